This is an optimization exercise on Yosys and OpenROAD, whose aim is small area and a short achievable clock period, not a production implementation. Function was checked by simulation only, so behaviour that the tests miss may differ from the original. The runs stand in the order in which they began. Some may have run side by side, so a run need not build on the results above it, and the first need not be the original design. Not every run is shown, and edits may drop behaviour that the tests do not exercise.

`config.mk`:
```
export PLATFORM = sky130hd
export DESIGN_NAME = bam_servo
export DESIGN_NICKNAME = bam_servo
export VERILOG_FILES = /design/flow/design.v
export SDC_FILE = /design/flow/constraint.sdc
export NUM_CORES = 4
export LEC_CHECK = 0
export CAP_MARGIN = 20
export CORE_MARGIN = 2
export CORE_UTILIZATION = 40
export SLEW_MARGIN = 20
export SYNTH_MEMORY_MAX_BITS = 8192
```
`constraint.sdc`:
```
create_clock -name core_clock -period 110.0 [get_ports {clk}]
set_input_delay 22.0000 -clock core_clock [delete_from_list [all_inputs] [get_ports {clk}]]
set_output_delay 22.0000 -clock core_clock [all_outputs]
set_load 0.01 [all_outputs]
```
`design.v`:
```
module bam_cos_rom (
    input  wire [8:0]  addr,
    output reg  [15:0] data
);
    always @(*) begin
        case (addr)
            9'd0: data = 16'd32768;
            9'd1: data = 16'd32767;
            9'd2: data = 16'd32766;
            9'd3: data = 16'd32762;
            9'd4: data = 16'd32758;
            9'd5: data = 16'd32753;
            9'd6: data = 16'd32746;
            9'd7: data = 16'd32738;
            9'd8: data = 16'd32729;
            9'd9: data = 16'd32718;
            9'd10: data = 16'd32706;
            9'd11: data = 16'd32693;
            9'd12: data = 16'd32679;
            9'd13: data = 16'd32664;
            9'd14: data = 16'd32647;
            9'd15: data = 16'd32629;
            9'd16: data = 16'd32610;
            9'd17: data = 16'd32590;
            9'd18: data = 16'd32568;
            9'd19: data = 16'd32546;
            9'd20: data = 16'd32522;
            9'd21: data = 16'd32496;
            9'd22: data = 16'd32470;
            9'd23: data = 16'd32442;
            9'd24: data = 16'd32413;
            9'd25: data = 16'd32383;
            9'd26: data = 16'd32352;
            9'd27: data = 16'd32319;
            9'd28: data = 16'd32286;
            9'd29: data = 16'd32251;
            9'd30: data = 16'd32214;
            9'd31: data = 16'd32177;
            9'd32: data = 16'd32138;
            9'd33: data = 16'd32099;
            9'd34: data = 16'd32058;
            9'd35: data = 16'd32015;
            9'd36: data = 16'd31972;
            9'd37: data = 16'd31927;
            9'd38: data = 16'd31881;
            9'd39: data = 16'd31834;
            9'd40: data = 16'd31786;
            9'd41: data = 16'd31737;
            9'd42: data = 16'd31686;
            9'd43: data = 16'd31634;
            9'd44: data = 16'd31581;
            9'd45: data = 16'd31527;
            9'd46: data = 16'd31471;
            9'd47: data = 16'd31415;
            9'd48: data = 16'd31357;
            9'd49: data = 16'd31298;
            9'd50: data = 16'd31238;
            9'd51: data = 16'd31177;
            9'd52: data = 16'd31114;
            9'd53: data = 16'd31050;
            9'd54: data = 16'd30986;
            9'd55: data = 16'd30920;
            9'd56: data = 16'd30853;
            9'd57: data = 16'd30784;
            9'd58: data = 16'd30715;
            9'd59: data = 16'd30644;
            9'd60: data = 16'd30572;
            9'd61: data = 16'd30499;
            9'd62: data = 16'd30425;
            9'd63: data = 16'd30350;
            9'd64: data = 16'd30274;
            9'd65: data = 16'd30196;
            9'd66: data = 16'd30118;
            9'd67: data = 16'd30038;
            9'd68: data = 16'd29957;
            9'd69: data = 16'd29875;
            9'd70: data = 16'd29792;
            9'd71: data = 16'd29707;
            9'd72: data = 16'd29622;
            9'd73: data = 16'd29535;
            9'd74: data = 16'd29448;
            9'd75: data = 16'd29359;
            9'd76: data = 16'd29269;
            9'd77: data = 16'd29178;
            9'd78: data = 16'd29086;
            9'd79: data = 16'd28993;
            9'd80: data = 16'd28899;
            9'd81: data = 16'd28803;
            9'd82: data = 16'd28707;
            9'd83: data = 16'd28610;
            9'd84: data = 16'd28511;
            9'd85: data = 16'd28411;
            9'd86: data = 16'd28311;
            9'd87: data = 16'd28209;
            9'd88: data = 16'd28106;
            9'd89: data = 16'd28002;
            9'd90: data = 16'd27897;
            9'd91: data = 16'd27791;
            9'd92: data = 16'd27684;
            9'd93: data = 16'd27576;
            9'd94: data = 16'd27467;
            9'd95: data = 16'd27357;
            9'd96: data = 16'd27246;
            9'd97: data = 16'd27133;
            9'd98: data = 16'd27020;
            9'd99: data = 16'd26906;
            9'd100: data = 16'd26791;
            9'd101: data = 16'd26674;
            9'd102: data = 16'd26557;
            9'd103: data = 16'd26439;
            9'd104: data = 16'd26320;
            9'd105: data = 16'd26199;
            9'd106: data = 16'd26078;
            9'd107: data = 16'd25956;
            9'd108: data = 16'd25833;
            9'd109: data = 16'd25708;
            9'd110: data = 16'd25583;
            9'd111: data = 16'd25457;
            9'd112: data = 16'd25330;
            9'd113: data = 16'd25202;
            9'd114: data = 16'd25073;
            9'd115: data = 16'd24943;
            9'd116: data = 16'd24812;
            9'd117: data = 16'd24680;
            9'd118: data = 16'd24548;
            9'd119: data = 16'd24414;
            9'd120: data = 16'd24279;
            9'd121: data = 16'd24144;
            9'd122: data = 16'd24008;
            9'd123: data = 16'd23870;
            9'd124: data = 16'd23732;
            9'd125: data = 16'd23593;
            9'd126: data = 16'd23453;
            9'd127: data = 16'd23312;
            9'd128: data = 16'd23170;
            9'd129: data = 16'd23028;
            9'd130: data = 16'd22884;
            9'd131: data = 16'd22740;
            9'd132: data = 16'd22595;
            9'd133: data = 16'd22449;
            9'd134: data = 16'd22302;
            9'd135: data = 16'd22154;
            9'd136: data = 16'd22006;
            9'd137: data = 16'd21856;
            9'd138: data = 16'd21706;
            9'd139: data = 16'd21555;
            9'd140: data = 16'd21403;
            9'd141: data = 16'd21251;
            9'd142: data = 16'd21097;
            9'd143: data = 16'd20943;
            9'd144: data = 16'd20788;
            9'd145: data = 16'd20632;
            9'd146: data = 16'd20475;
            9'd147: data = 16'd20318;
            9'd148: data = 16'd20160;
            9'd149: data = 16'd20001;
            9'd150: data = 16'd19841;
            9'd151: data = 16'd19681;
            9'd152: data = 16'd19520;
            9'd153: data = 16'd19358;
            9'd154: data = 16'd19195;
            9'd155: data = 16'd19032;
            9'd156: data = 16'd18868;
            9'd157: data = 16'd18703;
            9'd158: data = 16'd18538;
            9'd159: data = 16'd18372;
            9'd160: data = 16'd18205;
            9'd161: data = 16'd18037;
            9'd162: data = 16'd17869;
            9'd163: data = 16'd17700;
            9'd164: data = 16'd17531;
            9'd165: data = 16'd17361;
            9'd166: data = 16'd17190;
            9'd167: data = 16'd17018;
            9'd168: data = 16'd16846;
            9'd169: data = 16'd16673;
            9'd170: data = 16'd16500;
            9'd171: data = 16'd16326;
            9'd172: data = 16'd16151;
            9'd173: data = 16'd15976;
            9'd174: data = 16'd15800;
            9'd175: data = 16'd15624;
            9'd176: data = 16'd15447;
            9'd177: data = 16'd15269;
            9'd178: data = 16'd15091;
            9'd179: data = 16'd14912;
            9'd180: data = 16'd14733;
            9'd181: data = 16'd14553;
            9'd182: data = 16'd14373;
            9'd183: data = 16'd14192;
            9'd184: data = 16'd14010;
            9'd185: data = 16'd13828;
            9'd186: data = 16'd13646;
            9'd187: data = 16'd13463;
            9'd188: data = 16'd13279;
            9'd189: data = 16'd13095;
            9'd190: data = 16'd12910;
            9'd191: data = 16'd12725;
            9'd192: data = 16'd12540;
            9'd193: data = 16'd12354;
            9'd194: data = 16'd12167;
            9'd195: data = 16'd11980;
            9'd196: data = 16'd11793;
            9'd197: data = 16'd11605;
            9'd198: data = 16'd11417;
            9'd199: data = 16'd11228;
            9'd200: data = 16'd11039;
            9'd201: data = 16'd10850;
            9'd202: data = 16'd10660;
            9'd203: data = 16'd10469;
            9'd204: data = 16'd10279;
            9'd205: data = 16'd10088;
            9'd206: data = 16'd9896;
            9'd207: data = 16'd9704;
            9'd208: data = 16'd9512;
            9'd209: data = 16'd9319;
            9'd210: data = 16'd9127;
            9'd211: data = 16'd8933;
            9'd212: data = 16'd8740;
            9'd213: data = 16'd8546;
            9'd214: data = 16'd8351;
            9'd215: data = 16'd8157;
            9'd216: data = 16'd7962;
            9'd217: data = 16'd7767;
            9'd218: data = 16'd7571;
            9'd219: data = 16'd7376;
            9'd220: data = 16'd7180;
            9'd221: data = 16'd6983;
            9'd222: data = 16'd6787;
            9'd223: data = 16'd6590;
            9'd224: data = 16'd6393;
            9'd225: data = 16'd6195;
            9'd226: data = 16'd5998;
            9'd227: data = 16'd5800;
            9'd228: data = 16'd5602;
            9'd229: data = 16'd5404;
            9'd230: data = 16'd5205;
            9'd231: data = 16'd5007;
            9'd232: data = 16'd4808;
            9'd233: data = 16'd4609;
            9'd234: data = 16'd4410;
            9'd235: data = 16'd4211;
            9'd236: data = 16'd4011;
            9'd237: data = 16'd3812;
            9'd238: data = 16'd3612;
            9'd239: data = 16'd3412;
            9'd240: data = 16'd3212;
            9'd241: data = 16'd3012;
            9'd242: data = 16'd2811;
            9'd243: data = 16'd2611;
            9'd244: data = 16'd2411;
            9'd245: data = 16'd2210;
            9'd246: data = 16'd2009;
            9'd247: data = 16'd1809;
            9'd248: data = 16'd1608;
            9'd249: data = 16'd1407;
            9'd250: data = 16'd1206;
            9'd251: data = 16'd1005;
            9'd252: data = 16'd804;
            9'd253: data = 16'd603;
            9'd254: data = 16'd402;
            9'd255: data = 16'd201;
            9'd256: data = 16'd0;
            default: data = 16'd0;
        endcase
    end
endmodule
module bam_kin (
    input  wire [9:0]  raw,
    input  wire [9:0]  offset,
    input  wire [9:0]  anchor,
    input  wire [15:0] l1,
    input  wire [15:0] l2,
    input  wire        kin_style,    
    output wire [16:0] len,
    output reg         fault
);
    wire [9:0] a = raw - offset;
    wire signed [11:0] w = (a <= 10'd512) ? $signed({2'b00, a}) : $signed({2'b00, a}) - 12'sd1024;
    reg signed [11:0] j;
    always @(*) begin
        if (!kin_style) begin
            j     = w + $signed({2'b00, anchor});
            fault = (j < 0) || (j > 12'sd512);
        end else begin
            if (w < 0)
                j = 12'sd0;
            else if (w > 12'sd256)
                j = 12'sd256;
            else
                j = w;
            fault = 1'b0;
        end
    end
    wire [9:0] k = j[9:0];
    reg  [8:0] rom_addr;
    reg        neg;
    always @(*) begin
        if (k <= 10'd256) begin
            rom_addr = k[8:0];
            neg      = 1'b0;
        end else if (k <= 10'd512) begin
            rom_addr = 9'(10'd512 - k);
            neg      = 1'b1;
        end else if (k <= 10'd768) begin
            rom_addr = 9'(k - 10'd512);
            neg      = 1'b1;
        end else begin
            rom_addr = 9'(11'd1024 - k);
            neg      = 1'b0;
        end
    end
    wire [15:0] rom_val;
    bam_cos_rom u_rom (.addr(rom_addr), .data(rom_val));
    wire signed [16:0] c = neg ? -$signed({1'b0, rom_val}) : $signed({1'b0, rom_val});
    wire [31:0] l1sq  = l1 * l1;
    wire [31:0] l2sq  = l2 * l2;
    wire [32:0] sumsq = l1sq + l2sq;
    wire [31:0] l1l2  = l1 * l2;
    wire signed [49:0] prod = $signed({1'b0, l1l2}) * c;
    wire signed [49:0] rad  = $signed({3'b000, sumsq, 14'b0}) - prod;
    wire [47:0] r = rad[47:0];
    reg [47:0] rem;
    reg [47:0] root;
    reg [47:0] bitv;
    integer i;
    always @(*) begin
        rem  = r;
        root = 48'd0;
        bitv = 48'd1 << 46;
        for (i = 0; i < 24; i = i + 1) begin
            if (rem >= root + bitv) begin
                rem  = rem - (root + bitv);
                root = (root >> 1) + bitv;
            end else begin
                root = root >> 1;
            end
            bitv = bitv >> 2;
        end
    end
    assign len = root[23:7];
endmodule
module bam_plaw (
    input  wire [16:0]        target,
    input  wire [16:0]        len,
    input  wire [23:0]        kp,
    input  wire [14:0]        duty_fs,
    output wire signed [15:0] duty
);
    wire signed [17:0] e     = $signed({1'b0, target}) - $signed({1'b0, len});
    wire               e_neg = e[17];
    wire [17:0]        e_abs = e_neg ? -e : e;
    wire [38:0] gain  = kp * duty_fs;
    wire [56:0] p_abs = gain * e_abs;
    wire [56:0] p_rnd = p_abs + (57'd1 << 27);
    wire [28:0] m     = p_rnd[56:28];
    wire [14:0] mc = (m > {14'd0, duty_fs}) ? duty_fs : m[14:0];
    assign duty = e_neg ? -$signed({1'b0, mc}) : $signed({1'b0, mc});
endmodule
module bam_servo (
    input  wire        clk,
    input  wire        rst,
    input  wire        cmd_valid,
    output wire        cmd_ready,
    input  wire [39:0] cmd_word,
    output reg         rsp_valid,
    output reg  [1:0]  rsp_status,
    output reg  [31:0] rsp_data,
    input  wire        tick_valid,
    input  wire [31:0] tick_now,
    input  wire        estop_req,
    input  wire [9:0]  enc_raw,
    output reg         enc_strobe,
    output wire [14:0] pwm_a,
    output wire [14:0] pwm_b,
    output wire        diag_irq
);
    localparam [3:0] OP_NOP   = 4'h0, OP_SET   = 4'h1, OP_ESTOP = 4'h2, OP_QUERY = 4'h3,
                     OP_TICK  = 4'h4, OP_CFGW  = 4'h5, OP_CFGR  = 4'h6, OP_STATR = 4'h7,
                     OP_CLR   = 4'h8;
    localparam [1:0] RSP_OK = 2'd0, RSP_ILLEGAL = 2'd1, RSP_REJECTED = 2'd2;
    localparam F_KIN = 0, F_CLAMP = 1, F_OVERRUN = 2, F_ILLEGAL = 3, F_REJECT = 4, F_ABORT = 5;
    reg        kin_style, fault_policy;
    reg [15:0] cfg_l1, cfg_l2;
    reg [9:0]  cfg_offset, cfg_anchor;
    reg [16:0] cfg_lmin, cfg_lmax;
    reg [23:0] cfg_kp;
    reg [14:0] cfg_duty_fs;
    reg [31:0] cfg_min_period;
    reg [5:0]  cfg_irq_mask;
    reg               st_enabled;
    reg        [16:0] st_target;
    reg        [31:0] st_last_update;
    reg signed [15:0] st_duty;
    reg        [14:0] out_pwm_a, out_pwm_b;
    reg        [5:0]  st_flags;
    reg               st_last_fault;
    reg        [16:0] st_last_length;
    reg        [9:0]  st_last_raw;
    reg        [31:0] st_tick_count;
    assign cmd_ready = ~rst;
    assign pwm_a     = out_pwm_a;
    assign pwm_b     = out_pwm_b;
    assign diag_irq  = |(st_flags & cfg_irq_mask);
    wire [3:0]  op   = cmd_word[39:36];
    wire [3:0]  idx  = cmd_word[35:32];
    wire [31:0] data = cmd_word[31:0];
    wire idx_op   = (op == OP_CFGW) || (op == OP_CFGR) || (op == OP_STATR);
    wire illegal  = (op > OP_CLR) || (!idx_op && idx != 4'd0) || (idx_op && idx > 4'd10);
    wire cmd_ok   = cmd_valid && !illegal;
    wire do_set   = cmd_ok && (op == OP_SET);
    wire do_estop = cmd_ok && (op == OP_ESTOP);
    wire do_query = cmd_ok && (op == OP_QUERY);
    wire do_tick  = cmd_ok && (op == OP_TICK);
    wire do_cfgw  = cmd_ok && (op == OP_CFGW);
    wire do_cfgr  = cmd_ok && (op == OP_CFGR);
    wire do_statr = cmd_ok && (op == OP_STATR);
    wire do_clr   = cmd_ok && (op == OP_CLR);
    wire [31:0] t_lo       = (data < {15'd0, cfg_lmin}) ? {15'd0, cfg_lmin} : data;
    wire [31:0] t_clamped  = (t_lo > {15'd0, cfg_lmax}) ? {15'd0, cfg_lmax} : t_lo;
    wire        set_clamp  = do_set && (t_clamped != data);
    wire cfg_reject = do_cfgw && st_enabled && (idx != 4'd10);
    wire cfg_write  = do_cfgw && !cfg_reject;
    wire [31:0] cmd_elapsed   = data - st_last_update;
    wire        cmd_tick_dis  = do_tick && !st_enabled;
    wire        cmd_tick_per  = do_tick && st_enabled && (cmd_elapsed < cfg_min_period);
    wire        cmd_tick_app  = do_tick && st_enabled && !(cmd_elapsed < cfg_min_period);
    wire        en_p1     = do_set ? 1'b1 : (do_estop ? 1'b0 : st_enabled);
    wire [16:0] target_p1 = do_set ? t_clamped[16:0] : st_target;
    wire stop_any = do_estop || estop_req;
    wire en_p2    = estop_req ? 1'b0 : en_p1;
    wire [31:0] port_elapsed = tick_now - st_last_update;
    wire        port_drop    = tick_valid && cmd_tick_app;
    wire        port_app     = tick_valid && !cmd_tick_app && en_p2 &&
                               !(port_elapsed < cfg_min_period);
    wire [16:0] kin_len;
    wire        kin_fault;
    bam_kin u_kin (
        .raw       (enc_raw),
        .offset    (cfg_offset),
        .anchor    (cfg_anchor),
        .l1        (cfg_l1),
        .l2        (cfg_l2),
        .kin_style (kin_style),
        .len       (kin_len),
        .fault     (kin_fault)
    );
    wire        tick_app = cmd_tick_app || port_app;
    wire [31:0] tick_ts  = cmd_tick_app ? data : tick_now;
    wire signed [15:0] plaw_duty;
    bam_plaw u_plaw (
        .target  (target_p1),
        .len     (kin_len),
        .kp      (cfg_kp),
        .duty_fs (cfg_duty_fs),
        .duty    (plaw_duty)
    );
    wire signed [15:0] tick_duty = kin_fault ? (fault_policy ? st_duty : 16'sd0) : plaw_duty;
    reg signed [15:0] duty_next;
    wire signed [15:0] duty_neg = -duty_next;
    always @(*) begin
        if (port_app)
            duty_next = tick_duty;
        else if (stop_any)
            duty_next = 16'sd0;
        else if (cmd_tick_app)
            duty_next = tick_duty;
        else
            duty_next = st_duty;
    end
    wire [5:0] flag_set;
    assign flag_set[F_KIN]     = tick_app && kin_fault;
    assign flag_set[F_CLAMP]   = set_clamp;
    assign flag_set[F_OVERRUN] = port_drop;
    assign flag_set[F_ILLEGAL] = cmd_valid && illegal;
    assign flag_set[F_REJECT]  = cfg_reject;
    assign flag_set[F_ABORT]   = 1'b0;
    wire [5:0] flag_clr = do_clr ? data[5:0] : 6'd0;
    reg [31:0] cfg_rdata;
    always @(*) begin
        case (idx)
            4'd0:    cfg_rdata = {30'd0, fault_policy, kin_style};
            4'd1:    cfg_rdata = {16'd0, cfg_l1};
            4'd2:    cfg_rdata = {16'd0, cfg_l2};
            4'd3:    cfg_rdata = {22'd0, cfg_offset};
            4'd4:    cfg_rdata = {22'd0, cfg_anchor};
            4'd5:    cfg_rdata = {15'd0, cfg_lmin};
            4'd6:    cfg_rdata = {15'd0, cfg_lmax};
            4'd7:    cfg_rdata = {8'd0, cfg_kp};
            4'd8:    cfg_rdata = {17'd0, cfg_duty_fs};
            4'd9:    cfg_rdata = cfg_min_period;
            4'd10:   cfg_rdata = {26'd0, cfg_irq_mask};
            default: cfg_rdata = 32'd0;
        endcase
    end
    reg [31:0] stat_rdata;
    always @(*) begin
        case (idx)
            4'd0:    stat_rdata = {28'd0, diag_irq, st_last_fault, 1'b0, st_enabled};
            4'd1:    stat_rdata = {26'd0, st_flags};
            4'd2:    stat_rdata = {15'd0, st_target};
            4'd3:    stat_rdata = {{16{st_duty[15]}}, st_duty};
            4'd4:    stat_rdata = {17'd0, out_pwm_a};
            4'd5:    stat_rdata = {17'd0, out_pwm_b};
            4'd6:    stat_rdata = {15'd0, st_last_length};
            4'd7:    stat_rdata = st_last_update;
            4'd8:    stat_rdata = st_tick_count;
            4'd9:    stat_rdata = {22'd0, st_last_raw};
            4'd10:   stat_rdata = 32'h42414D01;
            default: stat_rdata = 32'd0;
        endcase
    end
    reg [1:0]  rsp_status_next;
    reg [31:0] rsp_data_next;
    always @(*) begin
        rsp_status_next = RSP_OK;
        rsp_data_next   = 32'd0;
        if (illegal)
            rsp_status_next = RSP_ILLEGAL;
        else if (cfg_reject)
            rsp_status_next = RSP_REJECTED;
        else if (op == OP_CFGR)
            rsp_data_next = cfg_rdata;
        else if (op == OP_STATR)
            rsp_data_next = stat_rdata;
        else if (op == OP_QUERY)
            rsp_data_next = {kin_fault, 14'd0, kin_len};
        else if (op == OP_TICK)
            rsp_data_next = cmd_tick_dis ? 32'd1 : (cmd_tick_per ? 32'd2 : 32'd0);
    end
    always @(posedge clk) begin
        if (rst) begin
            kin_style      <= 1'b0;
            fault_policy   <= 1'b0;
            cfg_l1         <= 16'd13107;
            cfg_l2         <= 16'd3604;
            cfg_offset     <= 10'd0;
            cfg_anchor     <= 10'd0;
            cfg_lmin       <= 17'd9503;
            cfg_lmax       <= 17'd16679;
            cfg_kp         <= 24'd75776;
            cfg_duty_fs    <= 15'd1023;
            cfg_min_period <= 32'd0;
            cfg_irq_mask   <= 6'd0;
            st_enabled     <= 1'b0;
            st_target      <= 17'd0;
            st_last_update <= 32'd0;
            st_duty        <= 16'sd0;
            out_pwm_a      <= 15'd0;
            out_pwm_b      <= 15'd0;
            st_flags       <= 6'd0;
            st_last_fault  <= 1'b0;
            st_last_length <= 17'd0;
            st_last_raw    <= 10'd0;
            st_tick_count  <= 32'd0;
            rsp_valid      <= 1'b0;
            rsp_status     <= 2'd0;
            rsp_data       <= 32'd0;
            enc_strobe     <= 1'b0;
        end else begin
            if (cfg_write) begin
                case (idx)
                    4'd0:  {fault_policy, kin_style} <= data[1:0];
                    4'd1:  cfg_l1         <= data[15:0];
                    4'd2:  cfg_l2         <= data[15:0];
                    4'd3:  cfg_offset     <= data[9:0];
                    4'd4:  cfg_anchor     <= data[9:0];
                    4'd5:  cfg_lmin       <= data[16:0];
                    4'd6:  cfg_lmax       <= data[16:0];
                    4'd7:  cfg_kp         <= data[23:0];
                    4'd8:  cfg_duty_fs    <= data[14:0];
                    4'd9:  cfg_min_period <= data;
                    4'd10: cfg_irq_mask   <= data[5:0];
                    default: ;
                endcase
            end
            st_enabled <= en_p2;
            st_target  <= target_p1;
            if (tick_app) begin
                st_last_raw    <= enc_raw;
                st_last_length <= kin_len;
                st_last_fault  <= kin_fault;
                st_last_update <= tick_ts;
                st_tick_count  <= st_tick_count + 32'd1;
            end
            st_duty   <= duty_next;
            out_pwm_a <= (duty_next > 0) ? duty_next[14:0] : 15'd0;
            out_pwm_b <= (duty_next > 0) ? 15'd0 : duty_neg[14:0];
            st_flags <= (st_flags & ~flag_clr) | flag_set;
            rsp_valid  <= cmd_valid;
            rsp_status <= cmd_valid ? rsp_status_next : 2'd0;
            rsp_data   <= cmd_valid ? rsp_data_next : 32'd0;
            enc_strobe <= do_query || tick_app;
        end
    end
endmodule
```
`run.sh`:
```
#!/bin/bash
# synth_recipe.tcl (not shown) runs the flow's synth.tcl, then flattens the netlist and writes it again
# the make line also repeats each setting of config.mk as NAME=value (left out here)
make -C /OpenROAD-flow-scripts/flow DESIGN_CONFIG=/design/flow/config.mk WORK_HOME=/design/flow/orfs CLKGATE_MAP_FILE= SYNTH_SCRIPT=/design/flow/synth_recipe.tcl finish
```
==> results.cfg, run 1 <==
[finish]
design_area_um2 = 123000
syn_to_final_growth_pct = 7.46
fillers = 28528
post_route_cells_drive_above_1_share = 0.0509
nets = 17005
final_cell_mix = inv_1, fa_1, nand2_1
final_common_cell = inv_1

[drt]
drtIter0Drc = 10193
viasPerCell = 5.62
first_pass_iters = 10
vias = 99163
wirelength_um = 413000
drc = 0
routedWlPerCell_um = 23.4
final_antenna_net_count = 0

[yosys]
synth_ff_type = dfxtp_1
synth_warnings = 3
synthTopCellsByArea = fa_1, ha_1, inv_1
syn_inst = 13997
ys_seq_area_frac = 0.0636
synth_cell_types = 130
syn-num-nets = 17150
synth_edf_count = 0
async_reset_ff_frac = 0
syn_area_per_cell_um2 = 8.17
ys_ff_latch = 363
synth_top_area_frac = 0.341
yosysTopAreaCell = fa_1
syn_area_um2 = 114000

[grt]
grt_pass1_vias = 99251
grt_pass1_wl_um = 629000
grt_max_degree = 79
grt_use_total = 0.281
grt.overflow.total = 0
antenna_found_initial = 24

[placed_design]
hpwl_um = 327000
gp_congestion = 1.01
port_buffers = 154
dpl-instance-area_um2 = 121000

[setup_path]
path_class = in2reg
start_kind = input port
end_kind = flip-flop
crit_arrival_ns = 104.30
cpPeakStageDelay_ns = 0.70
crit_top_cell = a21oi_1
slowest_stage = clkdlybuf4s50_1
cp_max_fo = 39
worst-endpoint-required_ns = 110.48

[flow_run]
drv_cap = 0

[die]
fp-row-count = 196
start_util = 0.402
die_area_um2 = 290000
fp.dieW_um = 539
ios = 155
fp.coreArea_um2 = 285000
die_h_um = 539

[outcome]
status = timing/DRC/antenna clean

[timing]
finalHoldViolations = 0
worst_pin_slew_ns = 1.31
finalMaxSlewViolations = 0
fin_skew_ns = 0.0534
slew_headroom = 0.122
max_freq_ghz = 0.00963
fin_crit_ns = 103.82
fin_crit_sh = 0.944
setup_viol = 0

[cts]
cts_tree = done
clock-root-buffer = clkbuf_16
cts_made_buffers = 39
clk_latency_ns = 0.63
h-tree-depth = 2
clk_pin_slew_ns = 0.07
clockBufferDepth = 3
clock_sinks = 363

[min_path]
worstHoldPathType = reg2reg
-- flip-flops by register name (all words and copies together) (netlist names), 2 cells and up --
| signal | flops |
|---|---|
| cfg_min_period | 32 |
| rsp_data | 32 |
| st_last_update | 32 |
| st_tick_count | 32 |
| cfg_kp | 24 |
| cfg_lmax | 17 |
| cfg_lmin | 17 |
| st_last_length | 17 |
| st_target | 17 |
| cfg_l1 | 16 |
| cfg_l2 | 16 |
| st_duty | 16 |
| cfg_duty_fs | 15 |
| out_pwm_a | 15 |
| out_pwm_b | 15 |
| cfg_anchor | 10 |
| cfg_offset | 10 |
| st_last_raw | 10 |
| cfg_irq_mask | 6 |
| st_flags | 6 |
| rsp_status | 2 |
-- worst paths after layout --
check,from,end,slack [ns],depth (start not counted)
worst max-delay path,enc_raw[6],out_pwm_a[7]$_SDFF_PP0_,6.18,390
worst min-delay path,st_flags[5]$_SDFF_PP0_,st_flags[5]$_SDFF_PP0_,0.46,2
worst max register to register,cfg_offset[2]$_SDFFE_PP0P_,out_pwm_a[7]$_SDFF_PP0_,27.95,390
worst min register to register,st_flags[5]$_SDFF_PP0_,st_flags[5]$_SDFF_PP0_,0.46,2
-- metal layers --
| layer | vias to the layer above | track usage | part of all wire |
|---|---|---|---|
| met5 | - | 0 | 0.00025 |
| met4 | 18 | 0.109 | 0.048 |
| met2 | 4577 | 0.426 | 0.43 |
| met3 | 883 | 0.0522 | 0.094 |
| li1 | 44466 | - | - |
| met1 | 49219 | 0.396 | 0.43 |
-- Yosys cell counts (82+ instances only) --
| cell | count |
|---|---|
| and2_1 | 624 |
| xnor2_1 | 345 |
| nor3_1 | 126 |
| inv_1 | 2423 |
| nor2_1 | 889 |
| o21ai_0 | 397 |
| a21o_1 | 153 |
| nor2b_1 | 154 |
| clkbuf_1 | 585 |
| ha_1 | 1118 |
| dfxtp_1 | 363 |
| fa_1 | 1948 |
| nand4_1 | 105 |
| o21bai_1 | 151 |
| nand2_1 | 1887 |
| nand2b_1 | 185 |
| a21oi_1 | 736 |
| nand3_1 | 177 |
| a22oi_1 | 101 |
| xor2_1 | 195 |
| o211ai_1 | 82 |
-- per-stage QoR --
step / cells / hold WS (ns) / TNS [ns] / setup WS (ns) / utilization
after floorplan: 13997 / 0.425 / 0 / 11.29 / -
after global placement: 17548 / 0.439 / 0 / 2.32 / 0.424
after detailed placement: 17549 / 0.443 / 0 / 0.119 / 0.424
after CTS: 17617 / 0.457 / 0 / 0.357 / 0.429
after global routing: 17642 / 0.483 / -1.42 / -0.180 / 0.432
final: 17651 / 0.461 / 0 / 6.18 / 0.432
-- cell type report --
cell class,instances,area (um^2),area share
clock inverters,14,229,0.00186
multi-input cells,10522,96100,0.782
flip-flops and latches,363,7290,0.0594
diodes,10,25.0,0.000204
well taps,3762,4710,0.0383
repair buffers,485,4140,0.0337
clock buffers,54,1110,0.00905
inverters,2441,9240,0.0752
-- worst max-delay path, delay by kind of cell --
family / cells / cell delay [ns]
XOR/XNOR: 4 / 0.76
AND/OR/NAND/NOR: 123 / 22.33
AO/OA/AOI/OAI: 176 / 34.44
buffers and inverters: 39 / 7.28
multiplexers: 11 / 3.31
adder cells (fa/ha/maj): 37 / 13.80
-- repair_timing --
item                                    in CTS  in global routing
hold buffers                                 0                  0
setup buffers                                0                 19
endpoints found under the setup margin       0                 46
gates resized for setup                      0                127
-- cell families after synthesis --
| kind of cell | after synthesis | synth area share |
|---|---|---|
| xor+xnor | 542 | 0.0417 |
| buf+inv | 3115 | 0.104 |
| flops | 363 | 0.0636 |
| mux | 96 | 0.00893 |
| compound gates | 2339 | 0.135 |
| fa+ha+maj | 3067 | 0.463 |
| simple gates | 4475 | 0.184 |
Power of run 1 is not shown: default switching activity piles up to over one toggle a cycle in this logic, so the estimate is an artifact.
## Run 2: large edit since run 1, in outline
design.v: 596 -> 2533 lines; modules unchanged: 1
  bam_kin_front: new, 23 lines
  bam_isqrt34: new, 22 lines
  bam_kin_mul: new, 965 lines, shown in part
  bam_plaw: edited, 17 -> 39 lines
  bam_plaw_mul: new, 932 lines, not shown
  bam_servo: edited, 237 -> 285 lines
  removed: bam_kin
==> module bam_kin_front as of run 2 <==
module bam_kin_front (
    input  wire [9:0]  raw,
    input  wire [9:0]  offset,
    input  wire [9:0]  anchor,
    input  wire        kin_style,    
    output wire [15:0] rom_val,
    output wire        pos,          
    output wire        fault
);
    wire [9:0]  a    = raw - offset;
    wire        wneg = a[9] & (a[8:0] != 9'd0);
    wire [10:0] s    = {1'b0, a} + {1'b0, anchor};
    assign fault = ~kin_style & (wneg ? (~s[10] | (s[9] & (s[8:0] != 9'd0)))
                                      : (s[10] | (s[9] & (s[8:0] != 9'd0))));
    wire [9:0]  k0   = anchor - offset;
    wire [9:0]  kn1  = offset - anchor + 10'd1;
    wire [9:0]  kp   = raw + k0;
    wire [9:0]  kn   = ~raw + kn1;
    wire [8:0]  jc   = wneg ? 9'd0 : ((a > 10'd256) ? 9'd256 : a[8:0]);
    wire [8:0] rom_addr = kin_style ? jc : (kp[8] ? kn[8:0] : kp[8:0]);
    assign pos = kin_style | ~(kp[9] ^ kp[8]);
    bam_cos_rom u_rom (.addr(rom_addr), .data(rom_val));
endmodule
==> module bam_isqrt34 as of run 2 <==
module bam_isqrt34 (
    input  wire [33:0] d,
    output wire [16:0] q
);
    wire [19:0] rem [0:17];
    wire [16:0] qv  [0:17];
    assign rem[0] = 20'd0;
    assign qv[0]  = 17'd0;
    genvar m;
    generate
        for (m = 0; m < 17; m = m + 1) begin : st
            localparam integer W = m + 3;
            wire          pos = (m == 0) ? 1'b1 : ~rem[m][m+1];
            wire [W-1:0]  a   = {rem[m][m:0], d[33-2*m -: 2]};
            wire [W-1:0]  t   = {1'b0, qv[m][(m>0?m-1:0):0] & {(m>0?m:1){(m>0)}}, ~pos, 1'b1};
            wire [W-1:0]  r   = a + (t ^ {W{pos}}) + {{(W-1){1'b0}}, pos};
            assign rem[m+1] = {{(20-W){r[W-1]}}, r};
            assign qv[m+1]  = {qv[m][15:0], ~r[W-1]};
        end
    endgenerate
    assign q = qv[17];
endmodule
==> module bam_kin_mul as of run 2, first 34 of 965 lines <==
module bam_kin_mul (
    input  wire        kin,
    input  wire        flip,
    input  wire [31:0] x,
    input  wire [15:0] y,
    input  wire [31:0] d,
    output wire [47:0] sum
);
    wire [31:0] dk = d & {32{kin}};
    wire [31:0] mk = x & {32{kin}};
    wire b0_y_one = y[0] ^ 1'b0;
    wire b0_y_two = (y[1] & ~y[0] & ~1'b0) | (~y[1] & y[0] & 1'b0);
    wire b0_y_neg = y[1] ^ flip;
    wire n0 = ((b0_y_one & x[0])) ^ b0_y_neg;
    wire n1 = ((b0_y_one & x[1]) | (b0_y_two & x[0])) ^ b0_y_neg;
    wire n2 = ((b0_y_one & x[2]) | (b0_y_two & x[1])) ^ b0_y_neg;
    wire n3 = ((b0_y_one & x[3]) | (b0_y_two & x[2])) ^ b0_y_neg;
    wire n4 = ((b0_y_one & x[4]) | (b0_y_two & x[3])) ^ b0_y_neg;
    wire n5 = ((b0_y_one & x[5]) | (b0_y_two & x[4])) ^ b0_y_neg;
    wire n6 = ((b0_y_one & x[6]) | (b0_y_two & x[5])) ^ b0_y_neg;
    wire n7 = ((b0_y_one & x[7]) | (b0_y_two & x[6])) ^ b0_y_neg;
    wire n8 = ((b0_y_one & x[8]) | (b0_y_two & x[7])) ^ b0_y_neg;
    wire n9 = ((b0_y_one & x[9]) | (b0_y_two & x[8])) ^ b0_y_neg;
    wire n10 = ((b0_y_one & x[10]) | (b0_y_two & x[9])) ^ b0_y_neg;
    wire n11 = ((b0_y_one & x[11]) | (b0_y_two & x[10])) ^ b0_y_neg;
    wire n12 = ((b0_y_one & x[12]) | (b0_y_two & x[11])) ^ b0_y_neg;
    wire n13 = ((b0_y_one & x[13]) | (b0_y_two & x[12])) ^ b0_y_neg;
    wire n14 = ((b0_y_one & x[14]) | (b0_y_two & x[13])) ^ b0_y_neg;
    wire n15 = ((b0_y_one & x[15]) | (b0_y_two & x[14])) ^ b0_y_neg;
    wire n16 = ((b0_y_one & x[16]) | (b0_y_two & x[15])) ^ b0_y_neg;
    wire n17 = ((b0_y_one & x[17]) | (b0_y_two & x[16])) ^ b0_y_neg;
    wire n18 = ((b0_y_one & x[18]) | (b0_y_two & x[17])) ^ b0_y_neg;
    wire n19 = ((b0_y_one & x[19]) | (b0_y_two & x[18])) ^ b0_y_neg;
    wire n20 = ((b0_y_one & x[20]) | (b0_y_two & x[19])) ^ b0_y_neg;
==> module bam_plaw as of run 2 <==
module bam_plaw (
    input  wire [16:0] target,
    input  wire [16:0] len,
    input  wire [38:0] gain,
    input  wire [14:0] duty_fs,
    input  wire        sel,       
    input  wire [38:0] wa,
    input  wire [16:0] wb,
    output wire [44:0] prod,
    output wire        neg,
    output wire [14:0] mag
);
    wire [17:0] e_p   = {1'b0, target} - {1'b0, len};
    wire [16:0] e_n   = len - target;
    wire        e_neg = e_p[17];
    wire [16:0] e_abs = e_neg ? e_n : e_p[16:0];
    wire [38:0] ma = sel ? wa : gain;
    wire [16:0] mb = sel ? wb : e_abs;
    bam_plaw_mul u_mul (.rnd(~sel), .x(ma), .y(mb), .sum(prod));
    wire [38:0] gge;
    assign gge[38] = gain[38];
    genvar t;
    generate
        for (t = 37; t >= 0; t = t - 1) begin : sfx
            assign gge[t] = gge[t+1] | gain[t];
        end
    endgenerate
    wire [11:0] bigv;
    generate
        for (t = 5; t <= 16; t = t + 1) begin : bg
            assign bigv[t-5] = e_abs[t] & gge[43-t];
        end
    endgenerate
    wire big = |bigv;
    wire [16:0] m  = prod[44:28];
    wire        ov = big || (m > {2'd0, duty_fs});
    assign mag = ov ? duty_fs : m[14:0];
    assign neg = e_neg;
endmodule
==> module bam_servo, changes in run 2 <==
@@ -29,10 +29,12 @@
     reg [14:0] cfg_duty_fs;
     reg [31:0] cfg_min_period;
     reg [5:0]  cfg_irq_mask;
+    reg [31:0] drv_m;
+    reg [31:0] drv_d;
+    reg [38:0] drv_gain;
     reg               st_enabled;
     reg        [16:0] st_target;
     reg        [31:0] st_last_update;
-    reg signed [15:0] st_duty;
     reg        [14:0] out_pwm_a, out_pwm_b;
     reg        [5:0]  st_flags;
     reg               st_last_fault;
@@ -54,8 +56,6 @@
     wire do_query = cmd_ok && (op == OP_QUERY);
     wire do_tick  = cmd_ok && (op == OP_TICK);
     wire do_cfgw  = cmd_ok && (op == OP_CFGW);
-    wire do_cfgr  = cmd_ok && (op == OP_CFGR);
-    wire do_statr = cmd_ok && (op == OP_STATR);
     wire do_clr   = cmd_ok && (op == OP_CLR);
     wire [31:0] t_lo       = (data < {15'd0, cfg_lmin}) ? {15'd0, cfg_lmin} : data;
     wire [31:0] t_clamped  = (t_lo > {15'd0, cfg_lmax}) ? {15'd0, cfg_lmax} : t_lo;
@@ -74,41 +74,82 @@
     wire        port_drop    = tick_valid && cmd_tick_app;
     wire        port_app     = tick_valid && !cmd_tick_app && en_p2 &&
                                !(port_elapsed < cfg_min_period);
-    wire [16:0] kin_len;
+    wire wsel_op = (op == OP_CFGW) && !st_enabled;
+    wire wsel_l  = wsel_op && (idx == 4'd1 || idx == 4'd2);
+    wire wsel_p  = wsel_op && (idx == 4'd1 || idx == 4'd2 || idx == 4'd7 || idx == 4'd8);
+    wire [15:0] w_new   = data[15:0];
+    wire [15:0] w_other = (idx == 4'd1) ? cfg_l2 : cfg_l1;
+    wire [16:0] w_diff  = {1'b0, w_new} - {1'b0, w_other};
+    wire [15:0] w_adiff = w_diff[16] ? (16'd0 - w_diff[15:0]) : w_diff[15:0];
+    reg [38:0] p_wa;
+    reg [16:0] p_wb;
+    always @(*) begin
+        case (idx)
+            4'd7:    begin p_wa = {15'd0, data[23:0]};  p_wb = {2'd0, cfg_duty_fs}; end
+            4'd8:    begin p_wa = {15'd0, cfg_kp};      p_wb = {2'd0, data[14:0]};  end
+            default: begin p_wa = {23'd0, w_adiff};     p_wb = {1'b0, w_adiff};     end
+        endcase
+    end
+    wire [15:0] kin_rom;
+    wire        kin_pos;
     wire        kin_fault;
-    bam_kin u_kin (
+    bam_kin_front u_front (
         .raw       (enc_raw),
         .offset    (cfg_offset),
         .anchor    (cfg_anchor),
-        .l1        (cfg_l1),
-        .l2        (cfg_l2),
         .kin_style (kin_style),
-        .len       (kin_len),
+        .rom_val   (kin_rom),
+        .pos       (kin_pos),
         .fault     (kin_fault)
     );
+    wire [47:0] kin_sum;
+    bam_kin_mul u_mul (
+        .kin  (~wsel_l),
+        .flip (~wsel_l & kin_pos),
+        .x    (wsel_l ? {16'd0, w_other} : drv_m),
+        .y    (wsel_l ? w_new : kin_rom),
+        .d    (drv_d),
+        .sum (kin_sum)
+    );
+    wire [16:0] kin_len;
+    bam_isqrt34 u_sqrt (.d(kin_sum[47:14]), .q(kin_len));
     wire        tick_app = cmd_tick_app || port_app;
     wire [31:0] tick_ts  = cmd_tick_app ? data : tick_now;
-    wire signed [15:0] plaw_duty;
+    wire [44:0] plaw_prod;
+    wire        plaw_neg;
+    wire [14:0] plaw_mag;
     bam_plaw u_plaw (
         .target  (target_p1),
         .len     (kin_len),
-        .kp      (cfg_kp),
+        .gain    (drv_gain),
         .duty_fs (cfg_duty_fs),
-        .duty    (plaw_duty)
+        .sel     (wsel_p),
+        .wa      (p_wa),
+        .wb      (p_wb),
+        .prod    (plaw_prod),
+        .neg     (plaw_neg),
+        .mag     (plaw_mag)
     );
-    wire signed [15:0] tick_duty = kin_fault ? (fault_policy ? st_duty : 16'sd0) : plaw_duty;
-    reg signed [15:0] duty_next;
-    wire signed [15:0] duty_neg = -duty_next;
-    always @(*) begin
-        if (port_app)
-            duty_next = tick_duty;
-        else if (stop_any)
-            duty_next = 16'sd0;
-        else if (cmd_tick_app)
-            duty_next = tick_duty;
-        else
-            duty_next = st_duty;
-    end
+    wire        tick_zero = kin_fault & ~fault_policy;
+    wire        tick_hold = kin_fault &  fault_policy;
+    reg  [14:0] pwm_a_next, pwm_b_next;
+    always @(*) begin
+        pwm_a_next = out_pwm_a;
+        pwm_b_next = out_pwm_b;
+        if (port_app || (cmd_tick_app && !stop_any)) begin
+            if (tick_zero) begin
+                pwm_a_next = 15'd0;
+                pwm_b_next = 15'd0;
+            end else if (!tick_hold) begin
+                pwm_a_next = plaw_neg ? 15'd0 : plaw_mag;
+                pwm_b_next = plaw_neg ? plaw_mag : 15'd0;
+            end
+        end else if (stop_any) begin
+            pwm_a_next = 15'd0;
+            pwm_b_next = 15'd0;
+        end
+    end
+    wire [15:0] st_duty = {1'b0, out_pwm_a} | (16'd0 - {1'b0, out_pwm_b});
     wire [5:0] flag_set;
     assign flag_set[F_KIN]     = tick_app && kin_fault;
     assign flag_set[F_CLAMP]   = set_clamp;
@@ -183,10 +224,12 @@
             cfg_duty_fs    <= 15'd1023;
             cfg_min_period <= 32'd0;
             cfg_irq_mask   <= 6'd0;
+            drv_m          <= 32'd47237628;    
+            drv_d          <= 32'd90307009;    
+            drv_gain       <= 39'd77518848;    
             st_enabled     <= 1'b0;
             st_target      <= 17'd0;
             st_last_update <= 32'd0;
-            st_duty        <= 16'sd0;
             out_pwm_a      <= 15'd0;
             out_pwm_b      <= 15'd0;
             st_flags       <= 6'd0;
@@ -214,6 +257,12 @@
                     4'd10: cfg_irq_mask   <= data[5:0];
                     default: ;
                 endcase
+                if (idx == 4'd1 || idx == 4'd2) begin
+                    drv_m <= kin_sum[31:0];
+                    drv_d <= plaw_prod[31:0];
+                end
+                if (idx == 4'd7 || idx == 4'd8)
+                    drv_gain <= plaw_prod[38:0];
             end
             st_enabled <= en_p2;
             st_target  <= target_p1;
@@ -224,9 +273,8 @@
                 st_last_update <= tick_ts;
                 st_tick_count  <= st_tick_count + 32'd1;
             end
-            st_duty   <= duty_next;
-            out_pwm_a <= (duty_next > 0) ? duty_next[14:0] : 15'd0;
-            out_pwm_b <= (duty_next > 0) ? 15'd0 : duty_neg[14:0];
+            out_pwm_a <= pwm_a_next;
+            out_pwm_b <= pwm_b_next;
             st_flags <= (st_flags & ~flag_clr) | flag_set;
             rsp_valid  <= cmd_valid;
             rsp_status <= cmd_valid ? rsp_status_next : 2'd0;
--- a/config.mk
+++ b/config.mk
@@ -5,6 +5,7 @@
 export SDC_FILE = /design/flow/constraint.sdc
 export NUM_CORES = 4
 export LEC_CHECK = 0
+export ABC_AREA = 1
 export CAP_MARGIN = 20
 export CORE_MARGIN = 2
 export CORE_UTILIZATION = 40
==> run 2 against run 1 <==
Compared with the run above:
- sequential share of layout area increased by 5.8 points
- clock-buffer cell count increased by 18
- global-route usage is 5.8 points higher
- flip-flop and latch count grew 87
- largest cell class unchanged
- register-to-register slack better by 25 ns
- worst setup slack better by 25 ns
- clock skew up 0.0074 ns
- cell count is 31% lower
- die area down 37%
- utilization rose by 0.14 points
- final area shrank 37%
- synthesized area down 38%
==> results.cfg, run 2 <==
[drt]
first_pass_iters = 7
vias = 72568
viasPerCell = 5.92
drc = 0
drtIter0Drc = 7788
final_antenna_net_count = 0
wirelength_um = 316000
routedWlPerCell_um = 25.8

[finish]
largest-register = drv_gain
final_common_cell = inv_1
final_cell_mix = inv_1, nand2_1, xor2_1
layout.area.seq_um2 = 9010
nets = 11078
post_route_cells_drive_above_1_share = 0.0523
fillers = 18381
syn_to_final_growth_pct = 7.81
multi_input_area_um2 = 54300
layoutNonFillerInstCount = 12264
largest_reg_flops = 39
design_area_um2 = 77000

[placed_design]
dp_cells = 12162
hpwl_um = 241000
port_buffers = 154
post-place-ws_ns = 31.71
gp_congestion = 1.05
dpl-instance-area_um2 = 75100

[timing]
worst_pin_slew_ns = 1.16
fin_tns_setup_ns = 0
max_freq_ghz = 0.0127
finalWorstSetupSlack_ns = 31.35
fin_crit_sh = 0.715
setup_viol = 0
slew_headroom = 0.226
finalMaxSlewViolations = 0
fin_crit_ns = 78.65
fin_skew_ns = 0.0608
rsz0062_at_grt = no
finalHoldViolations = 0

[die]
ios = 155
fp.coreArea_um2 = 178000
die_h_um = 427
start_util = 0.402
fp-row-count = 155
fp.dieW_um = 427
die_area_um2 = 182000

[yosys]
syn_inst = 10003
synthTopCellsByArea = fa_1, dfxtp_1, xor2_1
synth_common_cells = inv_1, nand2_1, xor2_1
syn-num-nets = 11215
synth_ff_type = dfxtp_1
yosysTopAreaCell = fa_1
ys_ff_latch = 450
synth_cell_types = 91
syn_area_per_cell_um2 = 7.14
synth_warnings = 3
synth.most_common_cell = inv_1
async_reset_ff_frac = 0
ys_seq_area_frac = 0.126
synth_top_area_frac = 0.150
synth_edf_count = 0
syn_area_um2 = 71400

[setup_path]
crit_top_cell = nand2_1
path_class = in2reg
cpPeakStageDelay_ns = 1.05
worst-endpoint-required_ns = 110.54
cp_max_fo = 24
slowest_stage = o21ai_2
path_buf_inv = 32
crit_arrival_ns = 79.20
end_kind = flip-flop
start_kind = input port
crit_family = simple AND/OR/NAND/NOR gates

[min_path]
worstHoldPathType = reg2reg

[cts]
clk_pin_slew_ns = 0.06
clock_sinks = 450
cts_resized = 0
clockBufferDepth = 3
cts_setup_buffers = 0
clock-root-buffer = clkbuf_16
h-tree-depth = 2
cts_made_buffers = 56
clk_latency_ns = 0.71
cts-hold-fix-buffers = 0
cts_tree = done

[grt]
grt_max_degree = 168
grt_pass1_vias = 70563
grt.overflow.total = 0
antenna_found_initial = 19
grt_pass1_wl_um = 466000
grt_use_total = 0.339

[outcome]
status = timing/DRC/antenna clean

[flow_run]
drv_cap = 0
run 2: cell count changes in the layout (fill, tap and decap cells not counted), sizes merged, moves of 261 or more:
cell	previous run	this run
xor2	196	951
ha	1118	590
fa	1948	535
o21ai	422	683
nor2	891	532
nand2	1894	1563
o22ai	26	632
inv	2438	1589
and2	625	4
run 2: path summary, 6_finish.rpt:
check / start / end / slack (ns) / depth (start not counted)
worst min-delay path: drv_gain[2]$_SDFFE_PP0P_ / drv_gain[2]$_SDFFE_PP0P_ / 0.46 / 2
worst min register to register: drv_gain[2]$_SDFFE_PP0P_ / drv_gain[2]$_SDFFE_PP0P_ / 0.46 / 2
worst max-delay path: enc_raw[1] / out_pwm_b[5]$_SDFFE_PP0P_ / 31.35 / 287
worst max register to register: cfg_anchor[1]$_SDFFE_PP0P_ / out_pwm_b[5]$_SDFFE_PP0P_ / 52.68 / 286
run 2: metal layers:
metal / wire (um) / vias to the layer above / share of wire / GRT usage
met5: 79 / - / 0.00025 / 0
met4: 20800 / 12 / 0.066 / 0.185
met3: 28900 / 837 / 0.091 / 0.0645
met2: 139000 / 3837 / 0.44 / 0.531
met1: 128000 / 35035 / 0.40 / 0.439
li1: - / 32847 / - / -
run 2: worst reg2reg max path, delay by kind of cell (launching register included):
| family | cells | cell delay [ns] |
|---|---|---|
| AOI/OAI and AO/OA | 73 | 14.66 |
| DFF | 1 | 0.50 |
| adders and majority gates | 32 | 11.94 |
| xor gates and xnor gates | 18 | 4.50 |
| buffers and inverters | 31 | 6.21 |
| and+or+nand+nor | 132 | 19.34 |
run 2: layout make-up:
| cell class | count | share of cell area |
|---|---|---|
| well taps | 2355 | 0.0383 |
| inverters | 1640 | 0.0802 |
| diodes | 6 | 0.000195 |
| flip-flops and latches | 450 | 0.117 |
| clock buffers | 72 | 0.0196 |
| repair buffers | 312 | 0.0357 |
| clock inverters | 23 | 0.00400 |
| multi-input cells | 7406 | 0.705 |
run 2: logic make-up (layout without fill, tap and decap cells):
group | after synthesis | after routing | share of synthesized area
AND/OR/NAND/NOR | 2672 | 2672 | 0.164
AO/OA/AOI/OAI | 2554 | 2554 | 0.210
buffers and inverters | 2147 | 2047 | 0.117
adder cells (fa/ha/maj) | 1125 | 1125 | 0.253
XOR/XNOR | 1050 | 1050 | 0.130
flip-flops | 450 | 450 | 0.126
multiplexers | 5 | 5 | 0.000718
other | 0 | 6 | 0
run 2: metrics by stage:
stage / hold slack, ns / util
finish: 0.460 / 0.433
global route: 0.495 / 0.433
CTS: 0.461 / 0.433
detailed placement: 0.449 / 0.423
global placement: 0.436 / 0.423
floorplan: 0.422 / -
Power of run 2 is left out for the same reason.
==> inputs of run 3 (changes only) <==
--- a/design.v
+++ b/design.v
@@ -292,23 +292,40 @@
     input  wire [33:0] d,
     output wire [16:0] q
 );
-    wire [19:0] rem [0:17];
-    wire [16:0] qv  [0:17];
-    assign rem[0] = 20'd0;
-    assign qv[0]  = 17'd0;
-    genvar m;
+    wire        q16 = d[33] | d[32];
+    wire [1:0]  r0  = d[33:32] - {1'b0, q16};
+    wire [20:0] rr  [0:8];
+    wire [16:0] qq  [0:8];
+    wire [18:0] q3v [0:8];
+    assign rr[0]  = {19'd0, r0};
+    assign qq[0]  = {16'd0, q16};
+    assign q3v[0] = {17'd0, q16, q16};      
+    genvar s;
     generate
-        for (m = 0; m < 17; m = m + 1) begin : st
-            localparam integer W = m + 3;
-            wire          pos = (m == 0) ? 1'b1 : ~rem[m][m+1];
-            wire [W-1:0]  a   = {rem[m][m:0], d[33-2*m -: 2]};
-            wire [W-1:0]  t   = {1'b0, qv[m][(m>0?m-1:0):0] & {(m>0?m:1){(m>0)}}, ~pos, 1'b1};
-            wire [W-1:0]  r   = a + (t ^ {W{pos}}) + {{(W-1){1'b0}}, pos};
-            assign rem[m+1] = {{(20-W){r[W-1]}}, r};
-            assign qv[m+1]  = {qv[m][15:0], ~r[W-1]};
+        for (s = 0; s < 8; s = s + 1) begin : st
+            localparam integer M  = 1 + 2 * s;      
+            localparam integer WX = M + 5;          
+            wire [M:0]    r   = rr[s][M:0];         
+            wire [M-1:0]  qv  = qq[s][M-1:0];
+            wire [M+1:0]  q3  = q3v[s][M+1:0];      
+            wire [M+2:0]  q3p1 = {1'b0, q3} + 1'b1;
+            wire [M+2:0]  q3p2 = {1'b0, q3} + 2'd2;
+            wire [WX-1:0] x   = {r, d[31-4*s -: 4]};
+            wire [WX:0]   d1  = {1'b0, x} - {{(WX+1-M-3){1'b0}}, qv, 3'b001};
+            wire [WX:0]   d2  = {1'b0, x} - {{(WX+1-M-4){1'b0}}, qv, 4'b0100};
+            wire [WX:0]   d3  = {1'b0, x} - {{(WX+1-M-6){1'b0}}, q3p1, 3'b001};
+            wire          g3  = ~d3[WX];
+            wire          g2  = ~d2[WX];
+            wire          g1  = ~d1[WX];
+            wire [1:0]    dig = g3 ? 2'd3 : g2 ? 2'd2 : g1 ? 2'd1 : 2'd0;
+            wire [M+2:0]  rn  = g3 ? d3[M+2:0] : g2 ? d2[M+2:0] : g1 ? d1[M+2:0] : x[M+2:0];
+            wire [M+3:0]  q3n = g3 ? {q3p2, 2'b01} : g2 ? {q3p1, 2'b10} : g1 ? {1'b0, q3, 2'b11} : {1'b0, q3, 2'b00};
+            assign rr[s+1]  = {{(20-M-2){1'b0}}, rn};
+            assign qq[s+1]  = {qq[s][14:0], dig};
+            assign q3v[s+1] = q3n[M+3:0];
         end
     endgenerate
-    assign q = qv[17];
+    assign q = qq[8];
 endmodule
 module bam_kin_mul (
     input  wire        kin,
==> run 3 against run 2 <==
Compared with the run above:
- still clean
- worst setup slack better by 7.5 ns
- sequential share of layout area shrank 0.94 points
- critical path depth is 47 lower
- hold slack worse by 0.0077 ns
- fmax is 11% higher
- register-to-register slack gained 7.5 ns
- critical path type unchanged
==> results.cfg, run 3 <==
[timing]
finalMaxSlewViolations = 0
fin_tns_setup_ns = 0
setup_viol = 0
fin_crit_ns = 71.14
rsz0062_at_grt = no
slew_headroom = 0.173
max_freq_ghz = 0.0141
finalHoldViolations = 0
fin_skew_ns = 0.0669
fin_crit_sh = 0.647
worst_pin_slew_ns = 1.23

[yosys]
syn_inst = 11365
synth_ff_type = dfxtp_1
synthTopCellsByArea = fa_1, dfxtp_1, ha_1
synth.most_common_cell = nand2_1
synth_top_area_frac = 0.138
synth_common_cells = nand2_1, inv_1, a21oi_1
yosysTopAreaCell = fa_1
syn_area_per_cell_um2 = 6.83
ys_ff_latch = 450
async_reset_ff_frac = 0
synth_cell_types = 87
syn_area_um2 = 77600
ys_seq_area_frac = 0.116
syn-num-nets = 12646
synth_warnings = 3
synth_edf_count = 0

[die]
start_util = 0.403
fp-row-count = 161
fp.coreArea_um2 = 193000
die_h_um = 445
die_area_um2 = 198000
ios = 155
fp.dieW_um = 445

[flow_run]
drv_cap = 0

[grt]
grt.overflow.total = 0
grt_use_total = 0.346
grt_max_degree = 129
grt_pass1_vias = 79537
antenna_found_initial = 11
grt_pass1_wl_um = 521000

[cts]
cts_setup_buffers = 0
clockBufferDepth = 3
cts_made_buffers = 58
cts_tree = done
clk_pin_slew_ns = 0.06
cts_resized = 0
clock_sinks = 450
h-tree-depth = 2
cts-hold-fix-buffers = 0
clk_latency_ns = 0.70
clock-root-buffer = clkbuf_16

[finish]
largest-register = drv_gain
syn_to_final_growth_pct = 7.80
post_route_cells_drive_above_1_share = 0.0565
final_cell_mix = nand2_1, inv_1, a21oi_1
nets = 12526
final_common_cell = nand2_1
largest_reg_flops = 39

[setup_path]
crit_top_cell = nand2_1
worst-endpoint-required_ns = 110.61
path_class = in2reg
end_kind = flip-flop
cp-endpoint = out_pwm_a[2]$_SDFFE_PP0P_
critical_path.startpoint = enc_raw[1]
crit_arrival_ns = 71.75
cp_max_fo = 45
slowest_stage = inv_1
cpPeakStageDelay_ns = 0.70
r2r_cells = 239
start_kind = input port
reg2reg_to = out_pwm_a[2]$_SDFFE_PP0P_
timing.rr.start = cfg_anchor[1]$_SDFFE_PP0P_
ff2ff_setup_slack_ns = 60.19

[drt]
viasPerCell = 6.00
drtIter0Drc = 9161
wirelength_um = 356000
drc = 0
vias = 82950
routedWlPerCell_um = 25.7
first_pass_iters = 6
final_antenna_net_count = 0

[placed_design]
port_buffers = 154
hpwl_um = 277000
gp_congestion = 1.09

[outcome]
status = timing/DRC/antenna clean

[min_path]
worstHoldPathType = reg2reg
worstHoldStart = drv_gain[6]$_SDFFE_PP0P_
[run 3: cell families (layout without fill, tap and decap cells)]
| kind of cell | after synthesis | count (layout) | synth area share |
|---|---|---|---|
| xor+xnor | 968 | 968 | 0.109 |
| other cells | 0 | 4 | 0 |
| mux | 1 | 1 | 0.000129 |
| simple gates | 3640 | 3640 | 0.203 |
| compound gates | 2793 | 2793 | 0.211 |
| flops | 450 | 450 | 0.116 |
| buf+inv | 2319 | 2248 | 0.117 |
| fa+ha+maj | 1194 | 1194 | 0.244 |
[run 3: worst max-delay path: cells and delay by family]
| kind | cells | cell delay (ns) |
|---|---|---|
| AO/OA/AOI/OAI | 67 | 12.42 |
| XOR/XNOR | 6 | 1.28 |
| adder cells (fa/ha/maj) | 23 | 8.86 |
| buffers and inverters | 46 | 10.94 |
| AND/OR/NAND/NOR | 98 | 15.88 |
[run 3: routing by layer]
layer	routed length [um]	GRT usage
met1	143000	0.453
met2	155000	0.543
met3	34700	0.0595
met4	23000	0.185
met5	46	0
[run 3: how the worst min path moves through the flow]
stage / slack (ns) / to / depth (start not counted)
after floorplan: 0.42 / drv_gain[2]$_SDFFE_PP0P_ / 2
after global placement: 0.44 / drv_gain[2]$_SDFFE_PP0P_ / 2
after detailed placement: 0.44 / drv_gain[6]$_SDFFE_PP0P_ / 2
after CTS: 0.45 / drv_gain[6]$_SDFFE_PP0P_ / 2
after global routing: 0.46 / drv_gain[2]$_SDFFE_PP0P_ / 2
final: 0.45 / drv_gain[6]$_SDFFE_PP0P_ / 2
[run 3: through the flow]
step	cells	hold WS, ns	worst slack (ns)	instance area, um^2	utilization
after floorplan	11365	0.425	51.39	77600	-
after global placement	13707	0.435	39.43	81600	0.423
after detailed placement	13708	0.441	39.55	81600	0.423
after CTS	13817	0.450	40.07	83600	0.434
after global routing	13820	0.463	35.63	83700	0.434
final	13824	0.452	38.86	83700	0.434
[run 3: cell type report]
type	count	area, um^2
Inverter	1790	6730
Fill cell	20154	109000
Clock inverter	31	389
Sequential cell	450	9010
Multi-Input combinational cell	8596	59700
Timing Repair Buffer	349	3020
Clock buffer	78	1660
Tap cell	2526	3160
Antenna cell	4	10.0
Power of run 3 is left out for the same reason.
==> inputs of run 4 (changes only) <==
--- a/design.v
+++ b/design.v
@@ -292,40 +292,23 @@
     input  wire [33:0] d,
     output wire [16:0] q
 );
-    wire        q16 = d[33] | d[32];
-    wire [1:0]  r0  = d[33:32] - {1'b0, q16};
-    wire [20:0] rr  [0:8];
-    wire [16:0] qq  [0:8];
-    wire [18:0] q3v [0:8];
-    assign rr[0]  = {19'd0, r0};
-    assign qq[0]  = {16'd0, q16};
-    assign q3v[0] = {17'd0, q16, q16};      
-    genvar s;
+    wire [19:0] rem [0:17];
+    wire [16:0] qv  [0:17];
+    assign rem[0] = 20'd0;
+    assign qv[0]  = 17'd0;
+    genvar m;
     generate
-        for (s = 0; s < 8; s = s + 1) begin : st
-            localparam integer M  = 1 + 2 * s;      
-            localparam integer WX = M + 5;          
-            wire [M:0]    r   = rr[s][M:0];         
-            wire [M-1:0]  qv  = qq[s][M-1:0];
-            wire [M+1:0]  q3  = q3v[s][M+1:0];      
-            wire [M+2:0]  q3p1 = {1'b0, q3} + 1'b1;
-            wire [M+2:0]  q3p2 = {1'b0, q3} + 2'd2;
-            wire [WX-1:0] x   = {r, d[31-4*s -: 4]};
-            wire [WX:0]   d1  = {1'b0, x} - {{(WX+1-M-3){1'b0}}, qv, 3'b001};
-            wire [WX:0]   d2  = {1'b0, x} - {{(WX+1-M-4){1'b0}}, qv, 4'b0100};
-            wire [WX:0]   d3  = {1'b0, x} - {{(WX+1-M-6){1'b0}}, q3p1, 3'b001};
-            wire          g3  = ~d3[WX];
-            wire          g2  = ~d2[WX];
-            wire          g1  = ~d1[WX];
-            wire [1:0]    dig = g3 ? 2'd3 : g2 ? 2'd2 : g1 ? 2'd1 : 2'd0;
-            wire [M+2:0]  rn  = g3 ? d3[M+2:0] : g2 ? d2[M+2:0] : g1 ? d1[M+2:0] : x[M+2:0];
-            wire [M+3:0]  q3n = g3 ? {q3p2, 2'b01} : g2 ? {q3p1, 2'b10} : g1 ? {1'b0, q3, 2'b11} : {1'b0, q3, 2'b00};
-            assign rr[s+1]  = {{(20-M-2){1'b0}}, rn};
-            assign qq[s+1]  = {qq[s][14:0], dig};
-            assign q3v[s+1] = q3n[M+3:0];
+        for (m = 0; m < 17; m = m + 1) begin : st
+            localparam integer W = m + 3;
+            wire          pos = (m == 0) ? 1'b1 : ~rem[m][m+1];
+            wire [W-1:0]  a   = {rem[m][m:0], d[33-2*m -: 2]};
+            wire [W-1:0]  t   = {1'b0, qv[m][(m>0?m-1:0):0] & {(m>0?m:1){(m>0)}}, ~pos, 1'b1};
+            wire [W-1:0]  r   = a + (t ^ {W{pos}}) + {{(W-1){1'b0}}, pos};
+            assign rem[m+1] = {{(20-W){r[W-1]}}, r};
+            assign qv[m+1]  = {qv[m][15:0], ~r[W-1]};
         end
     endgenerate
-    assign q = qq[8];
+    assign q = qv[17];
 endmodule
 module bam_kin_mul (
     input  wire        kin,
==> flow/run.sh (new file) <==
#!/bin/bash
# Layout flow: the standard layout (standard.sh) with one change to synthesis.
# Full and half adders are extracted only inside the two multiplier modules
# (bam_kin_mul, bam_plaw_mul), which are kept as separate modules until then;
# the design is flattened just before flip-flop mapping, so ABC maps the square
# root and the rest of the logic as one network. Registers, their names and
# cell types are those of the standard synthesis.
set -euo pipefail
W=$(pwd)
MODS="bam_kin_mul bam_plaw_mul"
{
  echo "proc extract_fa {args} { yosys extract_fa {*}\$args $MODS }"
  echo 'proc dfflibmap {args} {'
  echo '  yosys setattr -mod -unset keep_hierarchy'
  echo '  yosys flatten'
  echo '  yosys opt -fast -purge'
  echo '  yosys dfflibmap {*}$args'
  echo '}'
  cat "$W/synth_recipe.tcl"
} > "$W/flow_synth.tcl"
bash "$W/standard.sh" "SYNTH_SCRIPT=$W/flow_synth.tcl" "SYNTH_KEEP_MODULES=$MODS" "${@:-finish}" > "$W/flow_make.log" 2>&1
==> standard.sh (new file) <==
#!/bin/bash
# synth_recipe.tcl (not shown) runs the flow's synth.tcl, then flattens the netlist and writes it again
# the make line also repeats each setting of config.mk as NAME=value (left out here)
make -C /OpenROAD-flow-scripts/flow DESIGN_CONFIG=/design/flow/config.mk WORK_HOME=/design/flow/orfs CLKGATE_MAP_FILE= SYNTH_SCRIPT=/design/flow/synth_recipe.tcl "${@:-finish}"
removed: run.sh
==> run 4 against run 3 <==
Compared with the run above:
- global-route usage fell by 1.3 points
- clock-buffer cell count decreased by 4
- cell count down 2.3%
- critical path type unchanged
- wire length decreased by 7.5%
- synthesized cell count is 2.0% lower
- register-to-register slack improved by 7.0 ns
- hold slack better by 0.0023 ns
- first-iteration DRC count decreased by 0.41%
- synthesized area is 4.1% lower
==> results.cfg, run 4 <==
[finish]
post_route_cells_drive_above_1_share = 0.107
largest-register = drv_gain
largest_reg_flops = 39
fillers = 19471
final_cell_mix = nand2_1, inv_1, nor2_1
final_common_cell = nand2_1
syn_to_final_growth_pct = 6.42
nets = 11745

[setup_path]
path_buf_inv = 30
worst-endpoint-required_ns = 110.57
r2r_cells = 237
start_kind = input port
slowest_stage = nand2_2
crit_top_cell = nand2_1
cpPeakStageDelay_ns = 0.70
path_class = in2reg
ff2ff_setup_slack_ns = 67.18
end_kind = flip-flop
reg2reg_to = out_pwm_a[4]$_SDFFE_PP0P_
cp_max_fo = 47
timing.critical_path.depth = 238
timing.rr.start = cfg_offset[1]$_SDFFE_PP0P_
crit_arrival_ns = 64.86
crit_family = simple AND/OR/NAND/NOR gates

[die]
fp.dieW_um = 435
fp.coreArea_um2 = 185000
start_util = 0.402
die_area_um2 = 190000
ios = 155
fp-row-count = 158
die_h_um = 435

[cts]
cts-hold-fix-buffers = 0
cts_made_buffers = 54
cts_tree = done
clock_sinks = 450
cts_resized = 0
clk_pin_slew_ns = 0.06
clk_latency_ns = 0.67
cts_setup_buffers = 0
clockBufferDepth = 3
h-tree-depth = 2
clock-root-buffer = clkbuf_16

[placed_design]
hpwl_um = 251000
gp_congestion = 1.00
port_buffers = 154

[drt]
final_antenna_net_count = 0
first_pass_iters = 9
routedWlPerCell_um = 24.4
drc = 0
wirelength_um = 329000
vias = 78466
viasPerCell = 5.81
drtIter0Drc = 9123

[yosys]
syn_inst = 11140
async_reset_ff_frac = 0
synth_common_cells = nand2_1, inv_1, nor2_1
syn_area_per_cell_um2 = 6.68
synth.most_common_cell = nand2_1
ys_ff_latch = 450
synth_cell_types = 109
ys_seq_area_frac = 0.121
synthTopCellsByArea = fa_1, dfxtp_1, nand2_1
syn_area_um2 = 74400
yosysTopAreaCell = fa_1
synth_warnings = 3
synth_edf_count = 0
synth_ff_type = dfxtp_1
synth_top_area_frac = 0.136
syn-num-nets = 11900

[min_path]
worstHoldPathCells = 2
worstHoldPathType = reg2reg
worstHoldStart = drv_d[4]$_SDFFE_PP0P_
whs_endpoint = drv_d[4]$_SDFFE_PP0P_

[grt]
grt_max_degree = 168
grt.overflow.total = 0
grt_pass1_vias = 73697
grt_pass1_wl_um = 484000
antenna_found_initial = 16
grt_use_total = 0.333

[timing]
worst_pin_slew_ns = 1.28
fin_crit_ns = 64.29
rsz0062_at_grt = no
fin_skew_ns = 0.0407
finalHoldViolations = 0
slew_headroom = 0.142
fin_crit_sh = 0.584
setup_viol = 0
fin_tns_setup_ns = 0
finalMaxSlewViolations = 0
max_freq_ghz = 0.0156

[outcome]
status = timing/DRC/antenna clean

[flow_run]
drv_cap = 0
-- run 4: kinds of logic (layout without fill, tap and decap cells) --
family,after synthesis,after routing,synth area share
other,0,2,0
adders and majority gates,679,679,0.165
buffers and inverters,2409,2298,0.143
xor gates and xnor gates,848,848,0.102
muxes,2,2,0.000269
and+or+nand+nor,4359,4359,0.275
AOI/OAI and AO/OA,2393,2393,0.194
DFF,450,450,0.121
-- run 4: layout make-up --
class                           instances  area [um^2]  area share
Sequential cell                       450         9010       0.114
Tap cell                             2480         3100      0.0392
Antenna cell                            2         5.00   0.0000632
Clock inverter                         26          375     0.00474
Timing Repair Buffer                  356         3080      0.0389
Clock buffer                           74         1590      0.0200
Inverter                             1842         7080      0.0894
Multi-Input combinational cell       8281        55000       0.694
-- run 4: metrics by stage --
step                      instances  area [um^2]   util  worst slack, ns  hold WS [ns]
final                         13511        79200  0.428            45.71         0.454
after global routing          13509        79200  0.428            42.24         0.477
after detailed placement      13409        77200  0.417            45.95         0.451
after global placement        13408        77200  0.417            46.76         0.445
after CTS                     13509        79200  0.428            46.48         0.458
after floorplan               11140        74400      -            56.98         0.430
-- run 4: worst max-delay path by stage --
stage,startpoint,endpoint,slack (ns)
floorplan,enc_raw[8],out_pwm_a[11]$_SDFFE_PP0P_,56.98
global placement,enc_raw[8],out_pwm_a[4]$_SDFFE_PP0P_,46.76
detailed placement,enc_raw[8],out_pwm_a[4]$_SDFFE_PP0P_,45.95
CTS,enc_raw[8],out_pwm_a[4]$_SDFFE_PP0P_,46.48
global route,enc_raw[3],out_pwm_b[4]$_SDFFE_PP0P_,42.24
finish,enc_raw[6],out_pwm_a[4]$_SDFFE_PP0P_,45.71
-- run 4: worst min-delay path: cells and delay by family, from the launching register on --
kind / cells / cell delay [ns]
DFF: 1 / 0.29
buffers and inverters: 1 / 0.06
AOI/OAI and AO/OA: 1 / 0.06
-- run 4: routing by layer --
layer / wire (um) / vias to the layer above / global-route usage
li1: - / 35796 / -
met5: 75 / - / 0
met1: 137000 / 37482 / 0.454
met3: 33900 / 812 / 0.0630
met4: 16900 / 12 / 0.145
met2: 141000 / 4364 / 0.510
Power of run 4 is left out for the same reason.
==> inputs of run 5 (changes only) <==
--- a/config.mk
+++ b/config.mk
@@ -9,5 +9,6 @@
 export CAP_MARGIN = 20
 export CORE_MARGIN = 2
 export CORE_UTILIZATION = 40
+export PLACE_DENSITY = 0.8
 export SLEW_MARGIN = 20
 export SYNTH_MEMORY_MAX_BITS = 8192
==> run 5 against run 4 <==
Compared with the run above:
- synthesized area stayed put
- first-iteration DRC count is 23% higher
- worst setup slack better by 0.13 ns
- critical endpoint is now out_pwm_a[2]$_SDFFE_PP0P_
==> results.cfg, run 5 <==
[cts]
cts-hold-fix-buffers = 0
cts_made_buffers = 53
clockBufferDepth = 3
cts_setup_buffers = 0
clock_sinks = 450
clk_pin_slew_ns = 0.06
clock-root-buffer = clkbuf_16
cts_tree = done
h-tree-depth = 2
cts_resized = 0
clk_latency_ns = 0.70

[finish]
final_cell_mix = nand2_1, inv_1, nor2_1
nets = 11723
fillers = 19056
syn_to_final_growth_pct = 6.06
final_common_cell = nand2_1
largest_reg_flops = 39
post_route_cells_drive_above_1_share = 0.105
largest-register = drv_gain

[setup_path]
worst-endpoint-required_ns = 110.59
reg2reg_to = out_pwm_a[2]$_SDFFE_PP0P_
r2r_cells = 231
start_kind = input port
timing.rr.start = cfg_anchor[2]$_SDFFE_PP0P_
crit_top_cell = nand2_1
cp_max_fo = 42
slowest_stage = clkinv_1
cpPeakStageDelay_ns = 0.91
end_kind = flip-flop
crit_arrival_ns = 64.75
ff2ff_setup_slack_ns = 67.37
path_class = in2reg

[timing]
fin_tns_setup_ns = 0
fin_crit_sh = 0.583
setup_viol = 0
finalWorstSetupSlack_ns = 45.84
rsz0062_at_grt = no
fin_crit_ns = 64.16
finalHoldViolations = 0
max_freq_ghz = 0.0156
slew_headroom = 0.213
fin_skew_ns = 0.0536
worst_pin_slew_ns = 1.17
finalMaxSlewViolations = 0

[yosys]
ys_seq_area_frac = 0.121
synth_edf_count = 0
async_reset_ff_frac = 0
synth_ff_type = dfxtp_1
synth_common_cells = nand2_1, inv_1, nor2_1
synth_top_area_frac = 0.136
synth_cell_types = 109
synth_warnings = 3
syn_area_per_cell_um2 = 6.68
syn-num-nets = 11900
syn_area_um2 = 74400
synth.most_common_cell = nand2_1
ys_ff_latch = 450
yosysTopAreaCell = fa_1
syn_inst = 11140
synthTopCellsByArea = fa_1, dfxtp_1, nand2_1

[drt]
drtIter0Drc = 11182
drc = 0
routedWlPerCell_um = 21.9
first_pass_iters = 9
viasPerCell = 5.82
final_antenna_net_count = 0
wirelength_um = 295000
vias = 78469

[grt]
grt_pass1_vias = 72845
grt.overflow.total = 0
grt_pass1_wl_um = 444000
grt_max_degree = 89
antenna_found_initial = 9
grt_use_total = 0.298

[placed_design]
hpwl_um = 221000
port_buffers = 154
gp_congestion = 1.06
post-place-ws_ns = 46.30

[min_path]
worstHoldStart = drv_d[4]$_SDFFE_PP0P_
whs_endpoint = drv_d[4]$_SDFFE_PP0P_
worstHoldPathCells = 2
worstHoldPathType = reg2reg

[outcome]
status = timing/DRC/antenna clean

[die]
fp-row-count = 158
fp.dieW_um = 435
start_util = 0.402
fp.coreArea_um2 = 185000
ios = 155
die_area_um2 = 190000
die_h_um = 435

[flow_run]
drv_cap = 0
==> run 5: metrics by stage <==
| step | std cells | instance area [um^2] | hold WS (ns) | util |
|---|---|---|---|---|
| CTS | 13487 | 78900 | 0.465 | 0.426 |
| floorplan | 11140 | 74400 | 0.430 | - |
| global placement | 13385 | 77000 | 0.445 | 0.416 |
| detailed placement | 13387 | 77000 | 0.455 | 0.416 |
| finish | 13494 | 79000 | 0.465 | 0.426 |
| global route | 13488 | 78900 | 0.482 | 0.426 |
==> run 5: worst max-delay path by stage <==
stage / from / endpoint / slack [ns] / depth (start not counted)
2_1_floorplan: enc_raw[8] / out_pwm_a[11]$_SDFFE_PP0P_ / 56.98 / 255
3_3_place_gp: enc_raw[8] / out_pwm_a[4]$_SDFFE_PP0P_ / 47.08 / 238
3_5_place_dp: enc_raw[8] / out_pwm_a[4]$_SDFFE_PP0P_ / 46.30 / 232
4_1_cts: enc_raw[8] / out_pwm_b[3]$_SDFFE_PP0P_ / 46.90 / 232
5_1_grt: enc_raw[7] / out_pwm_b[8]$_SDFFE_PP0P_ / 42.47 / 236
6_report: enc_raw[8] / out_pwm_a[2]$_SDFFE_PP0P_ / 45.84 / 231
==> run 5: layout make-up <==
| class | count | area (um^2) | area share |
|---|---|---|---|
| multi-input combinational | 8281 | 55000 | 0.696 |
| clock inverter | 31 | 365 | 0.00463 |
| sequential | 450 | 9010 | 0.114 |
| timing repair buffer | 335 | 2930 | 0.0371 |
| tap | 2480 | 3100 | 0.0393 |
| clock buffer | 69 | 1490 | 0.0188 |
| antenna | 6 | 15.0 | 0.000190 |
| inverter | 1842 | 7080 | 0.0897 |
==> run 5: cells by family after synthesis <==
| family | share of synthesized area |
|---|---|
| fa+ha+maj | 0.165 |
| compound gates | 0.194 |
| mux | 0.000269 |
| xor+xnor | 0.102 |
| buf+inv | 0.143 |
| simple gates | 0.275 |
| flops | 0.121 |
==> run 5: worst max-delay path: cells and delay by family <==
family	cells	cell delay (ns)
xor+xnor	7	2.25
buf+inv	25	7.17
simple gates	155	22.66
fa+ha+maj	9	4.14
compound gates	35	6.16
==> run 5: metal layers <==
metal  GRT usage  share of wire  routed length (um)  vias to the layer above
met3      0.0764           0.13               38900                     1181
met5           0        0.00036                 107                        -
met4       0.178          0.075               22000                       16
li1            -              -                   -                    35781
met2       0.449           0.42              123000                     5191
met1       0.383           0.38              111000                    36300
Power of run 5 is left out for the same reason.
==> inputs of run 6 (changes only) <==
==> flow/run.sh (replaced) <==
#!/bin/bash
set -euo pipefail
W=$(pwd)
MODS="bam_kin_mul bam_plaw_mul"
{
  echo "proc extract_fa {args} { yosys extract_fa {*}\$args $MODS }"
  echo 'proc dfflibmap {args} {'
  echo '  yosys setattr -mod -unset keep_hierarchy'
  echo '  yosys flatten'
  echo '  yosys opt -fast -purge'
  echo '  yosys dfflibmap {*}$args'
  echo '}'
  cat "$W/synth_recipe.tcl"
} > "$W/flow_synth.tcl"
bash "$W/standard.sh" "SYNTH_SCRIPT=$W/flow_synth.tcl" "SYNTH_KEEP_MODULES=$MODS" \
  SETUP_SLACK_MARGIN=58 "${@:-finish}" > "$W/flow_make.log" 2>&1
--- a/config.mk
+++ b/config.mk
@@ -9,6 +9,5 @@
 export CAP_MARGIN = 20
 export CORE_MARGIN = 2
 export CORE_UTILIZATION = 40
-export PLACE_DENSITY = 0.8
 export SLEW_MARGIN = 20
 export SYNTH_MEMORY_MAX_BITS = 8192
==> run 6 against run 5 <==
Compared with the run above:
- via count is 7.0% higher
- die area did not move
- cell count up 5.5%
- critical path depth rose by 15
- non-clock buffer count up 686
- flip-flop and latch count is the same
- utilization rose by 8.3 points
- hold slack lost 0.0044 ns
- final area grew 20%
- largest cell class unchanged
==> results.cfg, run 6 <==
[min_path]
worstHoldPathCells = 2
worstHoldStart = drv_d[10]$_SDFFE_PP0P_
whs_endpoint = drv_d[10]$_SDFFE_PP0P_
worstHoldPathType = reg2reg

[timing]
rsz0062_at_grt = yes
setup_viol = 0
worst_pin_slew_ns = 1.28
finalMaxSlewViolations = 0
finalHoldViolations = 0
slew_headroom = 0.135
fin_tns_setup_ns = 0
max_freq_ghz = 0.0185
holdWs_ns = 0.461
fin_crit_ns = 54.06
fin_skew_ns = 0.0530
fin_crit_sh = 0.491

[cts]
cts_made_buffers = 54
cts_tree = done
clock_sinks = 450
clockBufferDepth = 3
h-tree-depth = 2
clk_latency_ns = 0.70
clk_pin_slew_ns = 0.06
clock-root-buffer = clkbuf_16

[grt]
grt.overflow.total = 0
antenna_found_initial = 5
grt_use_total = 0.365
grt_pass1_wl_um = 527000
busiest_layer = met2
grt_use_met3 = 0.0890
grt_max_degree = 132
grt_pass1_vias = 79729
grt_util_met2 = 0.550
use_met1 = 0.485

[drt]
drtIter0Drc = 10146
viasPerCell = 5.90
drc = 0
vias = 83971
first_pass_iters = 8
routedWlPerCell_um = 25.8
wirelength_um = 367000
final_antenna_net_count = 0

[yosys]
yosysTopAreaCell = fa_1
synthTopCellsByArea = fa_1, dfxtp_1, nand2_1
syn_area_per_cell_um2 = 6.68
syn_inst = 11140
synth_common_cells = nand2_1, inv_1, nor2_1
ys_ff_latch = 450
syn_area_um2 = 74400
synth_ff_type = dfxtp_1
synth_top_area_frac = 0.136
synth.most_common_cell = nand2_1
synth_warnings = 3
syn-num-nets = 11900
async_reset_ff_frac = 0
ys_seq_area_frac = 0.121
synth_cell_types = 109
synth_edf_count = 0

[finish]
final_cell_mix = nand2_1, inv_1, nor2_1
largest_reg_flops = 39
nets = 12465
syn_to_final_growth_pct = 26.8
fillers = 18011
post_route_cells_drive_above_1_share = 0.246
final_common_cell = nand2_1
largest-register = drv_gain

[die]
fp.dieW_um = 435
fp-row-count = 158
fp.coreArea_um2 = 185000
ios = 155
start_util = 0.402
die_area_um2 = 190000
die_h_um = 435

[setup_path]
crit_arrival_ns = 54.67
r2r_cells = 234
path_class = in2reg
end_kind = flip-flop
ff2ff_setup_slack_ns = 76.51
slowest_stage = fa_1
reg2reg_to = out_pwm_b[8]$_SDFFE_PP0P_
cpPeakStageDelay_ns = 0.55
cp_max_fo = 32
start_kind = input port
crit_top_cell = nand2_2
timing.rr.start = kin_style$_SDFFE_PP0P_
worst-endpoint-required_ns = 110.61

[placed_design]
gp_congestion = 1.03
hpwl_um = 253000
port_buffers = 154

[flow_run]
drv_cap = 0

[outcome]
status = timing/DRC/antenna clean
## run 6: cell counts after synthesis
No cell type changed its count.
## run 6: cells by family after synthesis
kind of cell / count (synthesis) / share of synthesized area
and+or+nand+nor: 4359 / 0.275
buffers and inverters: 2409 / 0.143
AOI/OAI and AO/OA: 2393 / 0.194
xor gates and xnor gates: 848 / 0.102
adders and majority gates: 679 / 0.165
DFF: 450 / 0.121
muxes: 2 / 0.000269
## run 6: per-stage QoR
step,worst slack (ns),utilization,instances,instance area (um^2)
4_1_cts,57.05,0.485,14082,89800
6_report,55.94,0.510,14231,94400
5_1_grt,54.45,0.510,14229,94400
3_5_place_dp,45.81,0.417,13408,77200
3_3_place_gp,46.39,0.417,13408,77200
2_1_floorplan,58.02,-,11140,74500
## run 6: per-layer routing
metal  up-vias  part of all wire
met4         2             0.063
met2      5070              0.42
met3      1118              0.12
met5         -          0.000030
li1      37333                 -
met1     40448              0.40
## run 6: worst max path at each step
stage,endpoint,start,slack (ns)
floorplan,out_pwm_a[11]$_SDFFE_PP0P_,enc_raw[8],58.02
global placement,out_pwm_b[4]$_SDFFE_PP0P_,enc_raw[4],46.39
detailed placement,out_pwm_b[4]$_SDFFE_PP0P_,enc_raw[4],45.81
CTS,out_pwm_b[8]$_SDFFE_PP0P_,enc_raw[6],57.05
global route,out_pwm_a[4]$_SDFFE_PP0P_,enc_raw[6],54.45
finish,out_pwm_b[8]$_SDFFE_PP0P_,enc_raw[6],55.94
## run 6: worst max-delay path, delay by kind of cell
kind                       cells  cell delay (ns)
adders and majority gates     10             4.42
xor gates and xnor gates       5             1.28
and+or+nand+nor              165            17.70
AOI/OAI and AO/OA             28             4.11
buffers and inverters         38             4.84
## run 6: cell type report
class,instances,area [um^2],share of cell area
Tap cell,2480,3100,0.0329
Clock inverter,26,419,0.00444
Timing Repair inverter,3,22.5,0.000239
Inverter,1842,7300,0.0773
Clock buffer,73,1520,0.0161
Antenna cell,3,7.51,0.0000795
Timing Repair Buffer,1021,10300,0.109
Sequential cell,450,9010,0.0954
Multi-Input combinational cell,8333,62800,0.665
## run 6: what timing repair did
| action | CTS | global route |
|---|---|---|
| gates resized for setup | 1208 | 707 |
| pin swaps | 367 | 324 |
| setup buffers | 492 | 135 |
| endpoints found under the setup margin | 105 | 89 |
| cloned | 83 | 9 |
| hold buffers | 0 | 0 |
Power of run 6 is left out for the same reason.
==> inputs of run 7 (changes only) <==
--- a/design.v
+++ b/design.v
@@ -292,23 +292,40 @@
     input  wire [33:0] d,
     output wire [16:0] q
 );
-    wire [19:0] rem [0:17];
-    wire [16:0] qv  [0:17];
-    assign rem[0] = 20'd0;
-    assign qv[0]  = 17'd0;
-    genvar m;
+    wire        q16 = d[33] | d[32];
+    wire [1:0]  r0  = d[33:32] - {1'b0, q16};
+    wire [20:0] rr  [0:8];
+    wire [16:0] qq  [0:8];
+    wire [18:0] q3v [0:8];
+    assign rr[0]  = {19'd0, r0};
+    assign qq[0]  = {16'd0, q16};
+    assign q3v[0] = {17'd0, q16, q16};      
+    genvar s;
     generate
-        for (m = 0; m < 17; m = m + 1) begin : st
-            localparam integer W = m + 3;
-            wire          pos = (m == 0) ? 1'b1 : ~rem[m][m+1];
-            wire [W-1:0]  a   = {rem[m][m:0], d[33-2*m -: 2]};
-            wire [W-1:0]  t   = {1'b0, qv[m][(m>0?m-1:0):0] & {(m>0?m:1){(m>0)}}, ~pos, 1'b1};
-            wire [W-1:0]  r   = a + (t ^ {W{pos}}) + {{(W-1){1'b0}}, pos};
-            assign rem[m+1] = {{(20-W){r[W-1]}}, r};
-            assign qv[m+1]  = {qv[m][15:0], ~r[W-1]};
+        for (s = 0; s < 8; s = s + 1) begin : st
+            localparam integer M  = 1 + 2 * s;      
+            localparam integer WX = M + 5;          
+            wire [M:0]    r   = rr[s][M:0];         
+            wire [M-1:0]  qv  = qq[s][M-1:0];
+            wire [M+1:0]  q3  = q3v[s][M+1:0];      
+            wire [M+2:0]  q3p1 = {1'b0, q3} + 1'b1;
+            wire [M+2:0]  q3p2 = {1'b0, q3} + 2'd2;
+            wire [WX-1:0] x   = {r, d[31-4*s -: 4]};
+            wire [WX:0]   d1  = {1'b0, x} - {{(WX+1-M-3){1'b0}}, qv, 3'b001};
+            wire [WX:0]   d2  = {1'b0, x} - {{(WX+1-M-4){1'b0}}, qv, 4'b0100};
+            wire [WX:0]   d3  = {1'b0, x} - {{(WX+1-M-6){1'b0}}, q3p1, 3'b001};
+            wire          g3  = ~d3[WX];
+            wire          g2  = ~d2[WX];
+            wire          g1  = ~d1[WX];
+            wire [1:0]    dig = g3 ? 2'd3 : g2 ? 2'd2 : g1 ? 2'd1 : 2'd0;
+            wire [M+2:0]  rn  = g3 ? d3[M+2:0] : g2 ? d2[M+2:0] : g1 ? d1[M+2:0] : x[M+2:0];
+            wire [M+3:0]  q3n = g3 ? {q3p2, 2'b01} : g2 ? {q3p1, 2'b10} : g1 ? {1'b0, q3, 2'b11} : {1'b0, q3, 2'b00};
+            assign rr[s+1]  = {{(20-M-2){1'b0}}, rn};
+            assign qq[s+1]  = {qq[s][14:0], dig};
+            assign q3v[s+1] = q3n[M+3:0];
         end
     endgenerate
-    assign q = qv[17];
+    assign q = qq[8];
 endmodule
 module bam_kin_mul (
     input  wire        kin,
==> flow/run.sh (replaced) <==
#!/bin/bash
set -euo pipefail
W=$(pwd)
bash "$W/standard.sh" SETUP_SLACK_MARGIN=58 "${@:-finish}" > "$W/flow_make.log" 2>&1
==> run 7 against run 6 <==
Compared with the run above:
- critical path depth fell by 15
- worst setup slack got worse by 3.2 ns
- synthesized cell count rose by 2.0%
- fmax fell by 5.6%
- clock-buffer cell count fell by 3
- register-to-register slack got worse by 3.1 ns
- flip-flop and latch count did not move
- cell count rose by 2.5%
- still clean on timing, DRC and antenna
==> results.cfg, run 7 <==
[die]
fp-row-count = 161
die_h_um = 445
ios = 155
fp.coreArea_um2 = 193000
start_util = 0.403
die_area_um2 = 198000
fp.dieW_um = 445

[timing]
finalHoldViolations = 0
rsz0062_at_grt = yes
setup_viol = 0
slew_headroom = 0.213
worst_pin_slew_ns = 1.17
fin_crit_ns = 57.27
fin_skew_ns = 0.0803
max_freq_ghz = 0.0175
fin_tns_setup_ns = 0
finalMaxSlewViolations = 0
fin_crit_sh = 0.521

[drt]
final_antenna_net_count = 0
drc = 0
routedWlPerCell_um = 26.7
vias = 87917
wirelength_um = 390000
viasPerCell = 6.03
drtIter0Drc = 10312
first_pass_iters = 6

[flow_run]
drv_cap = 0

[yosys]
syn-num-nets = 12646
synth_cell_types = 87
synth_warnings = 3
ys_seq_area_frac = 0.116
syn_area_per_cell_um2 = 6.83
synthTopCellsByArea = fa_1, dfxtp_1, ha_1
yosysTopAreaCell = fa_1
synth_ff_type = dfxtp_1
async_reset_ff_frac = 0
ys_ff_latch = 450
synth.most_common_cell = nand2_1
synth_common_cells = nand2_1, inv_1, a21oi_1
synth_edf_count = 0
syn_inst = 11365
synth_top_area_frac = 0.138
syn_area_um2 = 77600

[setup_path]
crit_arrival_ns = 57.82
worst-endpoint-required_ns = 110.55
start_kind = input port
cpPeakStageDelay_ns = 0.60
end_kind = flip-flop
slowest_stage = fa_2
cp_max_fo = 13
path_class = in2reg
ff2ff_setup_slack_ns = 73.38

[finish]
largest_reg_flops = 39
syn_to_final_growth_pct = 28.0
final_cell_mix = nand2_1, inv_1, xor2_1
nets = 13285
largest-register = drv_gain
post_route_cells_drive_above_1_share = 0.207
multi_input_area_um2 = 67300
fillers = 18502
layout.area.seq_um2 = 9010
final_common_cell = nand2_1

[cts]
cts-hold-fix-buffers = 0
cts_tree = done
clock-root-buffer = clkbuf_16
clockBufferDepth = 3
cts_made_buffers = 57
clock_sinks = 450
clk_latency_ns = 0.72
clk_pin_slew_ns = 0.06
h-tree-depth = 2

[placed_design]
hpwl_um = 280000
gp_congestion = 1.04
port_buffers = 154

[grt]
grt_pass1_wl_um = 562000
grt_pass1_vias = 85299
grt_max_degree = 99
antenna_found_initial = 11
grt.overflow.total = 0
grt_use_total = 0.375

[min_path]
worstHoldPathType = reg2reg

[outcome]
status = timing/DRC/antenna clean
==> run 7: timing repair <==
item,4_1_cts,5_1_grt
setup buffers,502,215
pin swaps,513,350
gates resized for setup,1200,552
setup endpoints to repair,109,101
gates cloned,53,4
==> run 7: routing by layer <==
layer  vias to the layer above  routed length [um]  track usage
met2                      5373              170000        0.587
met3                      1457               39000       0.0735
met4                        16               29900        0.233
li1                      39016                   -            -
met5                         -                 106            0
met1                     42055              151000        0.475
==> run 7: kinds of logic after synthesis <==
group                      after synthesis  share of synthesized area
AOI/OAI and AO/OA                     2793                      0.211
and+or+nand+nor                       3640                      0.203
buffers and inverters                 2319                      0.117
xor gates and xnor gates               968                      0.109
muxes                                    1                   0.000129
DFF                                    450                      0.116
adders and majority gates             1194                      0.244
==> run 7: cell type report <==
type,count,area share
sequential,450,0.0907
timing repair buffer,1085,0.109
timing repair inverter,4,0.000340
multi-input combinational,8616,0.677
clock buffer,70,0.0160
inverter,1790,0.0714
clock inverter,38,0.00398
antenna,3,0.0000756
tap,2526,0.0318
==> run 7: final timing paths <==
check                             startpoint                   endpoint  cells after the start
setup / recovery                  enc_raw[1]  out_pwm_a[0]$_SDFFE_PP0P_                    231
hold / removal      drv_gain[6]$_SDFFE_PP0P_   drv_gain[6]$_SDFFE_PP0P_                      2
setup reg to reg  cfg_anchor[1]$_SDFFE_PP0P_  out_pwm_a[0]$_SDFFE_PP0P_                    230
hold reg to reg     drv_gain[6]$_SDFFE_PP0P_   drv_gain[6]$_SDFFE_PP0P_                      2
==> run 7: critical path: cells and delay by family <==
kind / cells / cell delay, ns
fa+ha+maj: 28 / 9.05
simple gates: 88 / 10.76
xor+xnor: 9 / 1.80
compound gates: 56 / 9.11
buf+inv: 50 / 4.90
==> run 7: metrics by stage <==
step | hold WS [ns] | instances | util | setup WS, ns | area, um^2
3_5_place_dp | 0.443 | 13696 | 0.429 | 41.96 | 82700
5_1_grt | 0.481 | 14579 | 0.515 | 51.07 | 99400
6_report | 0.458 | 14582 | 0.515 | 52.73 | 99400
3_3_place_gp | 0.435 | 13696 | 0.429 | 42.36 | 82700
2_1_floorplan | 0.425 | 11365 | - | 54.58 | 79000
4_1_cts | 0.453 | 14359 | 0.493 | 53.79 | 95000
Power of run 7 is left out for the same reason.
==> inputs of run 8 (changes only) <==
--- a/design.v
+++ b/design.v
@@ -292,40 +292,23 @@
     input  wire [33:0] d,
     output wire [16:0] q
 );
-    wire        q16 = d[33] | d[32];
-    wire [1:0]  r0  = d[33:32] - {1'b0, q16};
-    wire [20:0] rr  [0:8];
-    wire [16:0] qq  [0:8];
-    wire [18:0] q3v [0:8];
-    assign rr[0]  = {19'd0, r0};
-    assign qq[0]  = {16'd0, q16};
-    assign q3v[0] = {17'd0, q16, q16};      
-    genvar s;
+    wire [19:0] rem [0:17];
+    wire [16:0] qv  [0:17];
+    assign rem[0] = 20'd0;
+    assign qv[0]  = 17'd0;
+    genvar m;
     generate
-        for (s = 0; s < 8; s = s + 1) begin : st
-            localparam integer M  = 1 + 2 * s;      
-            localparam integer WX = M + 5;          
-            wire [M:0]    r   = rr[s][M:0];         
-            wire [M-1:0]  qv  = qq[s][M-1:0];
-            wire [M+1:0]  q3  = q3v[s][M+1:0];      
-            wire [M+2:0]  q3p1 = {1'b0, q3} + 1'b1;
-            wire [M+2:0]  q3p2 = {1'b0, q3} + 2'd2;
-            wire [WX-1:0] x   = {r, d[31-4*s -: 4]};
-            wire [WX:0]   d1  = {1'b0, x} - {{(WX+1-M-3){1'b0}}, qv, 3'b001};
-            wire [WX:0]   d2  = {1'b0, x} - {{(WX+1-M-4){1'b0}}, qv, 4'b0100};
-            wire [WX:0]   d3  = {1'b0, x} - {{(WX+1-M-6){1'b0}}, q3p1, 3'b001};
-            wire          g3  = ~d3[WX];
-            wire          g2  = ~d2[WX];
-            wire          g1  = ~d1[WX];
-            wire [1:0]    dig = g3 ? 2'd3 : g2 ? 2'd2 : g1 ? 2'd1 : 2'd0;
-            wire [M+2:0]  rn  = g3 ? d3[M+2:0] : g2 ? d2[M+2:0] : g1 ? d1[M+2:0] : x[M+2:0];
-            wire [M+3:0]  q3n = g3 ? {q3p2, 2'b01} : g2 ? {q3p1, 2'b10} : g1 ? {1'b0, q3, 2'b11} : {1'b0, q3, 2'b00};
-            assign rr[s+1]  = {{(20-M-2){1'b0}}, rn};
-            assign qq[s+1]  = {qq[s][14:0], dig};
-            assign q3v[s+1] = q3n[M+3:0];
+        for (m = 0; m < 17; m = m + 1) begin : st
+            localparam integer W = m + 3;
+            wire          pos = (m == 0) ? 1'b1 : ~rem[m][m+1];
+            wire [W-1:0]  a   = {rem[m][m:0], d[33-2*m -: 2]};
+            wire [W-1:0]  t   = {1'b0, qv[m][(m>0?m-1:0):0] & {(m>0?m:1){(m>0)}}, ~pos, 1'b1};
+            wire [W-1:0]  r   = a + (t ^ {W{pos}}) + {{(W-1){1'b0}}, pos};
+            assign rem[m+1] = {{(20-W){r[W-1]}}, r};
+            assign qv[m+1]  = {qv[m][15:0], ~r[W-1]};
         end
     endgenerate
-    assign q = qq[8];
+    assign q = qv[17];
 endmodule
 module bam_kin_mul (
     input  wire        kin,
==> run 8 against run 7 <==
Compared with the run above:
- still clean
- via count down 11%
- utilization up 0.26 points
- flip-flop and latch count unchanged
- sequential share of layout area up 0.71 points
- die area down 7.9%
- fmax down 9.6%
- non-clock buffer count down 76
- largest cell class unchanged
==> results.cfg, run 8 <==
[yosys]
yosysTopAreaCell = fa_1
synth_ff_type = dfxtp_1
synthAdderAreaFrac = 0.253
syn_area_per_cell_um2 = 7.14
synth-compound-area-share = 0.210
synth_common_cells = inv_1, nand2_1, xor2_1
synth_cell_types = 91
synth_comb_area_leader = adder cells
syn_area_um2 = 71400
syn_inst = 10003
yosys.area_share.xor_xnor = 0.130
ys_ff_latch = 450
ys_seq_area_frac = 0.126
synth_edf_count = 0
synthTopCellsByArea = fa_1, dfxtp_1, xor2_1
synth_warnings = 3
muxShareOfSynthArea = 0.000718
async_reset_ff_frac = 0
syn-num-nets = 11215
synth_simple_gate_area_frac = 0.164
synth_top_area_frac = 0.150
synth.most_common_cell = inv_1

[setup_path]
crit_family = simple AND/OR/NAND/NOR gates
path_buf_inv = 45
worst-endpoint-required_ns = 110.58
cp_max_fo = 8
end_kind = flip-flop
crit_arrival_ns = 63.91
crit_top_cell = nand2_2
start_kind = input port
path_class = in2reg
cpPeakStageDelay_ns = 0.58
slowest_stage = fa_2

[cts]
cts-hold-fix-buffers = 0
clockBufferDepth = 3
h-tree-depth = 2
clk_pin_slew_ns = 0.07
clock-root-buffer = clkbuf_16
clock_sinks = 450
clk_latency_ns = 0.73
cts_made_buffers = 56
cts_tree = done

[finish]
largest-register = drv_gain
final_common_cell = inv_1
nets = 11801
final_cell_mix = inv_1, nand2_1, xor2_1
post_route_cells_drive_above_1_share = 0.213
largest_reg_flops = 39
fillers = 16815
syn_to_final_growth_pct = 29.0

[min_path]
worstHoldPathType = reg2reg

[timing]
fin_crit_sh = 0.576
slew_headroom = 0.102
setup_viol = 0
worst_pin_slew_ns = 1.33
fin_tns_setup_ns = 0
fin_crit_ns = 63.33
max_freq_ghz = 0.0158
finalMaxSlewViolations = 0
rsz0062_at_grt = yes
finalHoldViolations = 0
fin_skew_ns = 0.0847

[grt]
grt_use_total = 0.365
busiest_layer = met2
grt_use_met3 = 0.0828
grt_pass1_wl_um = 500000
use_met1 = 0.458
grt_pass1_vias = 76297
grt_max_degree = 94
grt_util_met2 = 0.564
antenna_found_initial = 20
grt.overflow.total = 0

[drt]
drc = 0
vias = 78544
first_pass_iters = 8
final_antenna_net_count = 0
routedWlPerCell_um = 27.0
drtIter0Drc = 9223
wirelength_um = 350000
viasPerCell = 6.04

[die]
fp.dieW_um = 427
die_h_um = 427
fp.coreArea_um2 = 178000
fp-row-count = 155
start_util = 0.402
ios = 155
die_area_um2 = 182000

[placed_design]
port_buffers = 154
gp_congestion = 1.04
hpwl_um = 239000

[outcome]
status = timing/DRC/antenna clean

[flow_run]
drv_cap = 0
run 8: cell type report:
class	instances	area, um^2	share of cell area
Multi-Input combinational cell	7430	61500	0.668
Clock inverter	27	459	0.00498
Inverter	1640	6470	0.0703
Timing Repair inverter	2	15.0	0.000163
Timing Repair Buffer	1009	10100	0.110
Tap cell	2355	2950	0.0320
Clock buffer	79	1580	0.0171
Sequential cell	450	9010	0.0978
Antenna cell	4	10.0	0.000109
run 8: final timing paths:
path | slack (ns) | endpoint | depth (start not counted) | startpoint
max | 46.67 | out_pwm_b[5]$_SDFFE_PP0P_ | 296 | enc_raw[6]
min | 0.46 | st_tick_count[31]$_SDFFE_PP0P_ | 1 | st_tick_count[31]$_SDFFE_PP0P_
max reg2reg | 67.45 | out_pwm_b[5]$_SDFFE_PP0P_ | 288 | cfg_offset[1]$_SDFFE_PP0P_
min reg2reg | 0.46 | st_tick_count[31]$_SDFFE_PP0P_ | 1 | st_tick_count[31]$_SDFFE_PP0P_
run 8: layer usage:
layer	wire length, um	part of all wire
met2	151000	0.43
met4	28900	0.082
met3	37100	0.11
met5	143	0.00041
met1	133000	0.38
run 8: kinds of logic (layout without fill, tap and decap cells):
kind of cell,after synthesis,in the layout
multiplexers,5,5
AO/OA/AOI/OAI,2554,2555
XOR/XNOR,1050,1050
other,0,4
buffers and inverters,2147,2757
AND/OR/NAND/NOR,2672,2695
adder cells (fa/ha/maj),1125,1125
flip-flops,450,450
run 8: through the flow:
step	hold WS [ns]	utilization	setup slack [ns]	std cells	instance area [um^2]
global route	0.482	0.518	44.65	12993	92100
global placement	0.436	0.428	36.35	12153	76200
detailed placement	0.443	0.428	35.57	12153	76200
finish	0.460	0.518	46.67	12996	92100
CTS	0.450	0.494	47.72	12776	87900
floorplan	0.422	-	47.18	10003	73000
run 8: timing repair:
item,CTS,global route
pin swaps,446,431
setup endpoints to repair,111,107
gates resized for setup,1083,511
setup buffers,462,204
gates cloned,55,8
endpoints found under the hold margin,0,0
run 8: worst register-to-register path, delay by kind of cell (launching register included):
kind	cells	cell delay, ns
buf+inv	41	4.19
mux	1	0.17
xor+xnor	22	3.65
simple gates	125	13.65
compound gates	68	10.42
fa+ha+maj	31	9.81
flops	1	0.56
Power of run 8 is left out for the same reason.
==> inputs of run 9 (changes only) <==
==> flow/run.sh (replaced) <==
#!/bin/bash
set -euo pipefail
W=$(pwd)
MODS="bam_kin_mul bam_plaw_mul"
{
  echo "proc extract_fa {args} { yosys extract_fa {*}\$args $MODS }"
  echo 'proc dfflibmap {args} {'
  echo '  yosys setattr -mod -unset keep_hierarchy'
  echo '  yosys flatten'
  echo '  yosys opt -fast -purge'
  echo '  yosys dfflibmap {*}$args'
  echo '}'
  cat "$W/synth_recipe.tcl"
} > "$W/flow_synth.tcl"
bash "$W/standard.sh" "SYNTH_SCRIPT=$W/flow_synth.tcl" "SYNTH_KEEP_MODULES=$MODS" \
  SETUP_SLACK_MARGIN=51 "${@:-finish}" > "$W/flow_make.log" 2>&1
==> run 9 against run 8 <==
Compared with the run above:
- synthesized cell count grew 11%
- global-route usage shrank 3.1 points
- largest cell class unchanged
- critical endpoint is now out_pwm_a[14]$_SDFFE_PP0P_
- non-clock buffer count shrank 512
- utilization is 7.3 points lower
- wire length decreased by 3.5%
- die area rose by 4.2%
- critical path depth decreased by 41
- register-to-register slack better by 7.0 ns
- final area down 10%
- cell count increased by 5.2%
==> results.cfg, run 9 <==
[die]
die_area_um2 = 190000
fp.dieW_um = 435
fp.coreArea_um2 = 185000
start_util = 0.402
die_h_um = 435
ios = 155
fp-row-count = 158

[setup_path]
crit_top_cell = nand2_1
path_class = in2reg
end_kind = flip-flop
cp_max_fo = 34
crit_arrival_ns = 57.39
start_kind = input port
ff2ff_setup_slack_ns = 74.42
slowest_stage = xor2_1
worst-endpoint-required_ns = 110.51
critical_path.startpoint = enc_raw[2]
cpPeakStageDelay_ns = 0.55
timing.rr.start = cfg_offset[1]$_SDFFE_PP0P_

[placed_design]
hpwl_um = 251000
gp_congestion = 1.00
post-place-ws_ns = 45.95
port_buffers = 154
dp_cells = 13409

[drt]
wirelength_um = 338000
routedWlPerCell_um = 24.7
drc = 0
final_antenna_net_count = 0
drtIter0Drc = 9754
first_pass_iters = 12
viasPerCell = 5.83
vias = 79740

[timing]
fin_tns_setup_ns = 0
fin_skew_ns = 0.0364
finalWorstSetupSlack_ns = 53.12
setup_viol = 0
finalMaxSlewViolations = 0
max_freq_ghz = 0.0176
worst_pin_slew_ns = 1.38
rsz0062_at_grt = no
fin_crit_ns = 56.88
slew_headroom = 0.0757
finalHoldViolations = 0
fin_crit_sh = 0.517

[yosys]
ys_seq_area_frac = 0.121
synth_warnings = 3
syn-num-nets = 11900
ys_ff_latch = 450
synth_common_cells = nand2_1, inv_1, nor2_1
synth.most_common_cell = nand2_1
syn_area_um2 = 74400
synthTopCellsByArea = fa_1, dfxtp_1, nand2_1
syn_inst = 11140
async_reset_ff_frac = 0
yosysTopAreaCell = fa_1
syn_area_per_cell_um2 = 6.68
synth_edf_count = 0
synth_top_area_frac = 0.136
synth_ff_type = dfxtp_1
synth_cell_types = 109

[finish]
post_route_cells_drive_above_1_share = 0.132
layoutNonFillerInstCount = 13674
syn_to_final_growth_pct = 10.8
largest-register = drv_gain
final_cell_mix = nand2_1, inv_1, nor2_1
nets = 11909
final_common_cell = nand2_1
largest_reg_flops = 39

[outcome]
status = timing/DRC/antenna clean

[grt]
antenna_found_initial = 13
grt_max_degree = 168
grt_use_total = 0.334
grt_pass1_wl_um = 486000
grt.overflow.total = 0
grt_pass1_vias = 73940

[cts]
cts_made_buffers = 54
clock_sinks = 450
cts_tree = done
h-tree-depth = 2
clock-root-buffer = clkbuf_16
clockBufferDepth = 3
clk_pin_slew_ns = 0.06
clk_latency_ns = 0.67

[min_path]
worstHoldStart = drv_d[4]$_SDFFE_PP0P_
worstHoldPathType = reg2reg

[flow_run]
drv_cap = 0
[run 9: cell types whose count changed in the layout (fill, tap and decap cells not counted), moves of 158 or more]
cell and change:
nor2_1 +490, inv_1 +278, xor2_1 -158, nand2_1 +718, nand2_2 +197, ha_1 -316
nand3_1 +227, buf_4 -388
[run 9: metal layers]
metal	GRT usage	vias to the layer above	routed length, um	share of wire
met3	0.0645	901	36700	0.11
met2	0.512	4558	143000	0.42
met4	0.144	8	19300	0.057
met5	0	-	53	0.00016
li1	-	36156	-	-
met1	0.456	38117	139000	0.41
[run 9: logic make-up after synthesis]
kind of cell	Yosys count	share of synthesized area
muxes	2	0.000269
AOI/OAI and AO/OA	2393	0.194
xor gates and xnor gates	848	0.102
DFF	450	0.121
and+or+nand+nor	4359	0.275
buffers and inverters	2409	0.143
adders and majority gates	679	0.165
[run 9: metrics by stage]
| stage | cell area (um^2) | util | hold WS [ns] |
|---|---|---|---|
| 5_1_grt | 82500 | 0.445 | 0.477 |
| 3_3_place_gp | 77200 | 0.417 | 0.445 |
| 6_report | 82500 | 0.445 | 0.454 |
| 3_5_place_dp | 77200 | 0.417 | 0.451 |
| 2_1_floorplan | 74400 | - | 0.430 |
| 4_1_cts | 80000 | 0.432 | 0.458 |
[run 9: worst paths after layout]
| kind | endpoint | cells after the start |
|---|---|---|
| setup / recovery | out_pwm_a[14]$_SDFFE_PP0P_ | 255 |
| hold / removal | drv_d[4]$_SDFFE_PP0P_ | 2 |
| setup reg to reg | out_pwm_a[14]$_SDFFE_PP0P_ | 254 |
| hold reg to reg | drv_d[4]$_SDFFE_PP0P_ | 2 |
[run 9: cell type report]
type	instances	area, um^2
fill	19262	103000
multi-input combinational	8304	56300
sequential	450	9010
inverter	1842	7180
timing repair buffer	497	4920
tap	2480	3100
clock buffer	74	1590
clock inverter	26	375
antenna	1	2.50
[run 9: critical path: cells and delay by family]
kind                       cells  cell delay, ns
buffers and inverters         31            4.25
and+or+nand+nor              180           20.25
AOI/OAI and AO/OA             26            3.95
xor gates and xnor gates       7            1.72
adders and majority gates     11            5.01
[run 9: timing repair]
action | 4_1_cts | 5_1_grt
hold endpoints to repair | 0 | 0
setup buffers | 36 | 92
endpoints found under the setup margin | 81 | 69
pin swaps | 12 | 52
gates resized for setup | 102 | 277
hold buffers | 0 | 0
cloned | 6 | 30
Power of run 9 is left out for the same reason.
==> inputs of run 10 (changes only) <==
--- a/design.v
+++ b/design.v
@@ -292,23 +292,40 @@
     input  wire [33:0] d,
     output wire [16:0] q
 );
-    wire [19:0] rem [0:17];
-    wire [16:0] qv  [0:17];
-    assign rem[0] = 20'd0;
-    assign qv[0]  = 17'd0;
-    genvar m;
+    wire        q16 = d[33] | d[32];
+    wire [1:0]  r0  = d[33:32] - {1'b0, q16};
+    wire [20:0] rr  [0:8];
+    wire [16:0] qq  [0:8];
+    wire [18:0] q3v [0:8];
+    assign rr[0]  = {19'd0, r0};
+    assign qq[0]  = {16'd0, q16};
+    assign q3v[0] = {17'd0, q16, q16};      
+    genvar s;
     generate
-        for (m = 0; m < 17; m = m + 1) begin : st
-            localparam integer W = m + 3;
-            wire          pos = (m == 0) ? 1'b1 : ~rem[m][m+1];
-            wire [W-1:0]  a   = {rem[m][m:0], d[33-2*m -: 2]};
-            wire [W-1:0]  t   = {1'b0, qv[m][(m>0?m-1:0):0] & {(m>0?m:1){(m>0)}}, ~pos, 1'b1};
-            wire [W-1:0]  r   = a + (t ^ {W{pos}}) + {{(W-1){1'b0}}, pos};
-            assign rem[m+1] = {{(20-W){r[W-1]}}, r};
-            assign qv[m+1]  = {qv[m][15:0], ~r[W-1]};
+        for (s = 0; s < 8; s = s + 1) begin : st
+            localparam integer M  = 1 + 2 * s;      
+            localparam integer WX = M + 5;          
+            wire [M:0]    r   = rr[s][M:0];         
+            wire [M-1:0]  qv  = qq[s][M-1:0];
+            wire [M+1:0]  q3  = q3v[s][M+1:0];      
+            wire [M+2:0]  q3p1 = {1'b0, q3} + 1'b1;
+            wire [M+2:0]  q3p2 = {1'b0, q3} + 2'd2;
+            wire [WX-1:0] x   = {r, d[31-4*s -: 4]};
+            wire [WX:0]   d1  = {1'b0, x} - {{(WX+1-M-3){1'b0}}, qv, 3'b001};
+            wire [WX:0]   d2  = {1'b0, x} - {{(WX+1-M-4){1'b0}}, qv, 4'b0100};
+            wire [WX:0]   d3  = {1'b0, x} - {{(WX+1-M-6){1'b0}}, q3p1, 3'b001};
+            wire          g3  = ~d3[WX];
+            wire          g2  = ~d2[WX];
+            wire          g1  = ~d1[WX];
+            wire [1:0]    dig = g3 ? 2'd3 : g2 ? 2'd2 : g1 ? 2'd1 : 2'd0;
+            wire [M+2:0]  rn  = g3 ? d3[M+2:0] : g2 ? d2[M+2:0] : g1 ? d1[M+2:0] : x[M+2:0];
+            wire [M+3:0]  q3n = g3 ? {q3p2, 2'b01} : g2 ? {q3p1, 2'b10} : g1 ? {1'b0, q3, 2'b11} : {1'b0, q3, 2'b00};
+            assign rr[s+1]  = {{(20-M-2){1'b0}}, rn};
+            assign qq[s+1]  = {qq[s][14:0], dig};
+            assign q3v[s+1] = q3n[M+3:0];
         end
     endgenerate
-    assign q = qv[17];
+    assign q = qq[8];
 endmodule
 module bam_kin_mul (
     input  wire        kin,
==> flow/run.sh (replaced) <==
#!/bin/bash
set -euo pipefail
W=$(pwd)
bash "$W/standard.sh" SETUP_SLACK_MARGIN=51 "${@:-finish}" > "$W/flow_make.log" 2>&1
==> run 10 against run 9 <==
Compared with the run above:
- via count increased by 9.1%
- global-route usage is 2.1 points higher
- critical path depth shrank 2
- clock skew rose by 0.026 ns
- sequential share of layout area is 1.4 points lower
- first-iteration DRC count up 1.1%
- synthesized cell count up 2.0%
- synthesized area rose by 4.3%
- worst setup slack got worse by 1.5 ns
- clock-buffer cell count increased by 4
- critical path type unchanged
- die area rose by 4.3%
- final area rose by 15%
- highest routed layer unchanged
==> results.cfg, run 10 <==
[outcome]
status = timing/DRC/antenna clean

[drt]
drtIter0Drc = 9863
first_pass_iters = 8
vias = 86959
final_antenna_net_count = 0
viasPerCell = 6.05
routedWlPerCell_um = 26.2
drc = 0
wirelength_um = 377000

[setup_path]
cpPeakStageDelay_ns = 0.54
end_kind = flip-flop
timing.rr.start = cfg_anchor[7]$_SDFFE_PP0P_
reg2reg_to = out_pwm_b[8]$_SDFFE_PP0P_
crit_arrival_ns = 58.89
ff2ff_setup_slack_ns = 72.37
start_kind = input port
cp_max_fo = 13
crit_top_cell = buf_4
r2r_cells = 252
worst-endpoint-required_ns = 110.54
path_class = in2reg
slowest_stage = fa_2

[timing]
slew_headroom = 0.204
max_freq_ghz = 0.0171
fin_tns_setup_ns = 0
worst_pin_slew_ns = 1.19
holdWs_ns = 0.452
fin_skew_ns = 0.0622
finalHoldViolations = 0
fin_crit_ns = 58.35
setup_viol = 0
fin_crit_sh = 0.530
finalMaxSlewViolations = 0
rsz0062_at_grt = yes

[yosys]
syn_area_um2 = 77600
synth_ff_type = dfxtp_1
synth_cell_types = 87
synth.most_common_cell = nand2_1
synth_common_cells = nand2_1, inv_1, a21oi_1
async_reset_ff_frac = 0
ys_ff_latch = 450
syn_inst = 11365
synth_warnings = 3
yosysTopAreaCell = fa_1
ys_seq_area_frac = 0.116
synth_top_area_frac = 0.138
synth_edf_count = 0
syn_area_per_cell_um2 = 6.83
synthTopCellsByArea = fa_1, dfxtp_1, ha_1
syn-num-nets = 12646

[finish]
post_route_cells_drive_above_1_share = 0.166
largest_reg_flops = 39
largest-register = drv_gain
layoutNonFillerInstCount = 14381
syn_to_final_growth_pct = 22.1
nets = 13085
final_common_cell = nand2_1
fillers = 19097
final_cell_mix = nand2_1, inv_1, a21oi_1

[die]
fp.coreArea_um2 = 193000
ios = 155
fp.dieW_um = 445
die_area_um2 = 198000
fp-row-count = 161
start_util = 0.403
die_h_um = 445

[grt]
grt_use_total = 0.355
grt_max_degree = 129
antenna_found_initial = 10
grt_pass1_vias = 81867
grt.overflow.total = 0
grt_pass1_wl_um = 534000

[min_path]
worstHoldPathType = reg2reg
whs_endpoint = drv_gain[6]$_SDFFE_PP0P_
worstHoldStart = drv_gain[6]$_SDFFE_PP0P_
worstHoldPathCells = 2

[placed_design]
port_buffers = 154
gp_congestion = 1.09
dp_cells = 13708
hpwl_um = 277000

[cts]
clockBufferDepth = 3
cts_made_buffers = 58
clock-root-buffer = clkbuf_16
h-tree-depth = 2
cts-hold-fix-buffers = 0
cts_tree = done
clk_latency_ns = 0.70
clk_pin_slew_ns = 0.06
clock_sinks = 450

[flow_run]
drv_cap = 0
## run 10: worst max path at each step
stage                    start                    endpoint  slack (ns)
global placement    enc_raw[1]   out_pwm_b[0]$_SDFFE_PP0P_       39.43
CTS                 enc_raw[0]   out_pwm_b[8]$_SDFFE_PP0P_       51.00
detailed placement  enc_raw[1]   out_pwm_a[2]$_SDFFE_PP0P_       39.55
finish              enc_raw[6]   out_pwm_b[8]$_SDFFE_PP0P_       51.65
floorplan           enc_raw[3]  out_pwm_a[10]$_SDFFE_PP0P_       51.39
global route        enc_raw[6]   out_pwm_a[2]$_SDFFE_PP0P_       49.95
## run 10: timing repair
item	CTS	global route
gates resized for setup	519	896
endpoints found under the setup margin	101	81
setup buffers	211	304
gates cloned	22	23
endpoints found under the hold margin	0	0
pin swaps	137	432
## run 10: through the flow
step / worst slack, ns / util / instance area, um^2
global placement: 39.43 / 0.423 / 81600
CTS: 51.00 / 0.457 / 88100
finish: 51.65 / 0.492 / 94800
detailed placement: 39.55 / 0.423 / 81600
global route: 49.95 / 0.492 / 94800
floorplan: 51.39 / - / 77600
## run 10: cell type report
| class | count | area [um^2] | share of cell area |
|---|---|---|---|
| Multi-Input combinational cell | 8609 | 64900 | 0.685 |
| Sequential cell | 450 | 9010 | 0.0951 |
| Timing Repair Buffer | 893 | 8600 | 0.0908 |
| Inverter | 1790 | 7040 | 0.0742 |
| Tap cell | 2526 | 3160 | 0.0333 |
| Clock buffer | 78 | 1660 | 0.0175 |
| Clock inverter | 31 | 389 | 0.00411 |
| Timing Repair inverter | 2 | 16.3 | 0.000172 |
| Antenna cell | 2 | 5.00 | 0.0000528 |
## run 10: kinds of logic after synthesis
kind of cell,share of synthesized area
xor gates and xnor gates,0.109
and+or+nand+nor,0.203
muxes,0.000129
DFF,0.116
adders and majority gates,0.244
buffers and inverters,0.117
AOI/OAI and AO/OA,0.211
## run 10: worst max-delay path, delay by kind of cell
family | cells | cell delay (ns)
and+or+nand+nor | 98 | 11.68
buffers and inverters | 74 | 8.02
adders and majority gates | 24 | 8.12
AOI/OAI and AO/OA | 47 | 7.10
xor gates and xnor gates | 10 | 1.83
## run 10: routing by layer
metal  track usage  wire length (um)  up-vias  part of all wire
met1         0.458            146000    41549              0.39
li1              -                 -    38640                 -
met2         0.560            165000     5422              0.44
met3        0.0663             38600     1338              0.10
met4         0.195             27400       10             0.073
met5             0                67        -           0.00018
Power of run 10 is left out for the same reason.

-- re-timing with driven ports --
No port has a modelled driver above. Below, the same layouts with a new extraction and two added sets of constraints.
Step 1: set_driving_cell puts a clkbuf_16 on clk and a buf_2 on each other input, an assumption about the parent block.
Step 2 moves the port delays by t, midway between the first and last clock arrival at a register: inputs arrive t later, outputs are due t later. That takes back most of the time a late clock gives input paths.
Slacks: ideal / step 1 / step 2; pairs: ideal / step 1.
| run | shift t [ns] | setup slack, ns | worst setup path after step 2 | clock arrival spread, ns | pins driven straight from the clock port |
|---|---|---|---|---|---|
| run 1 | 0.667 | 6.179 / 6.227 / 5.559 | input to register | 0.053 / 0.053 | 1 |
| run 2 | 0.754 | 31.347 / 31.399 / 30.644 | input to register | 0.061 / 0.061 | 1 |
| run 3 | 0.740 | 38.859 / 38.914 / 38.174 | input to register | 0.067 / 0.067 | 1 |
| run 4 | 0.732 | 45.710 / 45.751 / 45.019 | input to register | 0.042 / 0.042 | 1 |
| run 5 | 0.741 | 45.843 / 45.893 / 45.152 | input to register | 0.054 / 0.054 | 1 |
| run 6 | 0.752 | 55.940 / 55.941 / 55.189 | input to register | 0.053 / 0.053 | 1 |
| run 7 | 0.755 | 52.730 / 52.750 / 51.995 | input to register | 0.080 / 0.080 | 1 |
| run 8 | 0.767 | 46.669 / 46.711 / 45.944 | input to register | 0.088 / 0.088 | 1 |
| run 9 | 0.734 | 53.119 / 53.149 / 52.415 | input to register | 0.039 / 0.038 | 1 |
| run 10 | 0.745 | 51.655 / 51.707 / 50.962 | input to register | 0.063 / 0.062 | 1 |
After both steps setup and hold are still met in every run listed. The setup slack of run 6, which loses most, moves by +0.001 ns with the drivers and by -0.751 ns with both steps.
